Background: an optimization exercise with open tools, aiming at small area. Do not read the settings as production practice.
Where RTL was checked, it was by simulation tests only, not by an equivalence proof against the original.
The runs stand in the order in which they began. Some may have run side by side, so a run need not build on the results above it, and the first need not be the original design.
The series may have gaps, and a smaller design here may also do less where the tests do not look.
The RTL of runs 1, 7, 8 and 16 was laid out without a check of its function.
Power is estimated from default activity; no workload was simulated.

`design/flow/config.mk`:
```
export PLATFORM = sky130hd
export DESIGN_NAME = dsv_core
export DESIGN_NICKNAME = dsv_core
export VERILOG_FILES = /design/flow/design.v
export SDC_FILE = /design/flow/constraint.sdc
export NUM_CORES = 4
export LEC_CHECK = 0
export CAP_MARGIN = 20
export CORE_AREA = 5 5 435 435
export DIE_AREA = 0 0 440 440
export SLEW_MARGIN = 20
```
`design/flow/constraint.sdc`:
```
create_clock -name core_clock -period 7.0 [get_ports {clk_i}]
set_input_delay 1.4000 -clock core_clock [delete_from_list [all_inputs] [get_ports {clk_i}]]
set_output_delay 1.4000 -clock core_clock [all_outputs]
set_load 0.01 [all_outputs]
```
`design/flow/design.v`:
```
module dsv_frontend #(
    parameter IDX_W = 20
) (
    input  wire             clk_i,
    input  wire             rst_i,
    input  wire             take_i,      
    input  wire [12:0]      lv_i,        
    input  wire             track_i,     
    output wire [IDX_W-1:0] idx_o,       
    output wire             start0_o,    
    output wire             start1_o,    
    output wire             clk_o        
);
    reg [12:0]      prev;
    reg             prev_valid;
    reg [IDX_W-1:0] next_idx;
    wire [12:0] rise = {13{prev_valid}} & ~prev &  lv_i;
    wire [12:0] fall = {13{prev_valid}} &  prev & ~lv_i;
    assign idx_o    = next_idx;
    assign start0_o = rise[0] & fall[1];
    assign start1_o = fall[0] & rise[1];
    assign clk_o    = rise[2] & (track_i ? ~lv_i[1] : ~lv_i[0]);
    always @(posedge clk_i) begin
        if (rst_i) begin
            prev_valid <= 1'b0;
            next_idx   <= {IDX_W{1'b0}};
        end else if (take_i) begin
            prev       <= lv_i;
            prev_valid <= 1'b1;
            next_idx   <= next_idx + 1'b1;
        end
    end
endmodule
module dsv_classifier #(
    parameter IDX_W = 20
) (
    input  wire [IDX_W-1:0] now_i,
    input  wire [IDX_W-1:0] ref_i,
    input  wire [IDX_W-1:0] start_lim_i,
    input  wire [IDX_W-1:0] clk_min_i,
    input  wire [IDX_W-1:0] clk_max_i,
    output wire             start_ok_o,
    output wire             clk_ok_o
);
    wire [IDX_W-1:0] n = now_i - ref_i;
    assign start_ok_o = (n < start_lim_i);
    assign clk_ok_o   = (n >= clk_min_i) && (n <= clk_max_i);
endmodule
module dsv_core (
    input  wire          clk_i,
    input  wire          rst_i,
    input  wire [12:0]   cfg_ch_mask,
    input  wire [19:0]   cfg_start_lim,
    input  wire [19:0]   cfg_clk_min,
    input  wire [19:0]   cfg_clk_max,
    input  wire          smp_valid,
    output wire          smp_ready,
    input  wire [12:0]   smp_lv,
    input  wire          smp_eos,
    output wire [1:0]    req_sel,
    output wire          ev_valid,
    output wire [17:0]   ev,
    output wire [1055:0] rec_bytes,
    output wire [2:0]    status,
    output wire [2:0]    state_o
);
    localparam IDX_W = 20;
    localparam [2:0] S_FIND_START  = 3'd0;
    localparam [2:0] S_VERIFY      = 3'd1;
    localparam [2:0] S_NEXT_CLK    = 3'd2;
    localparam [2:0] S_READ_DATA   = 3'd3;
    localparam [2:0] S_HALTED      = 3'd4;
    localparam [2:0] R_IDLE    = 3'd0;
    localparam [2:0] R_PIXELS  = 3'd1;
    localparam [2:0] R_PRESENT = 3'd2;
    localparam [2:0] R_RECORD  = 3'd3;
    localparam [2:0] R_ERROR   = 3'd4;
    localparam [7:0] PAGE_BASE = 8'd176;
    localparam [7:0] FRAME_LEN = 8'd132;
    reg  [2:0]       state;
    reg  [2:0]       rphase;
    reg              track;         
    reg  [IDX_W-1:0] cand_idx;
    reg  [IDX_W-1:0] ref_idx;
    reg  [1:0]       clk_cnt;       
    reg  [7:0]       cmd0, cmd1, cmd2;
    reg  [7:0]       pay_len;       
    reg  [1055:0]    pay;           
    reg              sel;           
    reg  [7:0]       r_col;         
    reg  [2:0]       r_row;         
    reg              st_cfg_err, st_stream_ended, st_bad_page;
    reg              eos_seen;
    wire idle_in   = (rphase == R_IDLE);
    assign smp_ready = ~rst_i & idle_in;
    wire accept    = smp_valid & smp_ready;
    wire live      = (state != S_HALTED) & ~eos_seen;
    wire take_smp  = accept & ~smp_eos & live;
    wire take_end  = accept &  smp_eos & live;
    wire [IDX_W-1:0] now_idx;
    wire             m_start0, m_start1, m_clk;
    dsv_frontend #(.IDX_W(IDX_W)) u_fe (
        .clk_i    (clk_i),
        .rst_i    (rst_i),
        .take_i   (take_smp),
        .lv_i     (smp_lv),
        .track_i  (track),
        .idx_o    (now_idx),
        .start0_o (m_start0),
        .start1_o (m_start1),
        .clk_o    (m_clk)
    );
    wire             start_ok, clk_ok;
    wire [IDX_W-1:0] cls_ref = (state == S_VERIFY) ? cand_idx : ref_idx;
    dsv_classifier #(.IDX_W(IDX_W)) u_cls (
        .now_i       (now_idx),
        .ref_i       (cls_ref),
        .start_lim_i (cfg_start_lim),
        .clk_min_i   (cfg_clk_min),
        .clk_max_i   (cfg_clk_max),
        .start_ok_o  (start_ok),
        .clk_ok_o    (clk_ok)
    );
    wire [7:0] byte_in = smp_lv[12:5];               
    wire       page_ok = (cmd0[7:3] == PAGE_BASE[7:3]);
    wire [2:0] page    = cmd0[2:0];
    integer i;
    always @(posedge clk_i) begin
        if (rst_i) begin
            state           <= (cfg_ch_mask != 13'd0) ? S_FIND_START : S_HALTED;
            st_cfg_err      <= (cfg_ch_mask == 13'd0);
            st_stream_ended <= 1'b0;
            st_bad_page     <= 1'b0;
            eos_seen        <= 1'b0;
            rphase          <= R_IDLE;
            clk_cnt         <= 2'd0;
            pay_len         <= 8'd0;
        end else begin
            case (rphase)
            R_IDLE: begin
                if (take_end) begin
                    eos_seen        <= 1'b1;
                    st_stream_ended <= 1'b1;
                    clk_cnt         <= 2'd0;
                    pay_len         <= 8'd0;
                    state           <= S_HALTED;
                end else if (take_smp) begin
                    case (state)
                    S_FIND_START: begin
                        if (m_start0) begin
                            track    <= 1'b1;
                            cand_idx <= now_idx;
                            state    <= S_VERIFY;
                        end else if (m_start1) begin
                            track    <= 1'b0;
                            cand_idx <= now_idx;
                            state    <= S_VERIFY;
                        end
                    end
                    S_VERIFY: begin
                        if (m_clk) begin
                            if (start_ok) begin
                                cmd0    <= byte_in;
                                clk_cnt <= 2'd1;
                                ref_idx <= now_idx;
                                state   <= S_NEXT_CLK;
                            end else begin
                                clk_cnt <= 2'd0;
                                pay_len <= 8'd0;
                                state   <= S_FIND_START;
                            end
                        end
                    end
                    S_NEXT_CLK: begin
                        if (m_clk) begin
                            if (clk_ok) begin
                                ref_idx <= now_idx;
                                if (clk_cnt == 2'd1) begin
                                    cmd1    <= byte_in;
                                    clk_cnt <= 2'd2;
                                end else begin
                                    cmd2    <= byte_in;
                                    clk_cnt <= 2'd3;
                                    pay_len <= 8'd0;
                                    state   <= S_READ_DATA;
                                end
                            end else begin
                                clk_cnt <= 2'd0;
                                pay_len <= 8'd0;
                                state   <= S_FIND_START;
                            end
                        end
                    end
                    S_READ_DATA: begin
                        if (m_clk) begin
                            for (i = 0; i < 132; i = i + 1)
                                if (pay_len == i)
                                    pay[8*i +: 8] <= byte_in;
                            if (pay_len == FRAME_LEN - 8'd1) begin
                                sel   <= smp_lv[0] & ~smp_lv[1];
                                r_col <= 8'd0;
                                r_row <= 3'd0;
                                if (page_ok) begin
                                    rphase <= R_PIXELS;
                                end else begin
                                    st_bad_page <= 1'b1;
                                    rphase      <= R_ERROR;
                                end
                            end else begin
                                pay_len <= pay_len + 8'd1;
                            end
                        end
                    end
                    default: ;
                    endcase
                end
            end
            R_PIXELS: begin
                r_row <= r_row + 3'd1;
                if (r_row == 3'd7) begin
                    r_col <= r_col + 8'd1;
                    if (r_col == FRAME_LEN - 8'd1)
                        rphase <= R_PRESENT;
                end
            end
            R_PRESENT: begin
                rphase <= R_RECORD;
            end
            default: begin   
                rphase  <= R_IDLE;
                clk_cnt <= 2'd0;
                pay_len <= 8'd0;
                state   <= S_FIND_START;
            end
            endcase
        end
    end
    wire [7:0] cur_byte = pay[8*r_col +: 8];
    wire       pix_on   = cur_byte[3'd7 - r_row];
    wire [8:0] pix_x    = {1'b0, r_col} + (sel ? 9'd132 : 9'd0);
    wire [5:0] pix_y    = {page, r_row};
    reg [17:0] ev_word;
    always @(*) begin
        case (rphase)
        R_PIXELS:  ev_word = {2'b00, pix_x, pix_y, pix_on};
        R_PRESENT: ev_word = {2'b01, 16'd0};
        R_RECORD:  ev_word = {2'b10, page, sel, 12'd0};
        R_ERROR:   ev_word = {2'b11, 3'd3, 5'd0, cmd0};
        default:   ev_word = 18'd0;
        endcase
    end
    assign ev_valid  = ~rst_i & ~idle_in;
    assign ev        = ev_word;
    assign rec_bytes = pay;
    assign req_sel = (rst_i | ~idle_in)       ? 2'd0 :
                     (state == S_FIND_START)  ? 2'd1 :
                     (state == S_HALTED)      ? 2'd0 :
                     track                    ? 2'd3 : 2'd2;
    assign status  = {st_bad_page, st_stream_ended, st_cfg_err};
    assign state_o = state;
endmodule
```
`design/flow/run.sh`:
```
#!/bin/bash
# synth_recipe.tcl (not shown) runs the flow's synth.tcl, then flattens the netlist and writes it again
# the make line also repeats each setting of config.mk as NAME=value (left out here)
make -C /OpenROAD-flow-scripts/flow DESIGN_CONFIG=/design/flow/config.mk WORK_HOME=/design/flow/orfs CLKGATE_MAP_FILE= SYNTH_SCRIPT=/design/flow/synth_recipe.tcl finish
```
==> results of run 1 <==
-- placed cells by master, fill, tap and decap left out, types with 8 or more instances in the layout --
cell type        instances
a211oi_1                 9
a21o_1                  16
a21oi_1                 61
a221oi_1                13
a22o_1                  15
a22oi_1                 43
and2_1                  16
and3_1                  15
buf_12                  15
buf_4                  107
bufinv_16               12
clkbuf_1                27
clkbuf_16              136
clkdlybuf4s50_1       1163
clkinv_1                16
clkinv_2                26
clkinvlp_4               8
dfxtp_1                 36
edfxtp_1              1124
ha_1                    89
inv_1                   71
mux2_2                  11
mux2i_1                 55
mux4_2                 265
nand2_1                 91
nand2_2                 14
nand2b_1                14
nand3_1                 21
nand4_1                 18
nor2_1                 232
nor2_2                  10
nor2b_1                 23
nor3_1                  24
o211ai_1                 9
o21a_1                  10
o21ai_0                 36
o21ai_1                 13
o22ai_1                 10
xnor2_1                 20
xor2_1                  26
-- per-layer routing --
metal  GRT usage, %  share of wire, %  vias to the layer above
met5              0             0.018                        -
met4          9.560               4.5                        8
met3          7.807               9.3                      339
met2          42.64                48                     2049
met1          31.82                38                    17756
li1               -                 -                    13257
-- stage by stage --
step / power (µW) / util [%] / setup slack [ps]
6_report: 15230 / 36.98 / 134.3
5_1_grt: 15660 / 36.97 / 9.273
4_1_cts: 15330 / 36.95 / 8.119
3_5_place_dp: 8250 / 34.51 / 468.5
3_3_place_gp: 8241 / 34.49 / 495.4
2_1_floorplan: 7963 / - / 293.6
-- layout make-up --
class                   count  area [µm²]  area share (%)
diodes                      6       15.01         0.02213
clock buffers             165        3532           5.206
clock inverters            80       875.8           1.291
inverters                  73       276.5          0.4075
multi-input cells        1282       12770           18.82
flip-flops and latches   1160       34470           50.81
well taps                2464        3083           4.544
repair buffers           1292       12820           18.90
-- worst max-delay path, stage by stage (launching register included) --
cell and delay (ps):
edfxtp_1 440, buf_12 180, buf_12 240, buf_4 270
mux4_2 560, a221oi_1 320, o21ai_1 280, nor2_1 560
nor3_1 170, a2111oi_0 380, o21ai_0 130, a31oi_1 320
o22ai_1 170, clkdlybuf4s50_1 600
-- where the power goes --
group | total [µW] | switching, µW | internal (µW)
Combinational | 494 | 327 | 167
Sequential | 7610 | 4.31 | 7610
Clock | 7130 | 3050 | 4080
-- worst min path at each step --
stage,start,endpoint,slack (ps),cells past startpoint
after detailed placement,st_bad_page,st_bad_page,450,1
after CTS,st_bad_page,st_bad_page,470,1
after global routing,st_bad_page,st_bad_page,510,1
final,st_bad_page,st_bad_page,480,1
after global placement,st_bad_page,st_bad_page,440,1
after floorplan,st_bad_page,st_bad_page,430,1
-- logic make-up (layout without fill, tap and decap cells) --
group	count (synthesis)	after routing	share of synthesized area, %
buffers and inverters	204	1610	2.093
AO/OA/AOI/OAI	287	287	4.058
multiplexers	334	334	13.96
adder cells (fa/ha/maj)	90	90	2.355
flip-flops	1160	1160	71.62
AND/OR/NAND/NOR	525	525	5.072
other	0	6	0
XOR/XNOR	46	46	0.8370
-- state kept, by name, indices dropped and copies added, names as in the netlist --
name             count
cand_idx            20
clk_cnt              2
cmd0                 8
eos_seen             1
pay               1056
pay_len              8
r_col                8
r_row                3
ref_idx             20
rphase               3
sel                  1
st_bad_page          1
st_cfg_err           1
state                3
track                1
u_fe.next_idx       20
u_fe.prev            3
u_fe.prev_valid      1
-- synthesized netlist by cell type (9+ instances only) --
cell	n	area, µm²
edfxtp_1	1124	33750
mux4_2	265	5968
nor2_1	243	912.1
nand2_1	105	394.1
ha_1	89	1114
inv_1	72	270.3
a21oi_1	61	305.3
clkbuf_1	58	217.7
mux2i_1	55	550.5
a22oi_1	43	322.8
dfxtp_1	36	720.7
o21ai_0	36	180.2
buf_2	29	145.1
nor2b_1	26	162.7
xor2_1	26	227.7
nor3_1	24	120.1
nand3_1	21	105.1
xnor2_1	20	175.2
nand4_1	18	112.6
and2_1	17	106.4
a21o_1	16	120.1
a22o_1	15	131.4
and3_1	15	93.84
a221oi_1	14	122.6
buf_4	14	105.1
buf_6	14	157.7
nand2b_1	14	87.58
o21ai_1	13	65.06
buf_1	12	45.04
mux2_2	11	123.9
a211oi_1	10	75.07
o21a_1	10	75.07
o22ai_1	10	62.56
o211ai_1	9	67.56
-- what timing repair did --
| item | in CTS | in global routing |
|---|---|---|
| setup endpoints to repair | 1 | 5 |
| setup buffers | 5 | 0 |
| resized for setup | 2 | 2 |
| pin swaps | 1 | 0 |
==> flow_summary_export.csv, run 1 <==
group,metric,value,unit
power_and_ir_drop,ir_drop,0.0002601,V
placed_design,place_area,63310,µm²
power_and_ir_drop,power_leakage,0.02219,µW
setup_path,crit_path_start,"r_col[0]",
setup_path,critPathCapture,"ev[0]",
setup_path,reg2reg_slack,480,ps
finish,finalNetCount,4124,
finish,final_cells,6522,
power_and_ir_drop,powerDensity,224.5,nW/µm²
synth,synthArstFlopShare,0,%
routing,via_count,33409,
run,max_cap_viol_count,0,
clocking,cts-buffers-inserted,135,
finish,syn_to_final_growth,40.97,%
routing,wl_per_cell,39.63,µm
synth,ys_seq_elements,1160,
sta,period_share,98.08,%
global_route,antenna_found_initial,14,
routing,totalWireLength,258.5,mm
sta,hold_viol_final,0,
sta,setup_viol,0,
synth,syn_nets,2826,
placed_design,gp_congestion,0.9252,
global_route,grt_usage,25.76,%
sta,rsz0062_at_grt,"false",
finish,design_area,67850,µm²
synth,ys_warn_count,2,
routing,firstDrtPassIters,8,
floorplanning,rows,157,
sta,maxSlewViolCount,0,
setup_path,cp_data_arrival_time,5470,ps
sta,skew,39.39,ps
floorplanning,start_util,26.23,%
floorplanning,coreArea,183500,µm²
setup_path,r2r_start,"state[1]",
clocking,htreeDepth,4,
setup_path,cp-end-kind,"primary output",
placed_design,dp.cells,6264,
synth,synth_seq_area_share,71.62,%
floorplanning,die_y,440,µm
setup_path,cp_max_fo,27,
finish,drive_gt1_share,16.21,%
clocking,cts_sinks,1160,
routing,antenna_left,0,
clocking,cts_hold_buf,0,
run_status,status,"timing/DRC/antenna clean",
routing,drc,0,
synth,ys_types,77,
finish,nFillCells,17308,
synth,synth_cells,2646,
sta,hold_slack,476.6,ps
global_route,grt_pass1_wl,331.4,mm
sta,worstMarginPinSlew,1190,ps
clocking,clockRootBuffer,"clkbuf_16",
global_route,grt_max_degree,90,
floorplanning,boundaryPins,1174,
clocking,worstSkewPairLatency,800,ps
synth,syn_area,48130,µm²
setup_path,path_class,"reg -> out",
routing,drt_iter0_markers,3890,
clocking,cts.clk_slew.worst_paths,50,ps
floorplanning,die-area,193600,µm²
synth,synth_edf_count,1124,
routing,via_per_inst,5.123,
sta,slew_headroom,20.38,%
sta,clock.fmax,145.7,MHz
clocking,cts.path.max_buffers,3,
placed_design,io_buffers,1171,
sta,fin_crit,6866,ps
clocking,cts_tree,"built",
setup_path,worstRegToRegCells,25,
synth,synth.avg_cell_area,18.19,µm²
setup_path,start_kind,"flop",
global_route,first_global_vias,32830,
global_route,overflow,0,
placed_design,dp_hpwl,198.6,mm
floorplanning,die_w,440,µm
sta,tns,0,ps
synth,ys.flop_type,"edfxtp_1",
setup_path,cp.required,5600,ps
min_path,hp-class,"reg -> reg",
setup_path,r2r_end,"pay_len[2]",
==> run 2, diff against run 1 <==
==> design/flow/design.v (replaced) <==
module dsv_frontend #(
    parameter IDX_W = 20
) (
    input  wire             clk_i,
    input  wire             rst_i,
    input  wire             take_i,      
    input  wire             mark_i,      
    input  wire [2:0]       lv_i,        
    input  wire             track_i,     
    output wire [IDX_W-1:0] gap_o,      
    output wire             start0_o,    
    output wire             start1_o,    
    output wire             clk_o        
);
    reg [2:0]       prev;
    reg [IDX_W-1:0] gap;
    assign gap_o   = gap;
    assign start0_o = ~prev[0] &  lv_i[0] &  prev[1] & ~lv_i[1];
    assign start1_o =  prev[0] & ~lv_i[0] & ~prev[1] &  lv_i[1];
    assign clk_o    = ~prev[2] &  lv_i[2] & ~(track_i ? lv_i[1] : lv_i[0]);
    always @(posedge clk_i) begin
        if (rst_i)
            prev <= 3'b100;
        else if (take_i)
            prev <= lv_i;
    end
    always @(posedge clk_i) begin
        if (take_i)
            gap <= mark_i ? {{(IDX_W-1){1'b0}}, 1'b1} : gap + 1'b1;
    end
endmodule
module dsv_classifier #(
    parameter IDX_W = 20
) (
    input  wire [IDX_W-1:0] n_i,
    input  wire [IDX_W-1:0] start_lim_i,
    input  wire [IDX_W-1:0] clk_min_i,
    input  wire [IDX_W-1:0] clk_max_i,
    output wire             start_ok_o,
    output wire             clk_ok_o
);
    assign start_ok_o = (n_i < start_lim_i);
    assign clk_ok_o   = (n_i >= clk_min_i) && (n_i <= clk_max_i);
endmodule
module dsv_core (
    input  wire          clk_i,
    input  wire          rst_i,
    input  wire [12:0]   cfg_ch_mask,
    input  wire [19:0]   cfg_start_lim,
    input  wire [19:0]   cfg_clk_min,
    input  wire [19:0]   cfg_clk_max,
    input  wire          smp_valid,
    output wire          smp_ready,
    input  wire [12:0]   smp_lv,
    input  wire          smp_eos,
    output wire [1:0]    req_sel,
    output wire          ev_valid,
    output wire [17:0]   ev,
    output wire [1055:0] rec_bytes,
    output wire [2:0]    status,
    output wire [2:0]    state_o
);
    localparam IDX_W = 20;
    localparam [2:0] S_FIND_START  = 3'd0;
    localparam [2:0] S_VERIFY      = 3'd1;
    localparam [2:0] S_NEXT_CLK    = 3'd2;
    localparam [2:0] S_READ_DATA   = 3'd3;
    localparam [2:0] S_HALTED      = 3'd4;
    localparam [1:0] R_PIXELS  = 2'd0;
    localparam [1:0] R_PRESENT = 2'd1;
    localparam [1:0] R_RECORD  = 2'd2;
    localparam [1:0] R_ERROR   = 2'd3;
    reg  [2:0]       state;
    reg              busy;          
    reg  [1:0]       rphase;
    reg              track;         
    reg              second;        
    reg  [7:0]       cmd0;
    reg  [10:0]      cnt;           
    reg  [1055:0]    pay;           
    reg              sel;           
    reg              st_cfg_err, st_stream_ended, st_bad_page;
    assign smp_ready = ~rst_i & ~busy;
    wire accept    = smp_valid & smp_ready;
    wire live      = (state != S_HALTED);
    wire take_smp  = accept & ~smp_eos & live;
    wire take_end  = accept &  smp_eos & live;
    wire [IDX_W-1:0] gap;
    wire             m_start0, m_start1, m_clk;
    wire             start_ok, clk_ok;
    wire mark = (state == S_FIND_START) ? (m_start0 | m_start1) :
                (state == S_VERIFY)     ? (m_clk & start_ok) :
                                          (m_clk & clk_ok);
    dsv_frontend #(.IDX_W(IDX_W)) u_fe (
        .clk_i    (clk_i),
        .rst_i    (rst_i),
        .take_i   (accept),
        .mark_i   (mark),
        .lv_i     (smp_lv[2:0]),
        .track_i  (track),
        .gap_o   (gap),
        .start0_o (m_start0),
        .start1_o (m_start1),
        .clk_o    (m_clk)
    );
    dsv_classifier #(.IDX_W(IDX_W)) u_cls (
        .n_i         (gap),
        .start_lim_i (cfg_start_lim),
        .clk_min_i   (cfg_clk_min),
        .clk_max_i   (cfg_clk_max),
        .start_ok_o  (start_ok),
        .clk_ok_o    (clk_ok)
    );
    wire [7:0] byte_in  = smp_lv[12:5];              
    wire       page_ok  = (cmd0[7:3] == 5'b10110);   
    wire [2:0] page     = cmd0[2:0];
    wire [2:0] r_row    = cnt[2:0];
    wire [7:0] r_col    = cnt[10:3];
    wire       cap_last = cnt[7] & cnt[1] & cnt[0];    
    wire       pix_last = cnt[10] & (&cnt[4:0]);       
    wire       pixels   = busy & (rphase == R_PIXELS);
    wire       shift_en = (accept & m_clk) | (pixels & (&r_row));
    wire [7:0] shift_in = busy ? pay[7:0] : byte_in;
    always @(posedge clk_i) begin
        if (shift_en)
            pay <= {shift_in, pay[1055:8]};
    end
    always @(posedge clk_i) begin
        if (rst_i) begin
            state           <= (cfg_ch_mask != 13'd0) ? S_FIND_START : S_HALTED;
            st_cfg_err      <= (cfg_ch_mask == 13'd0);
            st_stream_ended <= 1'b0;
            st_bad_page     <= 1'b0;
            busy            <= 1'b0;
        end else if (!busy) begin
            if (take_end) begin
                st_stream_ended <= 1'b1;
                state           <= S_HALTED;
            end else if (take_smp) begin
                case (state)
                S_FIND_START: begin
                    if (m_start0 | m_start1) begin
                        track <= m_start0;
                        state <= S_VERIFY;
                    end
                end
                S_VERIFY: begin
                    if (m_clk) begin
                        if (start_ok) begin
                            cmd0   <= byte_in;
                            second <= 1'b0;
                            state  <= S_NEXT_CLK;
                        end else begin
                            state  <= S_FIND_START;
                        end
                    end
                end
                S_NEXT_CLK: begin
                    if (m_clk) begin
                        if (clk_ok) begin
                            second <= 1'b1;
                            cnt    <= 11'd0;
                            if (second)
                                state <= S_READ_DATA;
                        end else begin
                            state  <= S_FIND_START;
                        end
                    end
                end
                S_READ_DATA: begin
                    if (m_clk) begin
                        if (cap_last) begin
                            sel    <= smp_lv[0] & ~smp_lv[1];
                            cnt    <= 11'd0;
                            busy   <= 1'b1;
                            if (page_ok) begin
                                rphase <= R_PIXELS;
                            end else begin
                                st_bad_page <= 1'b1;
                                rphase      <= R_ERROR;
                            end
                        end else begin
                            cnt <= cnt + 11'd1;
                        end
                    end
                end
                default: ;
                endcase
            end
        end else begin
            case (rphase)
            R_PIXELS: begin
                cnt <= cnt + 11'd1;
                if (pix_last)
                    rphase <= R_PRESENT;
            end
            R_PRESENT: begin
                rphase <= R_RECORD;
            end
            default: begin   
                busy  <= 1'b0;
                state <= S_FIND_START;
            end
            endcase
        end
    end
    wire       pix_on = pay[3'd7 - r_row];
    wire [8:0] pix_x  = {1'b0, r_col} + (sel ? 9'd132 : 9'd0);
    reg [15:0] ev_body;
    always @(*) begin
        case (rphase)
        R_PIXELS:  ev_body = {pix_x, page, r_row, pix_on};
        R_PRESENT: ev_body = 16'd0;
        R_RECORD:  ev_body = {page, sel, 12'd0};
        default:   ev_body = {3'd3, 5'd0, cmd0};
        endcase
    end
    assign ev_valid  = ~rst_i & busy;
    assign ev        = {rphase, ev_body};
    assign rec_bytes = pay;
    assign req_sel = (rst_i | busy)          ? 2'd0 :
                     (state == S_FIND_START) ? 2'd1 :
                     (state == S_HALTED)     ? 2'd0 :
                     track                   ? 2'd3 : 2'd2;
    assign status  = {st_bad_page, st_stream_ended, st_cfg_err};
    assign state_o = state;
endmodule
==> run 2 against run 1 <==
Against the previous run: still clean on timing, DRC and antenna; register-to-register slack improved by 3100 ps; maximum frequency up 50%; synthesized cell count down 40%; clock skew decreased by 1.3 ps; combinational power fell by about 40%; first-iteration DRC count is 61% lower; final area decreased by 19%; sequential power fell by 3.9%; sequential cell count down 50.
==> flow_summary_export.csv, run 2 <==
group,metric,value,unit
clocking,cts_resized,0,
setup_path,cp_max_fo,13,
floorplanning,die_w,440,µm
global_route,grt_max_degree,186,
synth,ys.flop_type,"edfxtp_1",
power_and_ir_drop,powerDensity,247.1,nW/µm²
clocking,cts_tree,"built",
floorplanning,rows,157,
synth,ys_types,58,
routing,wl_met3,11.11,mm
setup_path,reg2reg_slack,3530,ps
global_route,first_global_vias,20563,
routing,via_count,20819,
routing,drt_iter0_markers,1514,
setup_path,cp.required,5600,ps
clocking,postCtsSetupBuffers,0,
sta,worstMarginPinSlew,1007,ps
power_and_ir_drop,power_leakage,0.01809,µW
routing,firstDrtPassIters,5,
min_path,hp-class,"reg -> reg",
sta,slew_headroom,32.84,%
finish,final_common_cell,"clkdlybuf4s50_1",
clocking,cts.clk_slew.worst_paths,70,ps
finish,multi_input_area,2864,µm²
synth,synth_cells,1577,
synth,synthArstFlopShare,0,%
sta,clock.fmax,219.1,MHz
floorplanning,coreArea,183500,µm²
synth,syn_nets,1733,
clocking,cts-buffers-inserted,113,
power_and_ir_drop,power,13640,µW
global_route,overflow,0,
synth,ys_warn_count,2,
synth,syn_area,36470,µm²
sta,skew,38.10,ps
sta,fin_crit,4564,ps
synth,synth_seq_area_share,91.22,%
setup_path,path_class,"in -> out",
floorplanning,die-area,193600,µm²
synth,synth.avg_cell_area,23.13,µm²
clocking,htreeDepth,3,
synth,synth_top_area_share,90.90,%
routing,via_per_inst,3.832,
setup_path,cp_data_arrival_time,3160,ps
floorplanning,start_util,19.88,%
run,max_cap_viol_count,0,
synth,synth_area_leaders,"edfxtp_1 (91%), ha_1 (2.3%), inv_1 (0.69%)",
global_route,antenna_found_initial,18,
setup_path,start_kind,"input pin",
routing,top_layer,"met4",
clocking,cts_sinks,1110,
finish,final_cell_mix,"clkdlybuf4s50_1 (1,171), edfxtp_1 (1,104), clkbuf_16 (115)",
synth,synth_edf_count,1104,
finish,top_register,"pay",
sta,hold_viol_final,0,
sta,setup_viol,0,
setup_path,cp-end-kind,"primary output",
floorplanning,die_y,440,µm
routing,m1WireLength,50.21,mm
synth,yosysMostFrequentCell,"edfxtp_1",
finish,drive_gt1_share,7.220,%
placed_design,place_area,51480,µm²
placed_design,dp.cells,5215,
routing,dr_wl_met2,70.79,mm
synth,yosysTopAreaCell,"edfxtp_1",
global_route,grt_usage,13.10,%
run_status,status,"timing/DRC/antenna clean",
routing,drc,0,
sta,rsz0062_at_grt,"false",
synth,ys_seq_elements,1110,
finish,regArea,33270,µm²
routing,totalWireLength,134.7,mm
clocking,worstSkewPairLatency,730,ps
routing,antenna_left,0,
sta,maxSlewViolCount,0,
finish,final_core_util,30.09,%
finish,design_area,55200,µm²
placed_design,gp_congestion,0.9031,
global_route,grt_pass1_wl,176.3,mm
placed_design,io_buffers,1171,
clocking,cts_hold_buf,0,
finish,syn_to_final_growth,51.35,%
power_and_ir_drop,ir_drop,0.0002192,V
finish,finalNetCount,3022,
finish,largest_reg_flops,1056,
placed_design,dp_hpwl,105.2,mm
clocking,clockRootBuffer,"clkbuf_16",
sta,period_share,65.19,%
synth,synth_common_cells,"edfxtp_1 (1,104), inv_1 (67), ha_1 (66)",
finish,reg_top3,"pay: 1056 flops, u_fe.gap: 20 flops, cnt: 11 flops",
routing,wl_per_cell,24.79,µm
floorplanning,boundaryPins,1174,
clocking,cts.path.max_buffers,3,
finish,nFillCells,18105,
sta,tns,0,ps
finish,final_cells,5433,
-- run 2: changes by cell type in the layout (fill, tap and decap cells not counted), moves of 43 or more --
| cell | change |
|---|---|
| a22oi_1 | -43 |
| nand2_1 | -54 |
| mux4_2 | -263 |
| mux2i_1 | -54 |
| buf_4 | -93 |
| nor2_1 | -200 |
-- run 2: where the power goes --
group | leakage (µW) | total (µW) | switching, µW | internal [µW]
clock | 0.00181 | 6030 | 2600 | 3430
combinational | 0.00628 | 296 | 149 | 148
sequential | 0.0100 | 7310 | 44.3 | 7260
total | 0.0181 | 13600 | 2790 | 10800
-- run 2: cells by family after synthesis --
family | count (synthesis) | share of synthesized area [%]
flops | 1110 | 91.22
compound gates | 114 | 2.158
buf+inv | 87 | 0.9742
xor+xnor | 27 | 0.6484
fa+ha+maj | 66 | 2.264
mux | 12 | 0.4288
simple gates | 161 | 2.302
-- run 2: worst paths after layout --
| kind | from | to | cells after the start |
|---|---|---|---|
| worst max-delay path | rst_i | req_sel[0] | 4 |
| worst max register to register | rphase[1] | pay[405] | 5 |
| worst min register to register | pay[117] | pay[109] | 0 |
| worst min-delay path | pay[117] | pay[109] | 0 |
-- run 2: worst max-delay path: stages --
cell             delay, ps
clkdlybuf4s50_1        680
nor2_1                 300
o21a_1                 170
clkdlybuf4s50_1        610
-- run 2: layout make-up --
type / count / area share, %
Sequential cell: 1110 / 60.27
Timing Repair Buffer: 1194 / 21.75
Tap cell: 2464 / 5.585
Clock buffer: 135 / 5.349
Multi-Input combinational cell: 380 / 5.188
Clock inverter: 78 / 1.376
Inverter: 67 / 0.4556
Antenna cell: 5 / 0.02267
-- run 2: routing by layer --
metal / global-route usage [%] / up-vias
met1: 15.14 / 10857
met5: 0 / -
li1: - / 8840
met4: 3.317 / 0
met2: 23.48 / 991
met3: 4.122 / 131
-- run 2: metrics by stage --
stage | setup WS (ps) | hold WS [ps]
6_report | 2436 | 413.7
5_1_grt | 2223 | 440.6
4_1_cts | 2235 | 416.8
3_5_place_dp | 2153 | 430.4
3_3_place_gp | 2120 | 427.8
2_1_floorplan | -12390 | 425.9
==> run 3, diff against run 2 <==
==> design/flow/flow/run.sh (new file) <==
#!/bin/bash
set -euo pipefail
cd "$(dirname "$0")/.."
export BUFFER_PORTS_ARGS="-buffer_cell sky130_fd_sc_hd__buf_1"
bash standard.sh > standard_flow.log 2>&1
==> design/flow/standard.sh (new file) <==
#!/bin/bash
# synth_recipe.tcl (not shown) runs the flow's synth.tcl, then flattens the netlist and writes it again
# the make line also repeats each setting of config.mk as NAME=value (left out here)
make -C /OpenROAD-flow-scripts/flow DESIGN_CONFIG=/design/flow/config.mk WORK_HOME=/design/flow/orfs CLKGATE_MAP_FILE= SYNTH_SCRIPT=/design/flow/synth_recipe.tcl "${@:-finish}"
removed: design/flow/run.sh
==> run 3 against run 2 <==
Against the previous run: power fell by 3.5%; clock skew rose by 8.5 ps; cell count fell by 0.17%; sequential share of layout area rose by 9.7 points.
==> flow_summary_export.csv, run 3 <==
group,metric,value,unit
run_status,status,"timing/DRC/antenna clean",
floorplanning,die_w,440,µm
clocking,cts_tree,"built",
sta,slew_headroom,33.34,%
sta,tns,0,ps
min_path,hold_end,"pay[227]",
min_path,hp-class,"reg -> reg",
placed_design,gp_congestion,0.9376,
finish,final_cell_mix,"buf_1 (1,171), edfxtp_1 (1,104), clkbuf_16 (111)",
sta,rsz0062_at_grt,"false",
finish,nFillCells,18803,
routing,via_count,20899,
setup_path,r2r_end,"pay[398]",
global_route,met3_usage,3.691,%
clocking,cts.path.max_buffers,3,
clocking,cts.clk_slew.worst_paths,60,ps
sta,hold_viol_final,0,
global_route,grt_pass1_wl,169.7,mm
sta,setup_viol,0,
global_route,grt_usage,12.49,%
clocking,cts_hold_buf,0,
global_route,overflow,0,
finish,reg_top3,"pay: 1056 flops, u_fe.gap: 20 flops, cnt: 11 flops",
clocking,cts_sinks,1110,
synth,synth_seq_area_share,91.22,%
synth,synth_cells,1577,
synth,yosysTopAreaCell,"edfxtp_1",
sta,fin_ws,2787,ps
synth,ys_seq_elements,1110,
sta,maxSlewViolCount,0,
placed_design,place_ws,2675,ps
synth,ys.flop_type,"edfxtp_1",
synth,synth_top_area_share,90.90,%
setup_path,cp_max_fo,15,
setup_path,worstRegToRegCells,5,
synth,synth_area_leaders,"edfxtp_1 (91%), ha_1 (2.3%), inv_1 (0.69%)",
run,max_cap_viol_count,0,
sta,period_share,60.18,%
global_route,grt_most_used_layer,"met2",
min_path,holdPathStages,0,
setup_path,path_class,"reg -> out",
sta,worstMarginPinSlew,995.3,ps
routing,antenna_left,0,
routing,via_per_inst,3.853,
clocking,cts_resized,0,
sta,clock.fmax,237.4,MHz
floorplanning,boundaryPins,1174,
finish,multi_input_area,2864,µm²
finish,top_register,"pay",
finish,largest_reg_flops,1056,
global_route,first_global_vias,20413,
floorplanning,coreArea,183500,µm²
clocking,worstSkewPairLatency,720,ps
synth,synthArstFlopShare,0,%
setup_path,cp_data_arrival_time,2810,ps
sta,hold_slack,425.2,ps
setup_path,start_kind,"flop",
finish,final_core_util,25.92,%
clocking,htreeDepth,3,
finish,finalNetCount,3023,
synth,ys_types,58,
finish,final_common_cell,"buf_1",
sta,fin_crit,4213,ps
synth,synth.avg_cell_area,23.13,µm²
power_and_ir_drop,powerDensity,276.6,nW/µm²
synth,yosysMostFrequentCell,"edfxtp_1",
synth,syn_area,36470,µm²
setup_path,cp-end-kind,"primary output",
placed_design,io_buffers,1171,
setup_path,reg2reg_slack,3430,ps
routing,wl_per_cell,23.70,µm
routing,drt_iter0_markers,1647,
floorplanning,die_y,440,µm
global_route,use_met1,14.62,%
min_path,hp-start,"pay[235]",
power_and_ir_drop,power_leakage,0.01476,µW
synth,syn_nets,1733,
floorplanning,rows,157,
floorplanning,die-area,193600,µm²
global_route,antenna_found_initial,17,
power_and_ir_drop,ir_drop,0.0002112,V
finish,syn_to_final_growth,30.40,%
finish,drive_gt1_share,6.802,%
clocking,clockRootBuffer,"clkbuf_16",
synth,synth_edf_count,1104,
routing,totalWireLength,128.6,mm
synth,synth_common_cells,"edfxtp_1 (1,104), inv_1 (67), ha_1 (66)",
routing,firstDrtPassIters,6,
sta,skew,46.55,ps
clocking,cts-buffers-inserted,110,
clocking,postCtsSetupBuffers,0,
placed_design,dp_hpwl,100.9,mm
global_route,grt_use_met2,21.48,%
floorplanning,start_util,19.88,%
setup_path,r2r_start,"rphase[1]",
finish,regArea,33270,µm²
synth,ys_warn_count,2,
routing,drc,0,
setup_path,cp.required,5600,ps
global_route,grt_max_degree,148,
-- run 3: changes by cell type in the layout (fill, tap and decap cells not counted), sizes merged, moves of 4 or more --
cell	change
buf	+1175
clkdlybuf4s50	-1171
bufinv	-6
clkinv	-4
-- run 3: worst max path at each step --
stage,from,to,depth (start not counted)
2_1_floorplan,rst_i,pay[0],3
3_3_place_gp,rst_i,pay[504],5
3_5_place_dp,rst_i,pay[488],5
4_1_cts,rphase[1],ev[5],3
5_1_grt,rphase[1],ev[7],3
6_report,rphase[1],ev[6],3
-- run 3: cells by family (layout without fill, tap and decap cells) --
logic type	count (synthesis)	in the layout	synth area share (%)
other	0	5	0
AOI/OAI and AO/OA	114	114	2.158
and+or+nand+nor	161	161	2.302
muxes	12	12	0.4288
DFF	1110	1110	91.22
buffers and inverters	87	1465	0.9742
adders and majority gates	66	66	2.264
xor gates and xnor gates	27	27	0.6484
-- run 3: layer usage --
layer  routed length (µm)  vias to the layer above
met5                    0                        -
met4                 4933                        0
met3                10050                      167
met2                64700                     1001
met1                48900                    10912
li1                     -                     8819
-- run 3: power breakdown --
group | leakage, µW | internal [µW] | switching (µW)
Clock | 0.00165 | 3100 | 2530
Combinational | 0.00310 | 76.7 | 146
Sequential | 0.0100 | 7260 | 44.3
-- run 3: layout make-up --
class | instances | area share [%]
flip-flops and latches | 1110 | 69.95
repair buffers | 1198 | 9.826
clock buffers | 134 | 6.022
well taps | 2464 | 6.482
multi-input cells | 380 | 6.022
clock inverters | 66 | 1.139
diodes | 5 | 0.02631
inverters | 67 | 0.5288
-- run 3: metrics by stage --
stage / total power, µW / instance area, µm² / std cells
3_3_place_gp: 7667 / 44140 / 5219
6_report: 13160 / 47560 / 5424
4_1_cts: 13340 / 47550 / 5419
2_1_floorplan: 7591 / 36490 / 1577
5_1_grt: 13660 / 47560 / 5424
3_5_place_dp: 7672 / 44140 / 5219
-- run 3: worst max-delay path, stage by stage, from the launching register on --
cell and delay [ps]:
edfxtp_1 560, nor2_1 800, a22o_1 250, buf_1 470
==> run 4, diff against run 3 <==
==> design/flow/flow/run.sh (replaced) <==
#!/bin/bash
set -euo pipefail
cd "$(dirname "$0")/.."
export BUFFER_PORTS_ARGS="-buffer_cell sky130_fd_sc_hd__buf_1"
export CTS_ARGS="-sink_clustering_enable -repair_clock_nets -dont_use_dummy_load -buf_list {sky130_fd_sc_hd__clkbuf_2 sky130_fd_sc_hd__clkbuf_4} -sink_clustering_size 24 -sink_clustering_max_diameter 60"
bash standard.sh > standard_flow.log 2>&1
--- a/design/flow/config.mk
+++ b/design/flow/config.mk
@@ -6,6 +6,6 @@
 export NUM_CORES = 4
 export LEC_CHECK = 0
 export CAP_MARGIN = 20
-export CORE_AREA = 5 5 435 435
-export DIE_AREA = 0 0 440 440
+export CORE_AREA = 5 5 255 255
+export DIE_AREA = 0 0 260 260
 export SLEW_MARGIN = 20
==> run 4 against run 3 <==
Against the previous run: the run now fails in I/O pin placement; synthesized area did not move; synthesized cell count did not move.
==> flow_summary_export.csv, run 4 <==
group,metric,value,unit
synth,synth_common_cells,"edfxtp_1 (1,104), inv_1 (67), ha_1 (66)",
floorplanning,rows,91,
synth,synthArstFlopShare,0,%
run_status,lastStage,"I/O pin placement",
synth,syn_area,36470,µm²
synth,syn_nets,1733,
synth,synth_top_area_share,90.90,%
synth,synth_seq_area_share,91.22,%
synth,synth_cells,1577,
synth,yosysTopAreaCell,"edfxtp_1",
floorplanning,die_y,260,µm
synth,yosysMostFrequentCell,"edfxtp_1",
run_status,toolErrorMsg,"[ERROR PPL-0024] Number of IO pins (1174) exceeds maximum number of available positions (936). Increase the die perimeter from 1040.00um to 1596.64um.",
run_status,status,"did not finish",
synth,synth_edf_count,1104,
synth,ys_types,58,
synth,synth.avg_cell_area,23.13,µm²
floorplanning,die_w,260,µm
synth,ys_seq_elements,1110,
synth,ys_warn_count,2,
synth,ys.flop_type,"edfxtp_1",
floorplanning,start_util,58.99,%
synth,synth_area_leaders,"edfxtp_1 (91%), ha_1 (2.3%), inv_1 (0.69%)",
==> run 4: cell counts after synthesis <==
Identical to the previous run, type by type.
==> run 4: logic make-up after synthesis <==
| family | share of synthesized area [%] |
|---|---|
| xor gates and xnor gates | 0.6484 |
| buffers and inverters | 0.9742 |
| adders and majority gates | 2.264 |
| AOI/OAI and AO/OA | 2.158 |
| and+or+nand+nor | 2.302 |
| DFF | 91.22 |
| muxes | 0.4288 |
==> run 5, diff against run 4 <==
==> design/flow/flow/run.sh (replaced) <==
#!/bin/bash
set -euo pipefail
cd "$(dirname "$0")/.."
export BUFFER_PORTS_ARGS="-buffer_cell sky130_fd_sc_hd__buf_1"
export CTS_ARGS="-sink_clustering_enable -repair_clock_nets -dont_use_dummy_load -buf_list {sky130_fd_sc_hd__clkbuf_4 sky130_fd_sc_hd__clkbuf_8}"
bash standard.sh > standard_flow.log 2>&1
--- a/design/flow/config.mk
+++ b/design/flow/config.mk
@@ -6,6 +6,6 @@
 export NUM_CORES = 4
 export LEC_CHECK = 0
 export CAP_MARGIN = 20
-export CORE_AREA = 5 5 255 255
-export DIE_AREA = 0 0 260 260
+export CORE_AREA = 5 5 295 295
+export DIE_AREA = 0 0 300 300
 export SLEW_MARGIN = 20
==> run 5 against run 4 <==
Against the previous run: the run again fails in I/O pin placement; synthesized area unchanged; synthesized cell count is the same.
==> flow_summary_export.csv, run 5 <==
group,metric,value,unit
synth,synthArstFlopShare,0,%
synth,ys_warn_count,2,
synth,ys_seq_elements,1110,
synth,ys_types,58,
run_status,lastStage,"I/O pin placement",
floorplanning,die_w,300,µm
synth,syn_nets,1733,
floorplanning,die_y,300,µm
synth,synth_common_cells,"edfxtp_1 (1,104), inv_1 (67), ha_1 (66)",
synth,syn_area,36470,µm²
synth,synth_edf_count,1104,
synth,yosysMostFrequentCell,"edfxtp_1",
synth,synth_top_area_share,90.90,%
run_status,status,"did not finish",
synth,synth_area_leaders,"edfxtp_1 (91%), ha_1 (2.3%), inv_1 (0.69%)",
floorplanning,rows,106,
run_status,toolErrorMsg,"[ERROR PPL-0024] Number of IO pins (1174) exceeds maximum number of available positions (1082). Increase the die perimeter from 1200.00um to 1596.64um.",
floorplanning,start_util,43.65,%
synth,synth_seq_area_share,91.22,%
synth,synth.avg_cell_area,23.13,µm²
synth,synth_cells,1577,
synth,yosysTopAreaCell,"edfxtp_1",
synth,ys.flop_type,"edfxtp_1",
## run 5: cell counts after synthesis
No cell type changed its count.
## run 5: cells by family after synthesis
kind of cell / count (synthesis) / synth area share [%]
mux: 12 / 0.4288
flops: 1110 / 91.22
simple gates: 161 / 2.302
compound gates: 114 / 2.158
fa+ha+maj: 66 / 2.264
buf+inv: 87 / 0.9742
xor+xnor: 27 / 0.6484
==> run 6, diff against run 5 <==
--- a/design/flow/config.mk
+++ b/design/flow/config.mk
@@ -6,6 +6,6 @@
 export NUM_CORES = 4
 export LEC_CHECK = 0
 export CAP_MARGIN = 20
-export CORE_AREA = 5 5 295 295
-export DIE_AREA = 0 0 300 300
+export CORE_AREA = 5 5 435 435
+export DIE_AREA = 0 0 440 440
 export SLEW_MARGIN = 20
==> run 6 against run 5 <==
Against the previous run: now clean on timing, DRC and antenna; synthesized area unchanged; synthesized cell count unchanged.
==> flow_summary_export.csv, run 6 <==
group,metric,value,unit
routing,drc,0,
power_and_ir_drop,power,12060,µW
floorplanning,boundaryPins,1174,
synth,ys_seq_elements,1110,
clocking,cts-buffers-inserted,180,
synth,synth_seq_area_share,91.22,%
sta,hold_viol_final,0,
power_and_ir_drop,ir_drop,0.0001904,V
placed_design,dp_hpwl,100.9,mm
synth,synth_common_cells,"edfxtp_1 (1,104), inv_1 (67), ha_1 (66)",
setup_path,path_class,"reg -> out",
setup_path,reg2reg_slack,3430,ps
global_route,grt_usage,12.52,%
synth,ys.flop_type,"edfxtp_1",
setup_path,critPathCapture,"ev[7]",
power_and_ir_drop,pwr-share-clk,37.5,%
clocking,postCtsSetupBuffers,0,
finish,finalNetCount,3093,
setup_path,crit_path_start,"rphase[1]",
synth,synth_area_leaders,"edfxtp_1 (91%), ha_1 (2.3%), inv_1 (0.69%)",
routing,via_per_inst,3.890,
floorplanning,coreArea,183500,µm²
setup_path,path_buf_inv,1,
finish,top_register,"pay",
routing,firstDrtPassIters,5,
synth,synthArstFlopShare,0,%
floorplanning,rows,157,
sta,clock.fmax,233.3,MHz
synth,syn_nets,1733,
clocking,clockRootBuffer,"clkbuf_8",
power_and_ir_drop,combPwrFrac,1.8,%
clocking,cts_resized,0,
placed_design,io_buffers,1171,
finish,final_cell_mix,"buf_1 (1,171), edfxtp_1 (1,104), clkbuf_8 (180)",
global_route,overflow,0,
sta,setup_viol,0,
clocking,cts_sinks,1110,
min_path,hp-class,"reg -> reg",
setup_path,cp.depth,3,
power_and_ir_drop,powerDensity,258.5,nW/µm²
power_and_ir_drop,p_seq_share,60.7,%
synth,syn_area,36470,µm²
clocking,htreeDepth,4,
setup_path,critPathSlowestCell,"nor2_1",
setup_path,start_kind,"flop",
synth,synth_cells,1577,
setup_path,worstRegToRegCells,5,
finish,final_core_util,25.42,%
sta,maxSlewViolCount,0,
clocking,worstSkewPairLatency,830,ps
global_route,first_global_vias,20900,
run,max_cap_viol_count,0,
finish,drive_gt1_share,7.973,%
placed_design,dp.cells,5219,
synth,yosysMostFrequentCell,"edfxtp_1",
floorplanning,die_w,440,µm
routing,antenna_left,0,
run_status,status,"timing/DRC/antenna clean",
setup_path,cp_data_arrival_time,2890,ps
clocking,cts_hold_buf,0,
synth,ys_types,58,
clocking,cts_tree,"built",
sta,fin_crit,4286,ps
sta,tns,0,ps
floorplanning,die-area,193600,µm²
power_and_ir_drop,p_sw_share,20.37,%
finish,final_common_cell,"buf_1",
finish,reg_top3,"pay: 1056 flops, u_fe.gap: 20 flops, cnt: 11 flops",
synth,synth_top_area_share,90.90,%
power_and_ir_drop,p_int,9600,µW
routing,wl_per_cell,23.82,µm
sta,fin_ws,2714,ps
finish,final_cells,5407,
setup_path,cp_top_family,"simple AND/OR/NAND/NOR gates",
floorplanning,die_y,440,µm
floorplanning,start_util,19.88,%
placed_design,place_ws,2675,ps
setup_path,cp_max_fo,15,
finish,largest_reg_flops,1056,
synth,synth_edf_count,1104,
global_route,grt_max_degree,148,
synth,yosysTopAreaCell,"edfxtp_1",
routing,via_count,21033,
synth,synth.avg_cell_area,23.13,µm²
finish,syn_to_final_growth,27.88,%
routing,totalWireLength,128.8,mm
setup_path,r2r_start,"rphase[1]",
synth,ys_warn_count,2,
global_route,grt_pass1_wl,169.3,mm
finish,nFillCells,18889,
power_and_ir_drop,power.switching,2456,µW
setup_path,cpPeakStageDelay,790,ps
sta,worstMarginPinSlew,999.1,ps
sta,period_share,61.23,%
sta,rsz0062_at_grt,"false",
routing,drt_iter0_markers,1641,
setup_path,cp-end-kind,"primary output",
clocking,cts.clk_slew.worst_paths,60,ps
sta,slew_headroom,33.08,%
setup_path,r2r_end,"pay[444]",
sta,skew,94.80,ps
clocking,cts.path.max_buffers,3,
global_route,antenna_found_initial,20,
power_and_ir_drop,power_leakage,0.01440,µW
setup_path,worstPathCellList,"nor2_1, a22o_1, buf_1",
setup_path,cp.required,5600,ps
placed_design,gp_congestion,0.9376,
-- run 6: cell counts after synthesis --
Identical to the previous run, type by type.
-- run 6: layout make-up --
type                    count  area, µm²  area share, %
repair buffers           1198       4673          10.02
flip-flops and latches   1110      33270          71.34
diodes                      8      20.02        0.04292
multi-input cells         380       2864          6.141
clock buffers             180       2477          5.312
inverters                  67      251.5         0.5392
well taps                2464       3083          6.610
-- run 6: routing by layer --
metal / global-route usage (%) / share of wire (%) / vias to the layer above
met5: 0 / 0 / -
met4: 5.511 / 4.1 / 0
met3: 4.012 / 8.7 / 193
met2: 21.31 / 50 / 1167
met1: 14.45 / 37 / 10809
li1: - / - / 8864
-- run 6: metrics by stage --
| stage | hold WS, ps | cell area (µm²) |
|---|---|---|
| after floorplan | 425.9 | 36490 |
| after global placement | 428.0 | 44140 |
| after detailed placement | 429.6 | 44140 |
| after CTS | 389.3 | 46620 |
| after global routing | 388.6 | 46640 |
| final | 382.4 | 46640 |
-- run 6: worst register-to-register path, stage by stage (launching register included) --
cell and delay, ps:
edfxtp_1 550, nor2_1 790, nand3_1 310, o21ai_4 280, buf_12 320, buf_12 780
-- run 6: how the worst min path moves through the flow --
stage,from,to,slack (ps),depth (start not counted)
floorplan,st_stream_ended,st_stream_ended,430,2
global placement,pay[858],pay[850],430,0
detailed placement,pay[233],pay[225],430,0
CTS,pay[233],pay[225],390,0
global route,pay[212],pay[204],390,0
finish,pay[212],pay[204],380,0
-- run 6: logic make-up after synthesis --
| family | Yosys count | synth area share (%) |
|---|---|---|
| AO/OA/AOI/OAI | 114 | 2.158 |
| XOR/XNOR | 27 | 0.6484 |
| adder cells (fa/ha/maj) | 66 | 2.264 |
| buffers and inverters | 87 | 0.9742 |
| flip-flops | 1110 | 91.22 |
| multiplexers | 12 | 0.4288 |
| AND/OR/NAND/NOR | 161 | 2.302 |
-- run 6: power by group through the flow --
stage	combinational, µW	clock, µW	sequential, µW
4_1_cts	223	4700	7320
3_5_place_dp	223	0	7450
6_report	223	4520	7320
2_1_floorplan	116	0	7480
5_1_grt	246	5000	7310
3_3_place_gp	219	0	7450
==> run 7, diff against run 6 <==
--- a/design/flow/design.v
+++ b/design/flow/design.v
@@ -1,20 +1,14 @@
-module dsv_frontend #(
-    parameter IDX_W = 20
-) (
-    input  wire             clk_i,
-    input  wire             rst_i,
-    input  wire             take_i,      
-    input  wire             mark_i,      
-    input  wire [2:0]       lv_i,        
-    input  wire             track_i,     
-    output wire [IDX_W-1:0] gap_o,      
-    output wire             start0_o,    
-    output wire             start1_o,    
-    output wire             clk_o        
+module dsv_frontend (
+    input  wire       clk_i,
+    input  wire       rst_i,
+    input  wire       take_i,      
+    input  wire [2:0] lv_i,        
+    input  wire       track_i,     
+    output wire       start0_o,    
+    output wire       start1_o,    
+    output wire       clk_o        
 );
-    reg [2:0]       prev;
-    reg [IDX_W-1:0] gap;
-    assign gap_o   = gap;
+    reg [2:0] prev;
     assign start0_o = ~prev[0] &  lv_i[0] &  prev[1] & ~lv_i[1];
     assign start1_o =  prev[0] & ~lv_i[0] & ~prev[1] &  lv_i[1];
     assign clk_o    = ~prev[2] &  lv_i[2] & ~(track_i ? lv_i[1] : lv_i[0]);
@@ -23,10 +17,6 @@
             prev <= 3'b100;
         else if (take_i)
             prev <= lv_i;
-    end
-    always @(posedge clk_i) begin
-        if (take_i)
-            gap <= mark_i ? {{(IDX_W-1){1'b0}}, 1'b1} : gap + 1'b1;
     end
 endmodule
 module dsv_classifier #(
@@ -76,7 +66,7 @@
     reg              track;         
     reg              second;        
     reg  [7:0]       cmd0;
-    reg  [10:0]      cnt;           
+    reg  [IDX_W-1:0] cnt;           
     reg  [1055:0]    pay;           
     reg              sel;           
     reg              st_cfg_err, st_stream_ended, st_bad_page;
@@ -85,26 +75,20 @@
     wire live      = (state != S_HALTED);
     wire take_smp  = accept & ~smp_eos & live;
     wire take_end  = accept &  smp_eos & live;
-    wire [IDX_W-1:0] gap;
-    wire             m_start0, m_start1, m_clk;
-    wire             start_ok, clk_ok;
-    wire mark = (state == S_FIND_START) ? (m_start0 | m_start1) :
-                (state == S_VERIFY)     ? (m_clk & start_ok) :
-                                          (m_clk & clk_ok);
-    dsv_frontend #(.IDX_W(IDX_W)) u_fe (
+    wire m_start0, m_start1, m_clk;
+    wire start_ok, clk_ok;
+    dsv_frontend u_fe (
         .clk_i    (clk_i),
         .rst_i    (rst_i),
         .take_i   (accept),
-        .mark_i   (mark),
         .lv_i     (smp_lv[2:0]),
         .track_i  (track),
-        .gap_o   (gap),
         .start0_o (m_start0),
         .start1_o (m_start1),
         .clk_o    (m_clk)
     );
     dsv_classifier #(.IDX_W(IDX_W)) u_cls (
-        .n_i         (gap),
+        .n_i         (cnt),
         .start_lim_i (cfg_start_lim),
         .clk_min_i   (cfg_clk_min),
         .clk_max_i   (cfg_clk_max),
@@ -112,18 +96,38 @@
         .clk_ok_o    (clk_ok)
     );
     wire [7:0] byte_in  = smp_lv[12:5];              
+    wire       sel_in   = smp_lv[0] & ~smp_lv[1];
     wire       page_ok  = (cmd0[7:3] == 5'b10110);   
     wire [2:0] page     = cmd0[2:0];
     wire [2:0] r_row    = cnt[2:0];
-    wire [7:0] r_col    = cnt[10:3];
+    wire [8:0] pix_x    = cnt[11:3];
     wire       cap_last = cnt[7] & cnt[1] & cnt[0];    
-    wire       pix_last = cnt[10] & (&cnt[4:0]);       
+    wire       pix_last = sel ? (cnt[11] & (&cnt[5:0])) : (cnt[10] & (&cnt[4:0]));
     wire       pixels   = busy & (rphase == R_PIXELS);
+    wire mark = (state == S_FIND_START) ? (m_start0 | m_start1) :
+                (state == S_VERIFY)     ? (m_clk & start_ok) :
+                                          (m_clk & clk_ok);
     wire       shift_en = (accept & m_clk) | (pixels & (&r_row));
     wire [7:0] shift_in = busy ? pay[7:0] : byte_in;
     always @(posedge clk_i) begin
         if (shift_en)
             pay <= {shift_in, pay[1055:8]};
+    end
+    wire [IDX_W-1:0] cnt_inc = cnt + 1'b1;
+    always @(posedge clk_i) begin
+        if (busy) begin
+            if (pixels)
+                cnt <= cnt_inc;
+        end else if (accept) begin
+            if (state == S_READ_DATA) begin
+                if (m_clk)
+                    cnt <= cap_last ? {8'd0, sel_in, 4'd0, sel_in, 5'd0} : cnt_inc;
+            end else if (state == S_NEXT_CLK && m_clk && clk_ok && second) begin
+                cnt <= {IDX_W{1'b0}};
+            end else begin
+                cnt <= mark ? {{(IDX_W-1){1'b0}}, 1'b1} : cnt_inc;
+            end
+        end
     end
     always @(posedge clk_i) begin
         if (rst_i) begin
@@ -159,7 +163,6 @@
                     if (m_clk) begin
                         if (clk_ok) begin
                             second <= 1'b1;
-                            cnt    <= 11'd0;
                             if (second)
                                 state <= S_READ_DATA;
                         end else begin
@@ -168,19 +171,14 @@
                     end
                 end
                 S_READ_DATA: begin
-                    if (m_clk) begin
-                        if (cap_last) begin
-                            sel    <= smp_lv[0] & ~smp_lv[1];
-                            cnt    <= 11'd0;
-                            busy   <= 1'b1;
-                            if (page_ok) begin
-                                rphase <= R_PIXELS;
-                            end else begin
-                                st_bad_page <= 1'b1;
-                                rphase      <= R_ERROR;
-                            end
+                    if (m_clk && cap_last) begin
+                        sel  <= sel_in;
+                        busy <= 1'b1;
+                        if (page_ok) begin
+                            rphase <= R_PIXELS;
                         end else begin
-                            cnt <= cnt + 11'd1;
+                            st_bad_page <= 1'b1;
+                            rphase      <= R_ERROR;
                         end
                     end
                 end
@@ -190,7 +188,6 @@
         end else begin
             case (rphase)
             R_PIXELS: begin
-                cnt <= cnt + 11'd1;
                 if (pix_last)
                     rphase <= R_PRESENT;
             end
@@ -204,8 +201,7 @@
             endcase
         end
     end
-    wire       pix_on = pay[3'd7 - r_row];
-    wire [8:0] pix_x  = {1'b0, r_col} + (sel ? 9'd132 : 9'd0);
+    wire pix_on = pay[3'd7 - r_row];
     reg [15:0] ev_body;
     always @(*) begin
         case (rphase)
==> design/flow/flow/run.sh (replaced) <==
#!/bin/bash
set -euo pipefail
cd "$(dirname "$0")/.."
export BUFFER_PORTS_ARGS="-buffer_cell sky130_fd_sc_hd__buf_1"
export CTS_ARGS="-sink_clustering_enable -repair_clock_nets -dont_use_dummy_load -buf_list {sky130_fd_sc_hd__clkbuf_4} -sink_clustering_size 10 -sink_clustering_max_diameter 40"
bash standard.sh > standard_flow.log 2>&1
==> run 7 against run 6 <==
Against the previous run: die area unchanged; via count is 1.9% lower; count of clock-buffer cells in the layout down 17; clock power decreased by 31%; largest cell class unchanged; setup slack worse by 85 ps; cell count shrank 1.1%; critical endpoint is now ev_valid; sequential power hardly changed; non-clock buffer count shrank 5; clock skew grew 93 ps; sequential share of layout area rose by 2.2 points; highest routed layer is now met5; synthesized cell count shrank 2.8%; critical path type unchanged.
==> flow_summary_export.csv, run 7 <==
group,metric,value,unit
floorplanning,die-area,193600,µm²
run,max_cap_viol_count,0,
routing,drt_iter0_markers,1695,
synth,ys_warn_count,2,
routing,drc,0,
sta,fin_ws,2629,ps
finish,reg_top3,"pay: 1056 flops, cnt: 20 flops, cmd0: 8 flops",
placed_design,dp.cells,5172,
synth,syn_nets,1685,
floorplanning,die_w,440,µm
global_route,grt_use_met2,21.07,%
synth,synth_seq_area_share,91.88,%
synth,synth_top_area_share,91.55,%
synth,synthArstFlopShare,0,%
global_route,first_global_vias,20103,
finish,drive_gt1_share,7.245,%
power_and_ir_drop,ir_drop,0.0001673,V
synth,ys_types,60,
finish,final_cell_mix,"buf_1 (1,170), edfxtp_1 (1,093), clkbuf_4 (163)",
clocking,cts.clk_slew.worst_paths,90,ps
power_and_ir_drop,power,10690,µW
synth,syn_area,35850,µm²
floorplanning,rows,157,
clocking,cts_resized,0,
placed_design,gp_congestion,0.9165,
global_route,grt_pass1_wl,165.6,mm
sta,clock.fmax,228.8,MHz
clocking,cts-buffers-inserted,163,
global_route,grt_max_degree,151,
sta,hold_viol_final,0,
power_and_ir_drop,power_leakage,0.01364,µW
floorplanning,start_util,19.54,%
synth,synth_common_cells,"edfxtp_1 (1,093), inv_1 (68), ha_1 (62)",
clocking,htreeDepth,4,
synth,yosysMostFrequentCell,"edfxtp_1",
finish,finalNetCount,3025,
sta,maxSlewViolCount,0,
routing,via_per_inst,3.860,
sta,setup_viol,0,
finish,largest_reg_flops,1056,
min_path,hp-class,"reg -> reg",
floorplanning,coreArea,183500,µm²
global_route,antenna_found_initial,19,
setup_path,cp-end-kind,"primary output",
clocking,cts.path.max_buffers,3,
synth,synth_cells,1533,
sta,tns,0,ps
clocking,cts_tree,"built",
routing,antenna_left,0,
finish,final_core_util,24.40,%
setup_path,cp.required,5600,ps
synth,yosysTopAreaCell,"edfxtp_1",
run_status,status,"timing/DRC/antenna clean",
clocking,cts_sinks,1099,
setup_path,start_kind,"flop",
setup_path,cp_data_arrival_time,2970,ps
global_route,grt_most_used_layer,"met2",
floorplanning,die_y,440,µm
clocking,cts_hold_buf,0,
clocking,clockRootBuffer,"clkbuf_4",
setup_path,cp_max_fo,22,
sta,fin_crit,4371,ps
synth,ys_seq_elements,1099,
finish,top_register,"pay",
finish,nFillCells,19083,
placed_design,place_ws,2537,ps
sta,period_share,62.45,%
global_route,met3_usage,3.735,%
global_route,grt_usage,12.18,%
power_and_ir_drop,powerDensity,238.7,nW/µm²
placed_design,dp_hpwl,97.48,mm
sta,worstMarginPinSlew,1030,ps
synth,synth_edf_count,1093,
finish,syn_to_final_growth,24.88,%
floorplanning,boundaryPins,1174,
routing,totalWireLength,124.7,mm
setup_path,reg2reg_slack,3510,ps
setup_path,path_class,"reg -> out",
clocking,worstSkewPairLatency,1110,ps
global_route,use_met1,14.36,%
sta,slew_headroom,31.35,%
placed_design,io_buffers,1171,
finish,final_cells,5346,
synth,synth_area_leaders,"edfxtp_1 (92%), ha_1 (2.2%), inv_1 (0.71%)",
sta,skew,187.5,ps
synth,ys.flop_type,"edfxtp_1",
clocking,postCtsSetupBuffers,0,
routing,wl_per_cell,23.33,µm
synth,synth.avg_cell_area,23.39,µm²
sta,rsz0062_at_grt,"false",
routing,firstDrtPassIters,5,
global_route,overflow,0,
finish,final_common_cell,"buf_1",
routing,via_count,20636,
## run 7: cell type report
class / count / area (µm²) / area share [%]
Multi-Input combinational cell: 348 / 2590 / 5.785
Sequential cell: 1099 / 32940 / 73.57
Inverter: 68 / 255.2 / 0.5701
Clock buffer: 163 / 1224 / 2.733
Timing Repair Buffer: 1193 / 4652 / 10.39
Tap cell: 2464 / 3083 / 6.886
Antenna cell: 11 / 27.53 / 0.06148
## run 7: cells by family (layout without fill, tap and decap cells)
group | after synthesis | count (layout) | synth area share (%)
other | 0 | 11 | 0
AO/OA/AOI/OAI | 106 | 106 | 2.017
XOR/XNOR | 16 | 16 | 0.3909
flip-flops | 1099 | 1099 | 91.88
adder cells (fa/ha/maj) | 62 | 62 | 2.164
buffers and inverters | 86 | 1424 | 0.9632
AND/OR/NAND/NOR | 150 | 150 | 2.087
multiplexers | 14 | 14 | 0.4956
## run 7: critical path, cell delays in order (launching register included)
cell,delay (ps)
dfxtp_1,900
inv_1,610
nor2_1,220
buf_1,230
## run 7: final timing paths
check	start	endpoint	depth (start not counted)
setup reg to reg	rphase[1]	pay[209]	3
setup / recovery	busy	ev_valid	3
hold reg to reg	pay[209]	pay[201]	0
hold / removal	pay[209]	pay[201]	0
## run 7: per-stage QoR
stage / hold WS [ps] / cell area, µm²
6_report: 311.0 / 44770
3_5_place_dp: 430.3 / 43520
5_1_grt: 304.0 / 44770
4_1_cts: 281.1 / 44750
3_3_place_gp: 426.0 / 43520
2_1_floorplan: 437.6 / 35880
## run 7: per-layer routing
layer  wire [µm]  vias up
met5          37        -
li1            -     8730
met3       10070      190
met1       47250    10617
met2       63770     1093
met4        3583        6
## run 7: report_power, final
group / internal, µW / leakage [µW] / switching [µW] / total (µW)
clock: 1060 / 0.000750 / 2040 / 3100
combinational: 98.8 / 0.00298 / 200 / 299
sequential: 7220 / 0.00992 / 65.9 / 7290
total: 8380 / 0.0136 / 2310 / 10700
==> run 8, diff against run 7 <==
==> design/flow/flow/run.sh (replaced) <==
#!/bin/bash
set -euo pipefail
cd "$(dirname "$0")/.."
export BUFFER_PORTS_ARGS="-buffer_cell sky130_fd_sc_hd__buf_1"
export CTS_ARGS="-sink_clustering_enable -repair_clock_nets -dont_use_dummy_load -buf_list {sky130_fd_sc_hd__clkbuf_4} -sink_clustering_size 12 -sink_clustering_max_diameter 30"
bash standard.sh > standard_flow.log 2>&1
==> run 8 against run 7 <==
Against the previous run: maximum frequency increased by 0.23%; core utilization is 0.21 points higher; via count increased by 1.1%; global-route usage is essentially flat; non-clock buffer count unchanged; die area stayed put; sequential cell count stayed put; register-to-register slack better by 100 ps; hold slack gained 7.3 ps; clock power increased by 14%; first-iteration DRC count is 6.0% lower; largest power group unchanged.
==> flow_summary_export.csv, run 8 <==
group,metric,value,unit
clocking,cts.clk_slew.worst_paths,70,ps
power_and_ir_drop,powerDensity,246.0,nW/µm²
synth,synth_cells,1533,
floorplanning,coreArea,183500,µm²
clocking,cts_resized,0,
synth,synth_edf_count,1093,
clocking,cts_sinks,1099,
synth,ys.flop_type,"edfxtp_1",
global_route,antenna_found_initial,16,
finish,final_common_cell,"buf_1",
setup_path,cp.required,5600,ps
sta,period_share,62.30,%
clocking,cts-buffers-inserted,215,
power_and_ir_drop,ir_drop,0.0001543,V
power_and_ir_drop,power_leakage,0.01388,µW
routing,via_count,20853,
finish,nFillCells,19051,
floorplanning,die_w,440,µm
synth,synth.avg_cell_area,23.39,µm²
placed_design,gp_congestion,0.9165,
clocking,cts_tree,"built",
routing,antenna_left,0,
global_route,first_global_vias,20573,
global_route,grt_pass1_wl,166.2,mm
routing,drc,0,
synth,syn_nets,1685,
setup_path,critPathSlowestCell,"dfxtp_1",
run_status,status,"timing/DRC/antenna clean",
clocking,cts_hold_buf,0,
placed_design,io_buffers,1171,
setup_path,cp_top_family,"flip-flops",
floorplanning,die_y,440,µm
sta,rsz0062_at_grt,"false",
sta,setup_viol,0,
setup_path,cp_data_arrival_time,2960,ps
global_route,grt_max_degree,151,
run,max_cap_viol_count,0,
min_path,hp-class,"reg -> reg",
synth,ys_types,60,
finish,final_cell_mix,"buf_1 (1,170), edfxtp_1 (1,093), clkbuf_4 (215)",
synth,synth_area_leaders,"edfxtp_1 (92%), ha_1 (2.2%), inv_1 (0.71%)",
synth,synth_top_area_share,91.55,%
setup_path,path_class,"reg -> out",
routing,via_per_inst,3.862,
floorplanning,boundaryPins,1174,
setup_path,cpPeakStageDelay,890,ps
clocking,postCtsSetupBuffers,0,
power_and_ir_drop,power,11110,µW
synth,synth_common_cells,"edfxtp_1 (1,093), inv_1 (68), ha_1 (62)",
setup_path,crit_path_start,"busy",
finish,syn_to_final_growth,25.98,%
clocking,cts.path.max_buffers,3,
setup_path,cp-end-kind,"primary output",
sta,fin_crit,4361,ps
routing,wl_per_cell,23.18,µm
setup_path,worstRegToRegCells,3,
global_route,grt_usage,12.22,%
sta,hold_viol_final,0,
setup_path,path_buf_inv,2,
finish,finalNetCount,3077,
setup_path,reg2reg_slack,3610,ps
synth,ys_warn_count,2,
finish,top_register,"pay",
routing,totalWireLength,125.1,mm
synth,syn_area,35850,µm²
setup_path,worstPathCellList,"inv_1, nor2_1, buf_1",
synth,yosysTopAreaCell,"edfxtp_1",
floorplanning,rows,157,
routing,firstDrtPassIters,5,
global_route,overflow,0,
setup_path,r2r_start,"rphase[1]",
setup_path,start_kind,"flop",
setup_path,cp.depth,3,
synth,synthArstFlopShare,0,%
setup_path,cp_max_fo,22,
routing,drt_iter0_markers,1593,
synth,yosysMostFrequentCell,"edfxtp_1",
finish,reg_top3,"pay: 1056 flops, cnt: 20 flops, cmd0: 8 flops",
finish,design_area,45170,µm²
setup_path,r2r_end,"pay[145]",
setup_path,critPathCapture,"ev_valid",
synth,ys_seq_elements,1099,
sta,slew_headroom,30.81,%
sta,worstMarginPinSlew,1038,ps
clocking,clockRootBuffer,"clkbuf_4",
synth,synth_seq_area_share,91.88,%
sta,clock.fmax,229.3,MHz
clocking,htreeDepth,4,
sta,skew,210.2,ps
sta,maxSlewViolCount,0,
sta,hold_slack,318.4,ps
floorplanning,die-area,193600,µm²
clocking,worstSkewPairLatency,1170,ps
finish,drive_gt1_share,8.895,%
placed_design,dp_hpwl,97.48,mm
finish,largest_reg_flops,1056,
placed_design,place_area,43520,µm²
floorplanning,start_util,19.54,%
run 8: cell type report:
cell class	instances	area [µm²]	area share (%)
flip-flops and latches	1099	32940	72.93
repair buffers	1193	4652	10.30
well taps	2464	3083	6.826
multi-input cells	348	2590	5.734
clock buffers	215	1614	3.574
inverters	68	255.2	0.5651
diodes	12	30.03	0.06649
run 8: stage by stage:
| step | setup slack [ps] | setup TNS [ps] | util [%] | instances |
|---|---|---|---|---|
| after floorplan | -2753 | -2906880 | - | 1533 |
| after global placement | 2515 | 0 | 23.72 | 5172 |
| after detailed placement | 2537 | 0 | 23.72 | 5172 |
| after CTS | 2268 | 0 | 24.60 | 5387 |
| after global routing | 2212 | 0 | 24.62 | 5398 |
| final | 2639 | 0 | 24.62 | 5399 |
run 8: logic make-up after synthesis:
group / count (synthesis) / synth area share [%]
buffers and inverters: 86 / 0.9632
and+or+nand+nor: 150 / 2.087
muxes: 14 / 0.4956
adders and majority gates: 62 / 2.164
xor gates and xnor gates: 16 / 0.3909
DFF: 1099 / 91.88
AOI/OAI and AO/OA: 106 / 2.017
run 8: how the worst min path moves through the flow:
stage	startpoint	end	slack, ps	cells after the start
after floorplan	u_fe.prev[0]	u_fe.prev[0]	440	2
after global placement	pay[204]	pay[196]	430	0
after detailed placement	pay[423]	pay[415]	430	0
after CTS	smp_lv[2]	u_fe.prev[2]	240	3
after global routing	smp_lv[2]	u_fe.prev[2]	290	3
final	pay[895]	pay[887]	320	0
run 8: routing by layer:
metal	track usage (%)	vias up	routed length, µm
li1	-	8843	-
met1	14.23	10705	47000
met2	21.09	1090	63820
met3	3.912	213	10470
met4	4.420	2	3840
met5	0	-	8
run 8: where the power goes:
group	internal, µW	leakage (µW)	total (µW)	switching, µW
Sequential	7230	0.00992	7290	66.1
Combinational	98.8	0.00298	299	200
Clock	1390	0.000989	3520	2130
==> run 9, diff against run 8 <==
--- a/design/flow/design.v
+++ b/design/flow/design.v
@@ -22,15 +22,27 @@
 module dsv_classifier #(
     parameter IDX_W = 20
 ) (
-    input  wire [IDX_W-1:0] n_i,
+    input  wire [IDX_W-1:0] n_inv_i,
     input  wire [IDX_W-1:0] start_lim_i,
     input  wire [IDX_W-1:0] clk_min_i,
     input  wire [IDX_W-1:0] clk_max_i,
     output wire             start_ok_o,
     output wire             clk_ok_o
 );
-    assign start_ok_o = (n_i < start_lim_i);
-    assign clk_ok_o   = (n_i >= clk_min_i) && (n_i <= clk_max_i);
+    wire [IDX_W:0] c_lim, c_min, c_max;
+    assign c_lim[0] = 1'b0;
+    assign c_min[0] = 1'b0;
+    assign c_max[0] = 1'b1;
+    genvar i;
+    generate
+        for (i = 0; i < IDX_W; i = i + 1) begin : g_chain
+            assign c_lim[i+1] = (n_inv_i[i] & start_lim_i[i]) | ((n_inv_i[i] | start_lim_i[i]) & c_lim[i]);
+            assign c_min[i+1] = (n_inv_i[i] & clk_min_i[i])   | ((n_inv_i[i] | clk_min_i[i])   & c_min[i]);
+            assign c_max[i+1] = (n_inv_i[i] & clk_max_i[i])   | ((n_inv_i[i] | clk_max_i[i])   & c_max[i]);
+        end
+    endgenerate
+    assign start_ok_o = c_lim[IDX_W];
+    assign clk_ok_o   = ~c_min[IDX_W] & c_max[IDX_W];
 endmodule
 module dsv_core (
     input  wire          clk_i,
@@ -88,7 +100,7 @@
         .clk_o    (m_clk)
     );
     dsv_classifier #(.IDX_W(IDX_W)) u_cls (
-        .n_i         (cnt),
+        .n_inv_i     (cnt),
         .start_lim_i (cfg_start_lim),
         .clk_min_i   (cfg_clk_min),
         .clk_max_i   (cfg_clk_max),
@@ -99,33 +111,34 @@
     wire       sel_in   = smp_lv[0] & ~smp_lv[1];
     wire       page_ok  = (cmd0[7:3] == 5'b10110);   
     wire [2:0] page     = cmd0[2:0];
-    wire [2:0] r_row    = cnt[2:0];
-    wire [8:0] pix_x    = cnt[11:3];
-    wire       cap_last = cnt[7] & cnt[1] & cnt[0];    
-    wire       pix_last = sel ? (cnt[11] & (&cnt[5:0])) : (cnt[10] & (&cnt[4:0]));
+    wire [2:0] r_row    = ~cnt[2:0];
+    wire [8:0] pix_x    = ~cnt[11:3];
+    wire       row_last = ~|cnt[2:0];                    
+    wire       cap_last = ~(cnt[7] | cnt[1] | cnt[0]);   
+    wire       pix_last = sel ? ~(cnt[11] | (|cnt[5:0])) : ~(cnt[10] | (|cnt[4:0]));
     wire       pixels   = busy & (rphase == R_PIXELS);
     wire mark = (state == S_FIND_START) ? (m_start0 | m_start1) :
                 (state == S_VERIFY)     ? (m_clk & start_ok) :
                                           (m_clk & clk_ok);
-    wire       shift_en = (accept & m_clk) | (pixels & (&r_row));
+    wire       shift_en = (accept & m_clk) | (pixels & row_last);
     wire [7:0] shift_in = busy ? pay[7:0] : byte_in;
     always @(posedge clk_i) begin
         if (shift_en)
             pay <= {shift_in, pay[1055:8]};
     end
-    wire [IDX_W-1:0] cnt_inc = cnt + 1'b1;
+    wire [IDX_W-1:0] cnt_dec = cnt - 1'b1;    
     always @(posedge clk_i) begin
         if (busy) begin
             if (pixels)
-                cnt <= cnt_inc;
+                cnt <= cnt_dec;
         end else if (accept) begin
             if (state == S_READ_DATA) begin
                 if (m_clk)
-                    cnt <= cap_last ? {8'd0, sel_in, 4'd0, sel_in, 5'd0} : cnt_inc;
+                    cnt <= cap_last ? {8'hff, ~sel_in, 4'hf, ~sel_in, 5'h1f} : cnt_dec;
             end else if (state == S_NEXT_CLK && m_clk && clk_ok && second) begin
-                cnt <= {IDX_W{1'b0}};
+                cnt <= {IDX_W{1'b1}};
             end else begin
-                cnt <= mark ? {{(IDX_W-1){1'b0}}, 1'b1} : cnt_inc;
+                cnt <= mark ? {{(IDX_W-1){1'b1}}, 1'b0} : cnt_dec;
             end
         end
     end
@@ -201,7 +214,7 @@
             endcase
         end
     end
-    wire pix_on = pay[3'd7 - r_row];
+    wire pix_on = pay[cnt[2:0]];           
     reg [15:0] ev_body;
     always @(*) begin
         case (rphase)
==> design/flow/flow/run.sh (replaced) <==
#!/bin/bash
set -euo pipefail
cd "$(dirname "$0")/.."
export BUFFER_PORTS_ARGS="-buffer_cell sky130_fd_sc_hd__buf_1"
export CTS_ARGS="-sink_clustering_enable -repair_clock_nets -dont_use_dummy_load -buf_list {sky130_fd_sc_hd__clkbuf_4} -sink_clustering_size 10 -sink_clustering_max_diameter 40"
bash standard.sh > standard_flow.log 2>&1
==> run 9 against run 8 <==
Against the previous run: core utilization shrank 0.58 points; first-iteration DRC count shrank 1.1%; sequential cell count is the same; global-route usage is essentially flat; final area shrank 2.3%; hold slack gained 19 ps; routed wire length grew 0.30%; largest cell class unchanged; largest power group unchanged.
==> flow_summary_export.csv, run 9 <==
group,metric,value,unit
synth,synth_seq_area_share,93.26,%
setup_path,cp_max_fo,13,
global_route,grt_usage,12.17,%
floorplanning,die_y,440,µm
sta,skew,161.9,ps
synth,ys_seq_elements,1099,
run_status,status,"timing/DRC/antenna clean",
synth,syn_nets,1577,
min_path,hp-start,"pay[547]",
global_route,overflow,0,
synth,yosysMostFrequentCell,"edfxtp_1",
finish,finalNetCount,2902,
min_path,hold_end,"pay[539]",
sta,hold_viol_final,0,
power_and_ir_drop,combPwrFrac,1.8,%
global_route,antenna_found_initial,13,
power_and_ir_drop,power_leakage,0.01286,µW
clocking,worstSkewPairLatency,1150,ps
global_route,first_global_vias,19732,
power_and_ir_drop,pwr-share-clk,29.6,%
finish,final_common_cell,"buf_1",
setup_path,start_kind,"flop",
power_and_ir_drop,powerDensity,239.1,nW/µm²
synth,ys.flop_type,"edfxtp_1",
routing,antenna_left,0,
power_and_ir_drop,p_seq_share,68.6,%
sta,slew_headroom,32.91,%
placed_design,io_buffers,1171,
setup_path,reg2reg_slack,3710,ps
setup_path,worstPathCellList,"and2_1, a22o_1, buf_1",
finish,top_register,"pay",
run,max_cap_viol_count,0,
min_path,hp-class,"reg -> reg",
placed_design,gp_congestion,0.9393,
setup_path,critPathSlowestCell,"edfxtp_1",
synth,synth_edf_count,1093,
sta,clock.fmax,235.2,MHz
sta,rsz0062_at_grt,"false",
power_and_ir_drop,power.switching,2222,µW
synth,ys_types,65,
clocking,htreeDepth,4,
sta,hold_slack,337.0,ps
clocking,cts_sinks,1099,
clocking,postCtsSetupBuffers,0,
setup_path,path_class,"reg -> out",
synth,synth_cells,1485,
power_and_ir_drop,p_int,8323,µW
clocking,cts.clk_slew.worst_paths,100,ps
finish,largest_reg_flops,1056,
synth,synth_top_area_share,92.92,%
power_and_ir_drop,p_sw_share,21.08,%
clocking,clockRootBuffer,"clkbuf_4",
floorplanning,boundaryPins,1174,
finish,drive_gt1_share,7.692,%
floorplanning,die_w,440,µm
routing,via_per_inst,3.827,
sta,setup_viol,0,
synth,synth_area_leaders,"edfxtp_1 (93%), nand2_1 (0.61%), nor2_1 (0.50%)",
floorplanning,die-area,193600,µm²
synth,synth.avg_cell_area,23.79,µm²
clocking,cts-buffers-inserted,165,
global_route,grt_max_degree,163,
clocking,cts_tree,"built",
global_route,grt_pass1_wl,163.4,mm
routing,drt_iter0_markers,1576,
synth,syn_area,35320,µm²
routing,totalWireLength,125.5,mm
sta,maxSlewViolCount,0,
floorplanning,rows,157,
floorplanning,coreArea,183500,µm²
setup_path,cp.required,5600,ps
setup_path,cp_data_arrival_time,2850,ps
synth,ys_warn_count,2,
sta,period_share,60.73,%
floorplanning,start_util,19.25,%
finish,final_cells,5286,
setup_path,cpPeakStageDelay,680,ps
power_and_ir_drop,ir_drop,0.0001313,V
routing,drc,0,
sta,fin_crit,4251,ps
finish,final_cell_mix,"buf_1 (1,171), edfxtp_1 (1,093), clkbuf_4 (165)",
finish,final_core_util,24.04,%
sta,worstMarginPinSlew,1006,ps
routing,via_count,20229,
placed_design,dp.cells,5107,
finish,syn_to_final_growth,24.88,%
routing,wl_per_cell,23.74,µm
synth,synth_common_cells,"edfxtp_1 (1,093), nand2_1 (57), nor2_1 (47)",
routing,firstDrtPassIters,5,
setup_path,r2r_start,"cnt[2]",
clocking,cts.path.max_buffers,3,
clocking,cts_hold_buf,0,
synth,synthArstFlopShare,0,%
setup_path,worstRegToRegCells,8,
setup_path,cp-end-kind,"primary output",
finish,reg_top3,"pay: 1056 flops, cnt: 20 flops, cmd0: 8 flops",
synth,yosysTopAreaCell,"edfxtp_1",
placed_design,dp_hpwl,97.44,mm
clocking,cts_resized,0,
setup_path,r2r_end,"cnt[1]",
placed_design,place_area,42840,µm²
finish,design_area,44110,µm²
min_path,holdPathStages,0,
sta,tns,0,ps
==> run 9: power groups by stage <==
stage / Clock [µW] / Combinational, µW / Sequential [µW]
2_1_floorplan: 0 / 103 / 7410
3_5_place_dp: 0 / 189 / 7380
3_3_place_gp: 0 / 189 / 7380
5_1_grt: 3600 / 205 / 7240
4_1_cts: 3310 / 190 / 7240
6_report: 3120 / 189 / 7240
==> run 9: worst max path at each step <==
stage | startpoint | to
5_1_grt | cnt[0] | ev[0]
2_1_floorplan | rphase[0] | pay[0]
3_5_place_dp | rst_i | pay[334]
4_1_cts | rphase[1] | ev[4]
3_3_place_gp | rst_i | pay[652]
6_report | rphase[1] | ev[4]
==> run 9: cell type report <==
cell class / instances / area, µm²
Multi-Input combinational cell: 341 / 2151
Antenna cell: 14 / 35.03
Tap cell: 2464 / 3083
Clock buffer: 165 / 1239
Timing Repair Buffer: 1193 / 4623
Fill cell: 19113 / 139400
Inverter: 10 / 37.54
Sequential cell: 1099 / 32940
==> run 9: cell families (layout without fill, tap and decap cells) <==
| logic type | Yosys count | count (layout) | share of synthesized area, % |
|---|---|---|---|
| other | 0 | 14 | 0 |
| DFF | 1099 | 1099 | 93.26 |
| muxes | 13 | 13 | 0.4676 |
| and+or+nand+nor | 175 | 175 | 2.370 |
| buffers and inverters | 45 | 1368 | 0.7297 |
| adders and majority gates | 6 | 6 | 0.1842 |
| AOI/OAI and AO/OA | 129 | 129 | 2.540 |
| xor gates and xnor gates | 18 | 18 | 0.4464 |
==> run 9: critical path, delay by kind of cell, from the launching register on <==
kind            cells  cell delay (ps)
buf+inv             1              500
flops               1              680
compound gates      1              250
simple gates        1              410
==> run 9: routing by layer <==
metal,up-vias,GRT usage [%],wire length [µm],part of all wire [%]
met5,-,0.4284,122,0.097
met2,1134,20.65,63060,50
met3,196,4.422,11710,9.3
li1,8563,-,-,-
met4,4,5.421,5192,4.1
met1,10332,13.68,45420,36
==> run 9: metrics by stage <==
stage	total power (µW)	setup slack (ps)
after global routing	11050	2390
after CTS	10740	2392
after floorplan	7513	-18390
after global placement	7571	2816
final	10550	2749
after detailed placement	7573	2737
==> run 10, diff against run 9 <==
==> design/flow/flow/run.sh (replaced) <==
#!/bin/bash
set -euo pipefail
cd "$(dirname "$0")/.."
export BUFFER_PORTS_ARGS="-buffer_cell sky130_fd_sc_hd__buf_1"
export CTS_ARGS="-sink_clustering_enable -repair_clock_nets -dont_use_dummy_load -buf_list {sky130_fd_sc_hd__clkbuf_8} -sink_clustering_size 20 -sink_clustering_max_diameter 40"
bash standard.sh > standard_flow.log 2>&1
==> run 10 against run 9 <==
Against the previous run: still clean on timing, DRC and antenna; final area increased by 1.9%; via count decreased by 0.68%; sequential cell count unchanged; critical endpoint unchanged; highest routed layer unchanged.
==> flow_summary_export.csv, run 10 <==
group,metric,value,unit
run_status,status,"timing/DRC/antenna clean",
synth,synth_seq_area_share,93.26,%
synth,ys.flop_type,"edfxtp_1",
synth,yosysTopAreaCell,"edfxtp_1",
power_and_ir_drop,p_sw_share,20.21,%
synth,ys_seq_elements,1099,
setup_path,path_class,"reg -> out",
power_and_ir_drop,ir_drop,0.0001604,V
setup_path,cp_max_fo,13,
clocking,htreeDepth,4,
setup_path,r2r_end,"pay[350]",
clocking,cts.path.max_buffers,3,
synth,synth_common_cells,"edfxtp_1 (1,093), nand2_1 (57), nor2_1 (47)",
routing,wl_per_cell,23.87,µm
power_and_ir_drop,p_int,9163,µW
floorplanning,die-area,193600,µm²
sta,clock.fmax,248.5,MHz
clocking,cts_tree,"built",
global_route,first_global_vias,19670,
synth,synth_top_area_share,92.92,%
global_route,antenna_found_initial,12,
floorplanning,rows,157,
setup_path,worstRegToRegCells,6,
synth,synthArstFlopShare,0,%
global_route,grt_max_degree,163,
routing,drt_iter0_markers,1575,
global_route,overflow,0,
setup_path,cp_data_arrival_time,2620,ps
finish,final_common_cell,"buf_1",
placed_design,dp_hpwl,97.44,mm
floorplanning,coreArea,183500,µm²
global_route,grt_usage,12.18,%
clocking,clockRootBuffer,"clkbuf_8",
synth,synth.avg_cell_area,23.79,µm²
setup_path,critPathCapture,"ev[4]",
finish,final_cell_mix,"buf_1 (1,171), edfxtp_1 (1,093), clkbuf_8 (152)",
power_and_ir_drop,power_leakage,0.01319,µW
synth,syn_nets,1577,
synth,ys_types,65,
sta,tns,0,ps
finish,reg_top3,"pay: 1056 flops, cnt: 20 flops, cmd0: 8 flops",
sta,worstMarginPinSlew,958.6,ps
clocking,cts_sinks,1099,
clocking,worstSkewPairLatency,880,ps
synth,synth_area_leaders,"edfxtp_1 (93%), nand2_1 (0.61%), nor2_1 (0.50%)",
clocking,cts_hold_buf,0,
setup_path,crit_path_start,"rphase[1]",
setup_path,reg2reg_slack,3820,ps
power_and_ir_drop,p_seq_share,63.1,%
clocking,cts_resized,0,
placed_design,gp_congestion,0.9393,
routing,via_per_inst,3.816,
setup_path,r2r_start,"cnt[0]",
synth,synth_cells,1485,
routing,totalWireLength,125.7,mm
sta,setup_viol,0,
power_and_ir_drop,power.switching,2321,µW
power_and_ir_drop,powerDensity,255.5,nW/µm²
sta,maxSlewViolCount,0,
min_path,hp-class,"reg -> reg",
synth,synth_edf_count,1093,
sta,skew,103.6,ps
run,max_cap_viol_count,0,
clocking,cts-buffers-inserted,152,
floorplanning,start_util,19.25,%
routing,firstDrtPassIters,5,
power_and_ir_drop,combPwrFrac,1.6,%
finish,top_register,"pay",
routing,via_count,20091,
setup_path,start_kind,"flop",
sta,period_share,57.50,%
routing,drc,0,
synth,ys_warn_count,2,
finish,regArea,32940,µm²
finish,syn_to_final_growth,27.24,%
finish,nFillCells,19022,
global_route,grt_pass1_wl,163.5,mm
sta,hold_viol_final,0,
power_and_ir_drop,pwr-share-clk,35.3,%
setup_path,cp.required,5600,ps
sta,fin_crit,4025,ps
clocking,postCtsSetupBuffers,0,
finish,drive_gt1_share,7.263,%
floorplanning,die_y,440,µm
clocking,cts.clk_slew.worst_paths,50,ps
finish,largest_reg_flops,1056,
floorplanning,die_w,440,µm
synth,yosysMostFrequentCell,"edfxtp_1",
finish,multi_input_area,2151,µm²
synth,syn_area,35320,µm²
power_and_ir_drop,power,11480,µW
placed_design,io_buffers,1171,
sta,hold_slack,382.3,ps
sta,rsz0062_at_grt,"false",
finish,finalNetCount,2889,
floorplanning,boundaryPins,1174,
routing,antenna_left,0,
setup_path,cp-end-kind,"primary output",
sta,slew_headroom,36.09,%
-- run 10: cell counts after synthesis --
No cell type changed its count.
-- run 10: metal layers --
metal	share of wire, %	global-route usage [%]
met5	0.098	0.4284
met3	9.2	4.306
met2	50	20.79
met4	4.0	5.220
met1	36	13.76
-- run 10: layout make-up --
cell class	count	share of cell area, %
Tap cell	2464	6.860
Clock buffer	152	4.655
Antenna cell	6	0.03341
Inverter	10	0.08352
Sequential cell	1099	73.30
Multi-Input combinational cell	341	4.786
Timing Repair Buffer	1193	10.29
-- run 10: how the worst min path moves through the flow --
stage / cells after the start / startpoint / slack, ps / to
2_1_floorplan: 2 / st_bad_page / 440 / st_bad_page
3_3_place_gp: 0 / pay[636] / 430 / pay[628]
3_5_place_dp: 0 / pay[10] / 430 / pay[2]
4_1_cts: 0 / pay[448] / 380 / pay[440]
5_1_grt: 0 / pay[448] / 380 / pay[440]
6_report: 0 / pay[1016] / 380 / pay[1008]
-- run 10: power by group through the flow --
stage / combinational (µW) / clock [µW] / sequential (µW)
floorplan: 103 / 0 / 7410
global placement: 189 / 0 / 7380
detailed placement: 189 / 0 / 7380
CTS: 190 / 4250 / 7250
global route: 205 / 4540 / 7250
finish: 189 / 4050 / 7250
-- run 10: cell families after synthesis --
logic type                 after synthesis  share of synthesized area, %
muxes                                   13                        0.4676
DFF                                   1099                         93.26
AOI/OAI and AO/OA                      129                         2.540
and+or+nand+nor                        175                         2.370
xor gates and xnor gates                18                        0.4464
adders and majority gates                6                        0.1842
buffers and inverters                   45                        0.7297
-- run 10: critical path, cell delays in order (launching register included) --
cell	delay, ps
edfxtp_1	660
and2_1	410
a22o_1	250
buf_1	490
-- run 10: metrics by stage --
stage                     setup slack (ps)  instance area [µm²]  util (%)  cells
after detailed placement              2737                42840     23.35   5107
after global placement                2816                42840     23.35   5107
after floorplan                     -18390                35370         -   1485
after global routing                  2662                44940     24.49   5262
final                                 2975                44940     24.50   5265
after CTS                             2633                44930     24.49   5259
==> run 11, diff against run 10 <==
==> design/flow/flow/run.sh (replaced) <==
#!/bin/bash
set -euo pipefail
cd "$(dirname "$0")/.."
export BUFFER_PORTS_ARGS="-buffer_cell sky130_fd_sc_hd__buf_1"
export CTS_ARGS="-sink_clustering_enable -repair_clock_nets -dont_use_dummy_load -buf_list {sky130_fd_sc_hd__clkbuf_4} -sink_clustering_size 10 -sink_clustering_max_diameter 40"
bash standard.sh > standard_flow.log 2>&1
--- a/design/flow/config.mk
+++ b/design/flow/config.mk
@@ -8,4 +8,5 @@
 export CAP_MARGIN = 20
 export CORE_AREA = 5 5 435 435
 export DIE_AREA = 0 0 440 440
+export PLACE_DENSITY = 0.85
 export SLEW_MARGIN = 20
==> run 11 against run 10 <==
Against the previous run: synthesized cell count unchanged; power down 8.5%; maximum frequency down 11%; cell count increased by 0.21%; routed wire length up 7.0%; sequential share of layout area grew 1.4 points; sequential power about the same; synthesized area is the same; setup slack worse by 500 ps.
==> flow_summary_export.csv, run 11 <==
group,metric,value,unit
setup_path,path_buf_inv,1,
floorplanning,die_w,440,µm
finish,multi_input_area,2157,µm²
clocking,cts.path.max_buffers,3,
synth,ys.flop_type,"edfxtp_1",
routing,firstDrtPassIters,5,
sta,skew,194.2,ps
placed_design,place_ws,3042,ps
clocking,cts_sinks,1099,
min_path,hp-class,"reg -> reg",
routing,antenna_left,0,
global_route,overflow,0,
finish,nFillCells,18985,
sta,clock.fmax,220.9,MHz
floorplanning,die-area,193600,µm²
setup_path,cp.required,5600,ps
clocking,cts_resized,0,
setup_path,cpPeakStageDelay,760,ps
finish,finalNetCount,2892,
routing,via_per_inst,3.938,
placed_design,dp_hpwl,106.3,mm
sta,fin_crit,4526,ps
setup_path,critPathSlowestCell,"edfxtp_1",
clocking,worstSkewPairLatency,1140,ps
clocking,htreeDepth,4,
synth,yosysTopAreaCell,"edfxtp_1",
sta,worstMarginPinSlew,897.4,ps
global_route,first_global_vias,19868,
setup_path,cp-end-kind,"primary output",
finish,final_core_util,24.03,%
finish,reg_top3,"pay: 1056 flops, cnt: 20 flops, cmd0: 8 flops",
synth,yosysMostFrequentCell,"edfxtp_1",
synth,ys_seq_elements,1099,
synth,syn_area,35320,µm²
synth,synth_common_cells,"edfxtp_1 (1,093), nand2_1 (57), nor2_1 (47)",
synth,synthArstFlopShare,0,%
setup_path,path_class,"reg -> out",
setup_path,start_kind,"flop",
clocking,cts.clk_slew.worst_paths,100,ps
synth,ys_warn_count,2,
finish,final_cell_mix,"buf_1 (1,170), edfxtp_1 (1,093), clkbuf_4 (159)",
setup_path,cp_top_family,"multiplexers",
synth,synth_area_leaders,"edfxtp_1 (93%), nand2_1 (0.61%), nor2_1 (0.50%)",
finish,largest_reg_flops,1056,
synth,synth_top_area_share,92.92,%
floorplanning,die_y,440,µm
routing,wl_per_cell,25.49,µm
sta,maxSlewViolCount,0,
global_route,grt_usage,13.06,%
floorplanning,start_util,19.25,%
setup_path,cp_max_fo,12,
floorplanning,boundaryPins,1174,
clocking,clockRootBuffer,"clkbuf_4",
synth,synth_seq_area_share,93.26,%
synth,syn_nets,1577,
run,max_cap_viol_count,0,
clocking,cts_tree,"built",
power_and_ir_drop,powerDensity,238.4,nW/µm²
finish,syn_to_final_growth,24.80,%
routing,totalWireLength,134.5,mm
sta,fin_ws,2474,ps
sta,period_share,64.66,%
synth,synth_edf_count,1093,
placed_design,io_buffers,1171,
setup_path,cp_data_arrival_time,3130,ps
synth,synth_cells,1485,
finish,top_register,"pay",
routing,via_count,20776,
floorplanning,rows,157,
floorplanning,coreArea,183500,µm²
synth,ys_types,65,
clocking,postCtsSetupBuffers,0,
sta,tns,0,ps
run_status,status,"timing/DRC/antenna clean",
routing,drt_iter0_markers,2117,
finish,regArea,32940,µm²
setup_path,worstPathCellList,"mux4_2, mux2i_1, o21ai_0, buf_1",
power_and_ir_drop,power_leakage,0.01282,µW
sta,slew_headroom,40.41,%
global_route,grt_max_degree,169,
placed_design,gp_congestion,0.9831,
global_route,antenna_found_initial,12,
global_route,grt_pass1_wl,173.3,mm
sta,hold_viol_final,0,
finish,drive_gt1_share,7.434,%
sta,hold_slack,364.5,ps
sta,setup_viol,0,
finish,final_common_cell,"buf_1",
clocking,cts_hold_buf,0,
routing,drc,0,
clocking,cts-buffers-inserted,159,
sta,rsz0062_at_grt,"false",
power_and_ir_drop,ir_drop,0.0001642,V
synth,synth.avg_cell_area,23.79,µm²
## run 11: cell counts after synthesis
No cell type changed its count.
## run 11: cells by family after synthesis
| logic type | Yosys count | share of synthesized area, % |
|---|---|---|
| XOR/XNOR | 18 | 0.4464 |
| AND/OR/NAND/NOR | 175 | 2.370 |
| multiplexers | 13 | 0.4676 |
| flip-flops | 1099 | 93.26 |
| buffers and inverters | 45 | 0.7297 |
| adder cells (fa/ha/maj) | 6 | 0.1842 |
| AO/OA/AOI/OAI | 129 | 2.540 |
## run 11: routing by layer
layer	global-route usage (%)	routed length, µm	up-vias
met5	0	0	-
met4	6.423	6841	0
met3	4.205	12110	224
met2	22.79	68830	1293
met1	14.30	46700	10698
li1	-	-	8561
## run 11: through the flow
| stage | total power, µW | instances | cell area [µm²] |
|---|---|---|---|
| detailed placement | 7584 | 5103 | 42850 |
| finish | 10510 | 5276 | 44080 |
| floorplan | 7513 | 1485 | 35370 |
| global placement | 7580 | 5103 | 42850 |
| CTS | 10690 | 5262 | 44040 |
| global route | 11000 | 5271 | 44070 |
## run 11: area by class of cell
cell class / count / share of cell area, %
flip-flops and latches: 1099 / 74.73
repair buffers: 1189 / 10.51
well taps: 2464 / 6.994
multi-input cells: 341 / 4.893
clock buffers: 159 / 2.708
inverters: 10 / 0.08515
diodes: 14 / 0.07947
## run 11: path summary, 6_finish.rpt
| path | start | end | slack, ps | cells past startpoint |
|---|---|---|---|---|
| max | cnt[0] | ev[0] | 2470 | 4 |
| min | pay[444] | pay[436] | 360 | 0 |
| max reg2reg | cnt[8] | cnt[3] | 3820 | 8 |
| min reg2reg | pay[444] | pay[436] | 360 | 0 |
## run 11: worst reg2reg max path: stages (launching register included)
cell      delay [ps]
edfxtp_1         600
and2_1           250
maj3_1           350
a221o_1          430
o32ai_2          370
a211oi_2         130
o221ai_2         280
a221o_2          410
nand2_1          100
## run 11: report_power, final
group / total, µW / leakage, µW / internal [µW] / switching (µW)
Clock: 3070 / 0.000732 / 1040 / 2030
Combinational: 197 / 0.00222 / 63.9 / 133
Sequential: 7240 / 0.00987 / 7180 / 55.9
Total: 10500 / 0.0128 / 8290 / 2220
==> run 12, diff against run 11 <==
==> design/flow/config.mk (replaced) <==
export PLATFORM = sky130hd
export DESIGN_NAME = dsv_core
export DESIGN_NICKNAME = dsv_core
export VERILOG_FILES = /design/flow/design.v
export SDC_FILE = /design/flow/constraint.sdc
export NUM_CORES = 4
export LEC_CHECK = 0
export CAP_MARGIN = 5
export CORE_AREA = 5 5 435 435
export DIE_AREA = 0 0 440 440
export SLEW_MARGIN = 5
==> run 12 against run 11 <==
Against the previous run: routed wire length decreased by 6.7%; clock power is 2% higher; setup slack improved by 280 ps; synthesized cell count is the same; largest cell class unchanged; largest power group unchanged.
==> flow_summary_export.csv, run 12 <==
group,metric,value,unit
run_status,status,"timing/DRC/antenna clean",
clocking,cts.path.max_buffers,3,
routing,firstDrtPassIters,5,
routing,wl_per_cell,23.74,µm
setup_path,path_class,"reg -> out",
global_route,grt_pass1_wl,163.4,mm
power_and_ir_drop,ir_drop,0.0001313,V
routing,drt_iter0_markers,1576,
sta,tns,0,ps
global_route,overflow,0,
finish,largest_reg_flops,1056,
setup_path,critPathCapture,"ev[4]",
sta,period_share,60.73,%
synth,synthArstFlopShare,0,%
floorplanning,start_util,19.25,%
sta,fin_crit,4251,ps
synth,yosysTopAreaCell,"edfxtp_1",
finish,top_register,"pay",
routing,antenna_left,0,
synth,synth_seq_area_share,93.26,%
routing,drc,0,
routing,via_count,20229,
finish,final_core_util,24.04,%
synth,synth_cells,1485,
sta,hold_viol_final,0,
sta,maxSlewViolCount,0,
finish,finalNetCount,2902,
setup_path,cp_max_fo,13,
run,max_cap_viol_count,0,
floorplanning,rows,157,
power_and_ir_drop,powerDensity,239.1,nW/µm²
floorplanning,die_w,440,µm
clocking,cts_resized,0,
floorplanning,die-area,193600,µm²
synth,synth.avg_cell_area,23.79,µm²
setup_path,start_kind,"flop",
global_route,antenna_found_initial,13,
setup_path,crit_path_start,"rphase[1]",
clocking,clockRootBuffer,"clkbuf_4",
clocking,cts.clk_slew.worst_paths,100,ps
routing,totalWireLength,125.5,mm
finish,syn_to_final_growth,24.88,%
setup_path,cp.required,5600,ps
clocking,postCtsSetupBuffers,0,
clocking,worstSkewPairLatency,1150,ps
clocking,cts_sinks,1099,
global_route,grt_usage,12.17,%
finish,final_cell_mix,"buf_1 (1,171), edfxtp_1 (1,093), clkbuf_4 (165)",
synth,ys.flop_type,"edfxtp_1",
finish,final_common_cell,"buf_1",
setup_path,reg2reg_slack,3710,ps
setup_path,cp_data_arrival_time,2850,ps
synth,syn_area,35320,µm²
placed_design,gp_congestion,0.9393,
placed_design,io_buffers,1171,
sta,rsz0062_at_grt,"false",
floorplanning,coreArea,183500,µm²
finish,drive_gt1_share,7.692,%
synth,ys_warn_count,2,
finish,design_area,44110,µm²
synth,synth_common_cells,"edfxtp_1 (1,093), nand2_1 (57), nor2_1 (47)",
placed_design,dp_hpwl,97.44,mm
placed_design,place_area,42840,µm²
sta,worstMarginPinSlew,1006,ps
sta,clock.fmax,235.2,MHz
synth,synth_edf_count,1093,
clocking,htreeDepth,4,
floorplanning,boundaryPins,1174,
finish,reg_top3,"pay: 1056 flops, cnt: 20 flops, cmd0: 8 flops",
setup_path,r2r_start,"cnt[2]",
floorplanning,die_y,440,µm
sta,slew_headroom,32.91,%
setup_path,cp-end-kind,"primary output",
setup_path,r2r_end,"cnt[1]",
synth,ys_seq_elements,1099,
global_route,grt_max_degree,163,
sta,setup_viol,0,
setup_path,worstRegToRegCells,8,
clocking,cts-buffers-inserted,165,
synth,yosysMostFrequentCell,"edfxtp_1",
sta,fin_ws,2749,ps
clocking,cts_tree,"built",
min_path,hp-class,"reg -> reg",
clocking,cts_hold_buf,0,
synth,synth_top_area_share,92.92,%
global_route,first_global_vias,19732,
placed_design,place_ws,2737,ps
synth,ys_types,65,
synth,syn_nets,1577,
synth,synth_area_leaders,"edfxtp_1 (93%), nand2_1 (0.61%), nor2_1 (0.50%)",
routing,via_per_inst,3.827,
power_and_ir_drop,power_leakage,0.01286,µW
sta,skew,161.9,ps
[run 12: cell counts after synthesis]
No cell type changed its count.
[run 12: per-stage QoR]
stage / total power, µW / hold WS, ps / instances
global placement: 7571 / 427.2 / 5107
floorplan: 7513 / 438.0 / 1485
CTS: 10740 / 332.0 / 5272
finish: 10550 / 337.0 / 5286
detailed placement: 7573 / 429.4 / 5107
global route: 11050 / 331.1 / 5281
[run 12: worst min-delay path by stage]
| stage | cells after the start | to | start |
|---|---|---|---|
| 2_1_floorplan | 2 | st_bad_page | st_bad_page |
| 3_3_place_gp | 0 | pay[628] | pay[636] |
| 3_5_place_dp | 0 | pay[2] | pay[10] |
| 4_1_cts | 0 | pay[195] | pay[203] |
| 5_1_grt | 0 | pay[539] | pay[547] |
| 6_report | 0 | pay[539] | pay[547] |
[run 12: layer usage]
metal | GRT usage (%) | share of wire, % | vias to the layer above
met5 | 0.4284 | 0.097 | -
met4 | 5.421 | 4.1 | 4
met3 | 4.422 | 9.3 | 196
met2 | 20.65 | 50 | 1134
met1 | 13.68 | 36 | 10332
li1 | - | - | 8563
[run 12: final cells by class]
class	instances	area, µm²
Antenna cell	14	35.03
Clock buffer	165	1239
Fill cell	19113	139400
Inverter	10	37.54
Multi-Input combinational cell	341	2151
Sequential cell	1099	32940
Tap cell	2464	3083
Timing Repair Buffer	1193	4623
[run 12: where the power goes]
part | switching [µW] | internal (µW)
Combinational | 126 | 63.0
Sequential | 52.1 | 7180
Clock | 2040 | 1080
Total | 2220 | 8320
[run 12: logic make-up (layout without fill, tap and decap cells)]
logic type,Yosys count,count (layout),synth area share (%)
other cells,0,14,0
xor+xnor,18,18,0.4464
simple gates,175,175,2.370
compound gates,129,129,2.540
flops,1099,1099,93.26
fa+ha+maj,6,6,0.1842
mux,13,13,0.4676
buf+inv,45,1368,0.7297
[run 12: critical path: stages (launching register included)]
cell      delay (ps)
edfxtp_1         680
and2_1           410
a22o_1           250
buf_1            500
==> run 13, diff against run 12 <==
==> design/flow/flow/run.sh (replaced) <==
#!/bin/bash
set -euo pipefail
cd "$(dirname "$0")/.."
export BUFFER_PORTS_ARGS="-buffer_cell sky130_fd_sc_hd__buf_1"
export CTS_ARGS="-sink_clustering_enable -repair_clock_nets -dont_use_dummy_load -buf_list {sky130_fd_sc_hd__clkbuf_8} -sink_clustering_size 20 -sink_clustering_max_diameter 70"
bash standard.sh > standard_flow.log 2>&1
--- a/design/flow/config.mk
+++ b/design/flow/config.mk
@@ -5,7 +5,7 @@
 export SDC_FILE = /design/flow/constraint.sdc
 export NUM_CORES = 4
 export LEC_CHECK = 0
-export CAP_MARGIN = 5
+export CAP_MARGIN = 20
 export CORE_AREA = 5 5 435 435
 export DIE_AREA = 0 0 440 440
-export SLEW_MARGIN = 5
+export SLEW_MARGIN = 20
==> run 13 against run 12 <==
Against the previous run: combinational power about the same; die area unchanged; maximum frequency increased by 6.9%; sequential cell count unchanged; register-to-register slack improved by 100 ps; routed wire length decreased by 1.1%; critical endpoint unchanged.
==> flow_summary_export.csv, run 13 <==
group,metric,value,unit
run_status,status,"timing/DRC/antenna clean",
clocking,cts_resized,0,
setup_path,worstPathCellList,"and2_1, a22o_1, buf_1",
synth,syn_area,35320,µm²
synth,synthArstFlopShare,0,%
finish,finalNetCount,2812,
clocking,clockRootBuffer,"clkbuf_8",
sta,clock.fmax,251.5,MHz
clocking,cts_sinks,1099,
finish,top_register,"pay",
synth,syn_nets,1577,
floorplanning,rows,157,
synth,ys_types,65,
finish,syn_to_final_growth,24.25,%
placed_design,io_buffers,1171,
clocking,cts_tree,"built",
finish,final_cell_mix,"buf_1 (1,171), edfxtp_1 (1,093), clkbuf_8 (75)",
synth,ys.flop_type,"edfxtp_1",
power_and_ir_drop,powerDensity,234.7,nW/µm²
power_and_ir_drop,combPwrFrac,1.8,%
floorplanning,boundaryPins,1174,
placed_design,dp.cells,5107,
setup_path,r2r_end,"pay[731]",
routing,drc,0,
clocking,cts.path.max_buffers,3,
clocking,postCtsSetupBuffers,0,
global_route,antenna_found_initial,9,
setup_path,path_class,"reg -> out",
sta,skew,75.53,ps
routing,firstDrtPassIters,5,
min_path,holdPathStages,0,
placed_design,gp_congestion,0.9393,
synth,synth_area_leaders,"edfxtp_1 (93%), nand2_1 (0.61%), nor2_1 (0.50%)",
synth,ys_seq_elements,1099,
setup_path,cpPeakStageDelay,680,ps
sta,fin_crit,3977,ps
routing,wl_per_cell,23.91,µm
finish,largest_reg_flops,1056,
floorplanning,die_w,440,µm
synth,yosysTopAreaCell,"edfxtp_1",
sta,maxSlewViolCount,0,
power_and_ir_drop,p_seq_share,70.2,%
power_and_ir_drop,pwr-share-clk,27.9,%
global_route,overflow,0,
clocking,cts.clk_slew.worst_paths,120,ps
global_route,grt_max_degree,163,
synth,synth_cells,1485,
synth,synth_common_cells,"edfxtp_1 (1,093), nand2_1 (57), nor2_1 (47)",
sta,slew_headroom,35.78,%
floorplanning,die_y,440,µm
sta,period_share,56.81,%
setup_path,worstRegToRegCells,6,
global_route,grt_pass1_wl,160.8,mm
setup_path,start_kind,"flop",
clocking,worstSkewPairLatency,750,ps
power_and_ir_drop,power.switching,2089,µW
clocking,cts-buffers-inserted,75,
synth,synth_compound_area_share,2.540,%
power_and_ir_drop,ir_drop,0.0001736,V
power_and_ir_drop,p_sw_share,20.28,%
sta,tns,0,ps
setup_path,cp_data_arrival_time,2580,ps
finish,final_common_cell,"buf_1",
routing,via_count,19672,
synth,synth_edf_count,1093,
sta,hold_slack,410.6,ps
sta,hold_viol_final,0,
synth,synth_seq_area_share,93.26,%
finish,nFillCells,19088,
routing,totalWireLength,124.1,mm
floorplanning,die-area,193600,µm²
setup_path,reg2reg_slack,3810,ps
sta,worstMarginPinSlew,963.3,ps
setup_path,r2r_start,"busy",
setup_path,cp.required,5600,ps
synth,synthXorXnorAreaFrac,0.4463,%
setup_path,cp-end-kind,"primary output",
synth,synth_comb_area_leader,"compound AO/OA/AOI/OAI gates",
power_and_ir_drop,p_int,8212,µW
synth,synthMuxAreaShare,0.4676,%
run,max_cap_viol_count,0,
global_route,grt_usage,11.96,%
finish,reg_top3,"pay: 1056 flops, cnt: 20 flops, cmd0: 8 flops",
finish,drive_gt1_share,4.636,%
finish,final_cells,5190,
min_path,hp-class,"reg -> reg",
sta,rsz0062_at_grt,"false",
sta,setup_viol,0,
routing,antenna_left,0,
synth,yosysMostFrequentCell,"edfxtp_1",
routing,drt_iter0_markers,1603,
setup_path,critPathCapture,"ev[4]",
synth,synth.avg_cell_area,23.79,µm²
clocking,cts_hold_buf,0,
routing,via_per_inst,3.790,
placed_design,dp_hpwl,97.44,mm
global_route,first_global_vias,18929,
synth,synthAdderAreaFrac,0.1842,%
synth,ys_warn_count,2,
synth,synth_top_area_share,92.92,%
setup_path,critPathSlowestCell,"edfxtp_1",
clocking,htreeDepth,3,
power_and_ir_drop,power_leakage,0.01264,µW
floorplanning,start_util,19.25,%
synth,synth-simple-area-share,2.370,%
setup_path,cp_max_fo,13,
setup_path,crit_path_start,"rphase[1]",
floorplanning,coreArea,183500,µm²
-- run 13: cell counts after synthesis --
No cell type changed its count.
-- run 13: critical path, delay by kind of cell, from the launching register on --
| kind | cells | cell delay [ps] |
|---|---|---|
| flops | 1 | 680 |
| simple gates | 1 | 420 |
| compound gates | 1 | 250 |
| buf+inv | 1 | 460 |
-- run 13: power groups by stage --
stage	Clock [µW]	Sequential (µW)	Combinational, µW
floorplan	0	7410	103
global placement	0	7380	189
detailed placement	0	7380	189
CTS	3030	7240	190
global route	3280	7240	205
finish	2880	7240	189
-- run 13: final cells by class --
class                           instances  area [µm²]  share of cell area, %
Multi-Input combinational cell        341        2151                  4.901
Antenna cell                            8       20.02                0.04561
Timing Repair Buffer                 1193        4623                  10.53
Clock buffer                           75        1032                  2.352
Inverter                               10       37.54                0.08553
Sequential cell                      1099       32940                  75.06
Tap cell                             2464        3083                  7.025
-- run 13: layer usage --
layer  vias to the layer above  track usage (%)  part of all wire [%]
met5                         -           0.4284                 0.098
met4                         4            5.114                   4.5
met3                       173            3.965                   8.6
met2                      1029            20.44                    50
met1                     10137            13.68                    37
li1                       8329                -                     -
-- run 13: how the worst min path moves through the flow --
stage / startpoint / to / slack [ps]
after detailed placement: pay[10] / pay[2] / 430
after global placement: pay[636] / pay[628] / 430
after floorplan: st_bad_page / st_bad_page / 440
final: pay[142] / pay[134] / 410
after CTS: pay[142] / pay[134] / 410
after global routing: pay[915] / pay[907] / 410
-- run 13: cell families (layout without fill, tap and decap cells) --
kind of cell,after synthesis,in the layout
buffers and inverters,45,1278
XOR/XNOR,18,18
multiplexers,13,13
AO/OA/AOI/OAI,129,129
other,0,8
adder cells (fa/ha/maj),6,6
AND/OR/NAND/NOR,175,175
flip-flops,1099,1099
-- run 13: per-stage QoR --
step	util, %	worst slack [ps]	area (µm²)	power [µW]
2_1_floorplan	-	-18390	35370	7513
3_3_place_gp	23.35	2816	42840	7571
3_5_place_dp	23.35	2737	42840	7573
4_1_cts	23.91	2682	43870	10450
5_1_grt	23.92	2713	43880	10720
6_report	23.92	3023	43890	10300
==> run 14, diff against run 13 <==
==> design/flow/flow/run.sh (replaced) <==
#!/bin/bash
set -euo pipefail
cd "$(dirname "$0")/.."
export BUFFER_PORTS_ARGS="-buffer_cell sky130_fd_sc_hd__buf_1"
export CTS_ARGS="-sink_clustering_enable -repair_clock_nets -dont_use_dummy_load -buf_list {sky130_fd_sc_hd__clkbuf_8} -sink_clustering_size 16 -sink_clustering_max_diameter 80"
bash standard.sh > standard_flow.log 2>&1
==> run 14 against run 13 <==
Against the previous run: global-route usage rose by 0.065 points; synthesized cell count did not move; cell count rose by 0.15%; highest routed layer unchanged; die area did not move; critical path depth did not move; first-iteration DRC count fell by 0.94%; core utilization rose by 0.066 points.
==> flow_summary_export.csv, run 14 <==
group,metric,value,unit
synth,ys_seq_elements,1099,
sta,hold_slack,366.4,ps
placed_design,gp_congestion,0.9393,
routing,via_per_inst,3.792,
global_route,grt_usage,12.03,%
synth,synth_common_cells,"edfxtp_1 (1,093), nand2_1 (57), nor2_1 (47)",
routing,antenna_left,0,
placed_design,io_buffers,1171,
clocking,cts_resized,0,
floorplanning,die_w,440,µm
sta,worstMarginPinSlew,965.0,ps
synth,synth_top_area_share,92.92,%
synth,ys_types,65,
sta,maxSlewViolCount,0,
synth,synth_cells,1485,
power_and_ir_drop,power,10440,µW
setup_path,path_buf_inv,1,
synth,ys_warn_count,2,
finish,largest_reg_flops,1056,
clocking,cts_sinks,1099,
power_and_ir_drop,p_seq_share,69.3,%
global_route,grt_most_used_layer,"met2",
floorplanning,coreArea,183500,µm²
setup_path,path_class,"reg -> out",
finish,multi_input_area,2151,µm²
finish,reg_top3,"pay: 1056 flops, cnt: 20 flops, cmd0: 8 flops",
clocking,worstSkewPairLatency,800,ps
run,max_cap_viol_count,0,
setup_path,cp-end-kind,"primary output",
sta,period_share,57.17,%
power_and_ir_drop,powerDensity,237.3,nW/µm²
power_and_ir_drop,p_int,8320,µW
synth,syn_nets,1577,
global_route,grt_pass1_wl,161.9,mm
setup_path,cp.required,5600,ps
synth,synthArstFlopShare,0,%
setup_path,cp_top_family,"flip-flops",
setup_path,cp_max_fo,13,
clocking,postCtsSetupBuffers,0,
global_route,met3_usage,4.025,%
setup_path,cpPeakStageDelay,680,ps
finish,top_register,"pay",
setup_path,critPathSlowestCell,"edfxtp_1",
finish,finalNetCount,2821,
run_status,status,"timing/DRC/antenna clean",
power_and_ir_drop,p_sw_share,20.34,%
sta,slew_headroom,35.67,%
synth,synth.avg_cell_area,23.79,µm²
sta,clock.fmax,249.9,MHz
routing,drt_iter0_markers,1588,
global_route,first_global_vias,19042,
finish,final_common_cell,"buf_1",
clocking,cts.path.max_buffers,3,
synth,syn_area,35320,µm²
global_route,use_met1,13.77,%
power_and_ir_drop,ir_drop,0.0001704,V
clocking,cts.clk_slew.worst_paths,110,ps
floorplanning,start_util,19.25,%
floorplanning,die_y,440,µm
clocking,cts_tree,"built",
clocking,clockRootBuffer,"clkbuf_8",
power_and_ir_drop,power_leakage,0.01271,µW
power_and_ir_drop,pwr-share-clk,28.9,%
routing,drc,0,
floorplanning,rows,157,
floorplanning,die-area,193600,µm²
synth,yosysTopAreaCell,"edfxtp_1",
global_route,grt_max_degree,163,
routing,via_count,19710,
synth,ys.flop_type,"edfxtp_1",
finish,nFillCells,19076,
sta,setup_viol,0,
synth,synth_seq_area_share,93.26,%
synth,synth_edf_count,1093,
clocking,htreeDepth,3,
placed_design,place_ws,2737,ps
power_and_ir_drop,power.switching,2124,µW
floorplanning,boundaryPins,1174,
sta,fin_crit,4002,ps
finish,drive_gt1_share,4.950,%
global_route,antenna_found_initial,10,
sta,rsz0062_at_grt,"false",
routing,firstDrtPassIters,5,
clocking,cts_hold_buf,0,
clocking,cts-buffers-inserted,84,
finish,final_core_util,23.99,%
setup_path,cp_data_arrival_time,2600,ps
setup_path,start_kind,"flop",
finish,syn_to_final_growth,24.60,%
synth,yosysMostFrequentCell,"edfxtp_1",
placed_design,dp_hpwl,97.44,mm
global_route,grt_use_met2,20.55,%
global_route,overflow,0,
finish,final_cell_mix,"buf_1 (1,171), edfxtp_1 (1,093), clkbuf_8 (84)",
finish,regArea,32940,µm²
setup_path,worstPathCellList,"and2_1, a22o_1, buf_1",
sta,hold_viol_final,0,
power_and_ir_drop,combPwrFrac,1.8,%
min_path,hp-class,"reg -> reg",
routing,wl_per_cell,23.96,µm
sta,fin_ws,2998,ps
synth,synth_area_leaders,"edfxtp_1 (93%), nand2_1 (0.61%), nor2_1 (0.50%)",
sta,skew,88.93,ps
routing,totalWireLength,124.5,mm
sta,tns,0,ps
## run 14: power groups by stage
stage / sequential [µW] / combinational, µW / clock [µW]
after floorplan: 7410 / 103 / 0
after global placement: 7380 / 189 / 0
after detailed placement: 7380 / 189 / 0
after CTS: 7230 / 190 / 3200
after global routing: 7240 / 205 / 3450
final: 7240 / 189 / 3020
## run 14: worst paths after layout
path	start	slack, ps	cells past startpoint	endpoint
worst max-delay path	rphase[1]	3000	3	ev[4]
worst min-delay path	pay[763]	370	0	pay[755]
worst max register to register	cnt[2]	3780	8	cnt[15]
worst min register to register	pay[763]	370	0	pay[755]
## run 14: cells by family after synthesis
family | Yosys count | share of synthesized area, %
flip-flops | 1099 | 93.26
AND/OR/NAND/NOR | 175 | 2.370
AO/OA/AOI/OAI | 129 | 2.540
buffers and inverters | 45 | 0.7297
XOR/XNOR | 18 | 0.4464
multiplexers | 13 | 0.4676
adder cells (fa/ha/maj) | 6 | 0.1842
## run 14: layer usage
| metal | up-vias | part of all wire, % |
|---|---|---|
| li1 | 8351 | - |
| met1 | 10084 | 36 |
| met2 | 1092 | 50 |
| met3 | 179 | 9.0 |
| met4 | 4 | 4.3 |
| met5 | - | 0.10 |
## run 14: cell type report
class	instances	area share, %
Timing Repair Buffer	1193	10.50
Tap cell	2464	7.005
Sequential cell	1099	74.85
Clock buffer	84	2.627
Multi-Input combinational cell	341	4.887
Antenna cell	7	0.03980
Inverter	10	0.08529
## run 14: through the flow
step           cells  instance area, µm²
5_1_grt         5195               44000
6_report        5198               44010
2_1_floorplan   1485               35370
3_3_place_gp    5107               42840
3_5_place_dp    5107               42840
4_1_cts         5191               43990
==> run 15, diff against run 14 <==
==> design/flow/flow/run.sh (replaced) <==
#!/bin/bash
set -euo pipefail
cd "$(dirname "$0")/.."
export BUFFER_PORTS_ARGS="-buffer_cell sky130_fd_sc_hd__buf_1"
export CTS_ARGS="-sink_clustering_enable -repair_clock_nets -dont_use_dummy_load -buf_list {sky130_fd_sc_hd__clkbuf_8} -sink_clustering_size 18 -sink_clustering_max_diameter 70"
bash standard.sh > standard_flow.log 2>&1
==> run 15 against run 14 <==
Against the previous run: synthesized cell count stayed put; core utilization hardly changed; largest power group unchanged; via count is 0.13% higher; setup slack worse by 9.1 ps; global-route usage hardly changed; largest cell class unchanged; hold slack better by 26 ps; still clean.
==> flow_summary_export.csv, run 15 <==
group,metric,value,unit
clocking,cts_sinks,1099,
clocking,clockRootBuffer,"clkbuf_8",
setup_path,start_kind,"flop",
placed_design,place_ws,2737,ps
setup_path,cp.required,5600,ps
finish,largest_reg_flops,1056,
clocking,cts.clk_slew.worst_paths,110,ps
sta,setup_viol,0,
routing,via_count,19736,
setup_path,cp_data_arrival_time,2610,ps
min_path,hp-class,"reg -> reg",
global_route,grt_usage,12.00,%
floorplanning,die-area,193600,µm²
synth,synthArstFlopShare,0,%
power_and_ir_drop,ir_drop,0.0002234,V
finish,drive_gt1_share,4.846,%
run_status,status,"timing/DRC/antenna clean",
power_and_ir_drop,p_seq_share,69.7,%
setup_path,critPathSlowestCell,"edfxtp_1",
power_and_ir_drop,p_sw_share,20.22,%
finish,regArea,32940,µm²
synth,yosysMostFrequentCell,"edfxtp_1",
clocking,cts_resized,0,
setup_path,reg2reg_slack,3800,ps
setup_path,worstPathCellList,"and2_1, a22o_1, buf_1",
synth,yosysTopAreaCell,"edfxtp_1",
placed_design,dp_hpwl,97.44,mm
synth,syn_nets,1577,
finish,finalNetCount,2818,
synth,synth_seq_area_share,93.26,%
synth,synth_edf_count,1093,
synth,ys.flop_type,"edfxtp_1",
power_and_ir_drop,powerDensity,236.2,nW/µm²
sta,maxSlewViolCount,0,
global_route,overflow,0,
sta,skew,69.82,ps
setup_path,path_class,"reg -> out",
sta,worstMarginPinSlew,942.7,ps
power_and_ir_drop,power,10380,µW
global_route,antenna_found_initial,11,
clocking,cts_tree,"built",
sta,clock.fmax,249.3,MHz
routing,drt_iter0_markers,1711,
sta,period_share,57.30,%
power_and_ir_drop,combPwrFrac,1.8,%
synth,synth_cells,1485,
power_and_ir_drop,power_leakage,0.01268,µW
global_route,grt_pass1_wl,161.3,mm
routing,totalWireLength,124.3,mm
setup_path,cpPeakStageDelay,700,ps
sta,hold_slack,392.0,ps
run,max_cap_viol_count,0,
clocking,cts-buffers-inserted,81,
synth,synth_common_cells,"edfxtp_1 (1,093), nand2_1 (57), nor2_1 (47)",
synth,ys_warn_count,2,
placed_design,io_buffers,1171,
clocking,cts_hold_buf,0,
finish,nFillCells,19079,
floorplanning,start_util,19.25,%
routing,wl_per_cell,23.91,µm
clocking,postCtsSetupBuffers,0,
clocking,cts.path.max_buffers,3,
floorplanning,boundaryPins,1174,
power_and_ir_drop,power.switching,2100,µW
power_and_ir_drop,pwr-share-clk,28.5,%
finish,final_cell_mix,"buf_1 (1,171), edfxtp_1 (1,093), clkbuf_8 (81)",
synth,ys_seq_elements,1099,
finish,top_register,"pay",
global_route,grt_max_degree,163,
placed_design,gp_congestion,0.9393,
finish,final_common_cell,"buf_1",
sta,hold_viol_final,0,
sta,rsz0062_at_grt,"false",
finish,multi_input_area,2151,µm²
synth,synth_top_area_share,92.92,%
synth,ys_types,65,
floorplanning,coreArea,183500,µm²
finish,syn_to_final_growth,24.49,%
routing,antenna_left,0,
floorplanning,rows,157,
sta,fin_crit,4011,ps
sta,slew_headroom,37.15,%
power_and_ir_drop,p_int,8284,µW
clocking,htreeDepth,3,
setup_path,cp-end-kind,"primary output",
sta,tns,0,ps
clocking,worstSkewPairLatency,760,ps
floorplanning,die_w,440,µm
routing,via_per_inst,3.798,
setup_path,cp_max_fo,13,
synth,synth_area_leaders,"edfxtp_1 (93%), nand2_1 (0.61%), nor2_1 (0.50%)",
finish,final_cells,5196,
placed_design,dp.cells,5107,
global_route,first_global_vias,18976,
synth,synth.avg_cell_area,23.79,µm²
synth,syn_area,35320,µm²
routing,drc,0,
finish,reg_top3,"pay: 1056 flops, cnt: 20 flops, cmd0: 8 flops",
floorplanning,die_y,440,µm
sta,fin_ws,2989,ps
routing,firstDrtPassIters,7,
==> run 15: cell families (layout without fill, tap and decap cells) <==
family	after synthesis	in the layout	share of synthesized area (%)
other	0	8	0
flip-flops	1099	1099	93.26
multiplexers	13	13	0.4676
adder cells (fa/ha/maj)	6	6	0.1842
XOR/XNOR	18	18	0.4464
AO/OA/AOI/OAI	129	129	2.540
AND/OR/NAND/NOR	175	175	2.370
buffers and inverters	45	1284	0.7297
==> run 15: power groups by stage <==
stage | logic (µW) | registers, µW | clock network (µW)
after floorplan | 103 | 7410 | 0
after global placement | 189 | 7380 | 0
after detailed placement | 189 | 7380 | 0
after CTS | 190 | 7240 | 3140
after global routing | 205 | 7240 | 3390
final | 189 | 7240 | 2960
==> run 15: path summary, 6_finish.rpt <==
kind / cells after the start / from / endpoint
worst max-delay path: 3 / rphase[1] / ev[4]
worst min-delay path: 0 / pay[93] / pay[85]
worst max register to register: 6 / busy / pay[738]
worst min register to register: 0 / pay[93] / pay[85]
==> run 15: critical path: cells and delay by family, from the launching register on <==
family | cells | cell delay, ps
AO/OA/AOI/OAI | 1 | 260
buffers and inverters | 1 | 460
AND/OR/NAND/NOR | 1 | 420
flip-flops | 1 | 700
==> run 15: through the flow <==
| stage | util [%] | area [µm²] |
|---|---|---|
| floorplan | - | 35370 |
| global placement | 23.35 | 42840 |
| detailed placement | 23.35 | 42840 |
| CTS | 23.95 | 43950 |
| global route | 23.96 | 43970 |
| finish | 23.97 | 43970 |
==> run 15: area by class of cell <==
| cell class | instances | share of cell area, % |
|---|---|---|
| antenna | 8 | 0.04553 |
| multi-input combinational | 341 | 4.891 |
| sequential | 1099 | 74.92 |
| tap | 2464 | 7.011 |
| timing repair buffer | 1193 | 10.51 |
| inverter | 10 | 0.08537 |
| clock buffer | 81 | 2.535 |
==> run 15: metal layers <==
layer / wire [µm] / track usage [%] / vias up
met5: 124 / 0.4284 / -
met4: 4778 / 4.557 / 4
met3: 10720 / 3.872 / 158
met2: 62970 / 20.74 / 1035
met1: 45670 / 13.82 / 10190
li1: - / - / 8349
==> run 16, diff against run 15 <==
--- a/design/flow/design.v
+++ b/design/flow/design.v
@@ -114,7 +114,7 @@
     wire [2:0] r_row    = ~cnt[2:0];
     wire [8:0] pix_x    = ~cnt[11:3];
     wire       row_last = ~|cnt[2:0];                    
-    wire       cap_last = ~(cnt[7] | cnt[1] | cnt[0]);   
+    wire       cap_last = ~(cnt[7] | cnt[2]);            
     wire       pix_last = sel ? ~(cnt[11] | (|cnt[5:0])) : ~(cnt[10] | (|cnt[4:0]));
     wire       pixels   = busy & (rphase == R_PIXELS);
     wire mark = (state == S_FIND_START) ? (m_start0 | m_start1) :
@@ -135,8 +135,6 @@
             if (state == S_READ_DATA) begin
                 if (m_clk)
                     cnt <= cap_last ? {8'hff, ~sel_in, 4'hf, ~sel_in, 5'h1f} : cnt_dec;
-            end else if (state == S_NEXT_CLK && m_clk && clk_ok && second) begin
-                cnt <= {IDX_W{1'b1}};
             end else begin
                 cnt <= mark ? {{(IDX_W-1){1'b1}}, 1'b0} : cnt_dec;
             end
==> run 16 against run 15 <==
Against the previous run: synthesized cell count about the same; count of clock-buffer cells in the layout up 2; clock power about the same; sequential cell count unchanged; first-iteration DRC count up 4.7%; sequential power about the same; die area unchanged; via count up 0.49%; setup slack worse by 79 ps; maximum frequency down 1.9%; non-clock buffer count down 5; largest cell class unchanged; power up 0.30%.
==> flow_summary_export.csv, run 16 <==
group,metric,value,unit
run_status,status,"timing/DRC/antenna clean",
power_and_ir_drop,ir_drop,0.0001779,V
synth,ys_types,69,
clocking,worstSkewPairLatency,820,ps
sta,clock.fmax,244.5,MHz
power_and_ir_drop,power_leakage,0.01271,µW
synth,synth.avg_cell_area,23.80,µm²
global_route,grt_usage,11.85,%
setup_path,path_class,"reg -> out",
routing,wl_per_cell,23.68,µm
setup_path,path_buf_inv,1,
sta,setup_viol,0,
sta,period_share,58.42,%
routing,totalWireLength,123.0,mm
floorplanning,die-area,193600,µm²
floorplanning,die_w,440,µm
synth,synthArstFlopShare,0,%
routing,drc,0,
setup_path,reg2reg_slack,3670,ps
placed_design,io_buffers,1171,
setup_path,worstPathCellList,"or2_2, o21ai_0, buf_1",
sta,hold_viol_final,0,
clocking,cts_hold_buf,0,
clocking,cts_tree,"built",
setup_path,cp-end-kind,"primary output",
global_route,grt_pass1_wl,160.4,mm
finish,nFillCells,19106,
floorplanning,rows,157,
synth,synth_area_leaders,"edfxtp_1 (93%), o21ai_0 (0.52%), nand2_1 (0.51%)",
floorplanning,die_y,440,µm
run,max_cap_viol_count,0,
placed_design,dp_hpwl,96.02,mm
setup_path,cp.required,5600,ps
synth,yosysTopAreaCell,"edfxtp_1",
clocking,cts_sinks,1099,
clocking,cts.path.max_buffers,3,
finish,final_cell_mix,"buf_1 (1,170), edfxtp_1 (1,093), clkbuf_8 (83)",
clocking,htreeDepth,3,
synth,synth_common_cells,"edfxtp_1 (1,093), nand2_1 (48), nor2_1 (42)",
sta,skew,99.15,ps
synth,ys_warn_count,2,
clocking,cts-buffers-inserted,83,
finish,top_register,"pay",
global_route,overflow,0,
synth,ys_seq_elements,1099,
setup_path,cpPeakStageDelay,600,ps
placed_design,gp_congestion,0.9466,
finish,final_common_cell,"buf_1",
sta,maxSlewViolCount,0,
routing,drt_iter0_markers,1792,
global_route,antenna_found_initial,10,
sta,slew_headroom,26.20,%
clocking,cts_resized,0,
sta,tns,0,ps
setup_path,cp.depth,3,
synth,synth_cells,1484,
power_and_ir_drop,powerDensity,236.8,nW/µm²
sta,worstMarginPinSlew,1107,ps
synth,syn_nets,1576,
sta,fin_crit,4090,ps
synth,synth_top_area_share,92.94,%
setup_path,cp_max_fo,14,
synth,yosysMostFrequentCell,"edfxtp_1",
floorplanning,boundaryPins,1174,
floorplanning,coreArea,183500,µm²
synth,synth_seq_area_share,93.28,%
routing,via_per_inst,3.818,
setup_path,critPathSlowestCell,"edfxtp_1",
min_path,holdPathStages,0,
setup_path,start_kind,"flop",
routing,via_count,19832,
synth,syn_area,35310,µm²
setup_path,cp_top_family,"flip-flops",
finish,syn_to_final_growth,24.54,%
global_route,grt_max_degree,173,
sta,rsz0062_at_grt,"false",
clocking,clockRootBuffer,"clkbuf_8",
clocking,cts.clk_slew.worst_paths,100,ps
floorplanning,start_util,19.25,%
synth,synth_edf_count,1093,
min_path,hp-class,"reg -> reg",
routing,antenna_left,0,
finish,reg_top3,"pay: 1056 flops, cnt: 20 flops, cmd0: 8 flops",
finish,finalNetCount,2816,
routing,firstDrtPassIters,6,
clocking,postCtsSetupBuffers,0,
synth,ys.flop_type,"edfxtp_1",
setup_path,worstRegToRegCells,4,
setup_path,cp_data_arrival_time,2690,ps
finish,largest_reg_flops,1056,
finish,drive_gt1_share,4.776,%
power_and_ir_drop,power,10420,µW
global_route,first_global_vias,18942,
run 16: final timing paths:
kind | startpoint | to
max | rphase[1] | ev[3]
min | pay[124] | pay[116]
max reg2reg | busy | pay[979]
min reg2reg | pay[124] | pay[116]
run 16: worst reg2reg max path: cells and delay by family, from the launching register on:
family,cells,cell delay [ps]
buf+inv,2,1030
flops,1,900
compound gates,1,470
simple gates,1,180
run 16: logic make-up after synthesis:
kind of cell,synth area share [%]
buf+inv,0.7440
flops,93.28
compound gates,2.912
simple gates,2.133
fa+ha+maj,0.07085
xor+xnor,0.4464
mux,0.4110
run 16: area by class of cell:
cell class	count	area, µm²	share of cell area, %
Clock buffer	83	1142	2.597
Timing Repair Buffer	1188	4602	10.46
Multi-Input combinational cell	337	2133	4.851
Inverter	15	56.30	0.1280
Tap cell	2464	3083	7.010
Sequential cell	1099	32940	74.90
Antenna cell	9	22.52	0.05121
run 16: stage by stage:
| step | cells | instance area, µm² | hold slack, ps | util (%) | setup WS [ps] |
|---|---|---|---|---|---|
| 4_1_cts | 5186 | 43950 | 408.1 | 23.96 | 2600 |
| 3_5_place_dp | 5103 | 42810 | 429.4 | 23.33 | 2932 |
| 2_1_floorplan | 1484 | 35340 | 433.5 | - | -20390 |
| 3_3_place_gp | 5103 | 42810 | 428.4 | 23.33 | 2968 |
| 6_report | 5195 | 43980 | 398.1 | 23.97 | 2910 |
| 5_1_grt | 5192 | 43970 | 403.9 | 23.97 | 2643 |
run 16: routing by layer:
metal  part of all wire [%]  vias to the layer above  wire (µm)  track usage [%]
met5                      0                        -          0                0
met4                    3.6                        0       4445            4.176
met3                    7.9                      166       9730            3.348
met2                     51                     1029      63090            20.84
met1                     37                    10267      45760            13.79
li1                       -                     8370          -                -
run 16: power breakdown:
group | total (µW) | switching [µW] | internal [µW]
clock | 2990 | 1930 | 1060
sequential | 7240 | 52.0 | 7180
combinational | 185 | 125 | 60.3
total | 10400 | 2110 | 8310

[separate check: timing with driven ports]
The flow's constraints put no driver on any port. The routed layouts listed below were extracted and timed again, unchanged, in two steps.
Step 1 assumes that a clkbuf_16 drives the clock port and a buf_2 every other input.
Step 2 moves the port delays by t, midway between the first and last clock arrival at a register: inputs arrive t later, outputs are due t later. That takes back most of the time a late clock gives input paths.
Slacks: no drivers / after step 1 / after step 2; pairs: no drivers / after step 1.
run	t (ns)	slack for setup (ns)	worst hold slack (ns)	slew at the worst register clock pin (ns)	worst data-port slew with drivers (ns)
run 1	0.875	0.134 / 0.043 / 0.480	0.477 / 0.477 / 0.477	0.07 / 0.07	0.18
run 2	0.796	2.436 / 2.367 / 2.231	0.414 / 0.414 / 0.414	0.07 / 0.07	0.12
run 3	0.791	2.787 / 2.699 / 2.638	0.425 / 0.425 / 0.425	0.07 / 0.07	0.12
run 6	0.884	2.714 / 2.631 / 2.640	0.382 / 0.382 / 0.382	0.06 / 0.06	0.12
run 7	1.108	2.629 / 2.542 / 2.556	0.311 / 0.311 / 0.311	0.11 / 0.11	0.13
run 8	1.142	2.639 / 2.557 / 2.598	0.318 / 0.318 / 0.318	0.11 / 0.11	0.12
run 9	1.151	2.749 / 2.663 / 2.608	0.337 / 0.337 / 0.337	0.11 / 0.11	0.15
run 10	0.903	2.975 / 2.886 / 2.623	0.382 / 0.382 / 0.382	0.11 / 0.11	0.15
run 11	1.111	2.474 / 2.400 / 2.950	0.364 / 0.364 / 0.364	0.11 / 0.11	0.08
run 12	1.151	2.749 / 2.663 / 2.608	0.337 / 0.337 / 0.337	0.11 / 0.11	0.15
run 13	0.825	3.023 / 2.937 / 2.683	0.411 / 0.411 / 0.411	0.12 / 0.12	0.15
run 14	0.832	2.998 / 2.911 / 2.659	0.366 / 0.366 / 0.366	0.11 / 0.11	0.15
run 15	0.831	2.989 / 2.902 / 2.676	0.392 / 0.392 / 0.392	0.11 / 0.11	0.14
run 16	0.844	2.910 / 2.826 / 2.827	0.398 / 0.398 / 0.398	0.11 / 0.11	0.09
After both steps setup and hold are still met in every run listed. For run 10, which loses most, drivers alone change the setup slack by -0.089 ns; drivers and shift together by -0.352 ns.
